This design comes from an exercise in tuning for small area on the open sky130 flow, not from production work.
Where RTL was checked, it was by simulation tests only, not by an equivalence proof against the original.
Order is by start time. A run may have started before the one above it ended, and the first run may already hold edits.
Not every run is shown, and edits may drop behaviour that the tests do not exercise.
Only the layout flow was run in run 2; the RTL was not checked for function there.
Power figures rest on the tool's default switching activity, not on a simulated workload.

==> flow/design.v <==
module fpc_codec (
    input  wire        clk,
    input  wire        rst,
    input  wire        req_valid,
    output wire        req_ready,
    input  wire        req_we,
    input  wire        req_space,
    input  wire [8:0]  req_addr,
    input  wire [31:0] req_wdata,
    output reg         resp_valid,
    output reg  [31:0] resp_rdata
);
    localparam integer N = 130;
    localparam [3:0] E_NONE = 4'd0, E_SHORT = 4'd2, E_CSUM = 4'd3,
                     E_ILLEGAL = 4'd6, E_RANGE = 4'd7;
    reg  [8*N-1:0] ring;
    reg  [7:0]     pos;
    reg  [7:0]     head_new;
    wire [7:0] head = ring[7:0];
    wire [7:0] tapa = ring[8*26 +: 8];
    wire [7:0] tapb = ring[8*104 +: 8];
    always @(posedge clk)
        ring <= {head_new, ring[8*N-1:8]};
    always @(posedge clk)
        if (rst)               pos <= 8'd123;
        else if (pos == N - 1) pos <= 8'd0;
        else                   pos <= pos + 8'd1;
    reg [4:0] s_reg;      
    reg [1:0] s_b;        
    reg       s_first, s_last;
    always @(*) begin
        s_reg = 5'd31;  s_b = 2'd0;  s_first = 1'b0;  s_last = 1'b0;
        case (pos)
            8'd86:  begin s_reg = 5'd9;  s_b = 2'd0; s_first = 1'b1; end
            8'd87:  begin s_reg = 5'd9;  s_b = 2'd1; s_last = 1'b1; end
            8'd88:  begin s_reg = 5'd6;  s_b = 2'd0; s_first = 1'b1; end
            8'd89:  begin s_reg = 5'd6;  s_b = 2'd1; end
            8'd90:  begin s_reg = 5'd6;  s_b = 2'd2; end
            8'd91:  begin s_reg = 5'd6;  s_b = 2'd3; s_last = 1'b1; end
            8'd92:  begin s_reg = 5'd4;  s_b = 2'd0; s_first = 1'b1; end
            8'd93:  begin s_reg = 5'd4;  s_b = 2'd1; end
            8'd94:  begin s_reg = 5'd4;  s_b = 2'd2; s_last = 1'b1; end
            8'd95:  begin s_reg = 5'd11; s_b = 2'd0; s_first = 1'b1; end
            8'd96:  begin s_reg = 5'd11; s_b = 2'd1; end
            8'd97:  begin s_reg = 5'd11; s_b = 2'd2; end
            8'd98:  begin s_reg = 5'd11; s_b = 2'd3; s_last = 1'b1; end
            8'd99:  begin s_reg = 5'd12; s_b = 2'd0; s_first = 1'b1; end
            8'd100: begin s_reg = 5'd12; s_b = 2'd1; end
            8'd101: begin s_reg = 5'd12; s_b = 2'd2; end
            8'd102: begin s_reg = 5'd12; s_b = 2'd3; s_last = 1'b1; end
            8'd103: begin s_reg = 5'd5;  s_b = 2'd0; s_first = 1'b1; s_last = 1'b1; end
            8'd104: begin s_reg = 5'd0;  s_b = 2'd0; s_first = 1'b1; end
            8'd105: begin s_reg = 5'd0;  s_b = 2'd1; end
            8'd106: begin s_reg = 5'd0;  s_b = 2'd2; end
            8'd107: begin s_reg = 5'd0;  s_b = 2'd3; s_last = 1'b1; end
            8'd108: begin s_reg = 5'd1;  s_b = 2'd0; s_first = 1'b1; end
            8'd109: begin s_reg = 5'd1;  s_b = 2'd1; end
            8'd110: begin s_reg = 5'd1;  s_b = 2'd2; end
            8'd111: begin s_reg = 5'd1;  s_b = 2'd3; s_last = 1'b1; end
            8'd112: begin s_reg = 5'd2;  s_b = 2'd0; s_first = 1'b1; end
            8'd113: begin s_reg = 5'd2;  s_b = 2'd1; s_last = 1'b1; end
            8'd114: begin s_reg = 5'd3;  s_b = 2'd0; s_first = 1'b1; end
            8'd115: begin s_reg = 5'd3;  s_b = 2'd1; s_last = 1'b1; end
            8'd116: begin s_reg = 5'd8;  s_b = 2'd0; s_first = 1'b1; end
            8'd117: begin s_reg = 5'd8;  s_b = 2'd1; s_last = 1'b1; end
            8'd118: begin s_reg = 5'd13; s_b = 2'd2; s_first = 1'b1; end
            8'd119: begin s_reg = 5'd13; s_b = 2'd1; end
            8'd120: begin s_reg = 5'd13; s_b = 2'd0; s_last = 1'b1; end
            8'd121: begin s_reg = 5'd7;  s_b = 2'd0; s_first = 1'b1; end
            8'd122: begin s_reg = 5'd7;  s_b = 2'd1; s_last = 1'b1; end
            8'd123: begin s_reg = 5'd10; s_b = 2'd0; s_first = 1'b1; end
            8'd124: begin s_reg = 5'd10; s_b = 2'd1; end
            8'd125: begin s_reg = 5'd10; s_b = 2'd2; s_last = 1'b1; end
            8'd126: begin s_reg = 5'd18; s_b = 2'd0; s_first = 1'b1; end
            8'd127: begin s_reg = 5'd18; s_b = 2'd1; end
            8'd128: begin s_reg = 5'd18; s_b = 2'd2; end
            8'd129: begin s_reg = 5'd18; s_b = 2'd3; s_last = 1'b1; end
            default: ;
        endcase
    end
    wire s_isreg = (pos >= 8'd86);
    wire s_wbuf  = (pos < 8'd86);
    reg [7:0] rst_byte;
    always @(*)
        case (pos)
            8'd104:  rst_byte = 8'hA5;
            8'd105:  rst_byte = 8'h5A;
            8'd106:  rst_byte = 8'hC3;
            8'd107:  rst_byte = 8'h3C;
            default: rst_byte = 8'h00;
        endcase
    reg        init;       
    reg        run;        
    reg [3:0]  st_err;
    reg        st_crcok;
    reg        sk2, sk3, sk6, sk7;
    reg [15:0] crc;
    reg [7:0]  n_lo;
    reg        n_hinz;
    reg        okf, c1, cy;
    wire       pend   = req_valid && !init;
    wire       rspace = !req_space && (req_addr[8:5] == 4'd0);
    wire [4:0] rno    = req_addr[4:0];
    wire       wb_in  = req_space && (req_addr < 9'd86);
    wire       ring_reg = rspace && (rno <= 5'd13 || rno == 5'd18);
    wire       is_cmd = rspace && req_we && (rno == 5'd16);
    wire [31:0] w      = req_wdata;
    wire        fmt_ok = (w[31:8] == 24'd0);
    wire [7:0]  op     = w[7:0];
    wire o_srst   = fmt_ok && op == 8'h02;
    wire o_calc   = fmt_ok && op == 8'h10;
    wire o_stamp  = fmt_ok && op == 8'h11;
    wire o_check  = fmt_ok && op == 8'h12;
    wire o_ser    = fmt_ok && op == 8'h20;
    wire o_des    = fmt_ok && op == 8'h21;
    wire o_pack   = fmt_ok && op == 8'h24;
    wire o_unpack = fmt_ok && op == 8'h25;
    wire o_i2w    = fmt_ok && op == 8'h30;
    wire o_w2i    = fmt_ok && op == 8'h31;
    wire o_nop    = fmt_ok && op == 8'h00;
    wire o_clr    = fmt_ok && op == 8'h01;
    wire o_ring   = o_srst | o_calc | o_stamp | o_check | o_ser | o_des |
                    o_pack | o_unpack | o_i2w | o_w2i;
    wire cmd_ring = pend && is_cmd && o_ring;
    wire hit_wb  = pend && wb_in && (pos == {1'b0, req_addr[6:0]}) && (req_addr[8:7] == 2'd0);
    wire hit_reg = pend && ring_reg && s_isreg && (s_reg == rno);
    wire win    = run ? (pend && is_cmd) || init : (pos == 8'd123) && (cmd_ring || init);
    wire w_end  = win && (pos == 8'd122);
    wire x_srst = init || o_srst;
    wire x_calc = !init && o_calc, x_stamp = !init && o_stamp, x_check = !init && o_check;
    wire x_ser  = !init && o_ser,  x_des = !init && o_des;
    wire x_pack = !init && o_pack, x_unpack = !init && o_unpack;
    wire x_i2w  = !init && o_i2w,  x_w2i = !init && o_w2i;
    reg rdy;
    always @(*) begin
        rdy = 1'b0;
        if (!init) begin
            if (req_space)
                rdy = wb_in ? hit_wb : 1'b1;
            else if (ring_reg)
                rdy = req_we ? (hit_reg && s_last && (run || s_first))
                             : (hit_reg && s_first);
            else if (is_cmd && o_ring)
                rdy = w_end;
            else
                rdy = 1'b1;
        end
    end
    assign req_ready = rdy;
    wire acc = req_valid && rdy;
    always @(posedge clk)
        if (rst || acc || w_end)
            run <= 1'b0;
        else if (win || (pend && ring_reg && req_we && hit_reg && s_first))
            run <= 1'b1;
    wire big   = n_hinz || (n_lo > 8'd86);
    wire n_small = !n_hinz && (n_lo < 8'd2);
    wire rng   = big || n_small;
    wire eq14  = !n_hinz && (n_lo == 8'd14);
    wire [7:0] nm1 = n_lo - 8'd1;
    wire [7:0] nm2 = n_lo - 8'd2;
    wire [7:0] lim = x_calc ? n_lo : nm2;
    reg [15:0] crc_next;
    integer k;
    always @(*) begin
        crc_next = crc ^ {8'd0, head_new};
        for (k = 0; k < 8; k = k + 1)
            crc_next = crc_next[0] ? ((crc_next >> 1) ^ 16'hA001) : (crc_next >> 1);
    end
    wire stamp_on = x_ser || (x_stamp && !rng);
    wire csum_on  = (x_calc && !big) || (x_stamp && !rng) || x_ser || (x_check && !rng && okf);
    wire des_on   = x_des && eq14 && okf;
    wire       add_lo = (x_i2w && pos == 8'd112) || (x_w2i && pos == 8'd86);
    wire [7:0] ax     = x_i2w ? tapb : tapa;
    wire [7:0] axs    = ax ^ {8{x_w2i}};
    wire       acin   = add_lo ? !c1 : cy;
    wire [8:0] asum   = {1'b0, axs} + {8'd0, acin};
    wire [7:0] ares   = asum[7:0] ^ {8{x_w2i}};
    always @(*) begin
        head_new = head;
        if (hit_wb && req_we)
            head_new = req_wdata[7:0];
        else if (hit_reg && req_we)
            head_new = req_wdata[8*s_b +: 8];
        else if (win) begin
            if (x_srst && s_isreg)
                head_new = rst_byte;
            else if (x_ser && pos < 8'd12)
                head_new = tapb;
            else if (x_ser && pos == 8'd126)
                head_new = 8'd14;
            else if (x_ser && pos >= 8'd127)
                head_new = 8'd0;
            else if (stamp_on && s_wbuf && pos == nm2)
                head_new = crc[7:0];
            else if (stamp_on && s_wbuf && pos == nm1)
                head_new = crc[15:8];
            else if (csum_on && pos == 8'd116)
                head_new = crc[7:0];
            else if (csum_on && pos == 8'd117)
                head_new = crc[15:8];
            else if (des_on && pos >= 8'd104 && pos <= 8'd117)
                head_new = tapa;
            else if (x_pack && pos >= 8'd118 && pos <= 8'd120)
                head_new = tapb;
            else if (x_unpack && pos >= 8'd92 && pos <= 8'd94)
                head_new = tapa;
            else if ((x_i2w && (pos == 8'd112 || pos == 8'd113)) ||
                     (x_w2i && (pos == 8'd86 || pos == 8'd87)))
                head_new = ares;
        end
    end
    always @(posedge clk) begin
        cy <= asum[8];
        if (pos == 8'd123)      c1 <= (head == 8'd1);
        else if (pos == 8'd124 || pos == 8'd125) c1 <= c1 && (head == 8'd0);
        if (pos == 8'd126) begin
            n_lo <= head_new;  n_hinz <= 1'b0;
        end else if (pos >= 8'd127)
            n_hinz <= n_hinz || (head_new != 8'd0);
        if (pos == 8'd129)
            crc <= 16'd0;
        else if (s_wbuf && pos < lim)
            crc <= crc_next;
        if (pos == nm2)
            okf <= (crc[7:0] == head);
        else if (pos == nm1)
            okf <= okf && (crc[15:8] == head);
    end
    wire imm_cmd = acc && is_cmd && !o_ring;
    always @(posedge clk) begin
        if (rst) begin
            init <= 1'b1;
            st_err <= E_NONE;  st_crcok <= 1'b0;
            sk2 <= 1'b0;  sk3 <= 1'b0;  sk6 <= 1'b0;  sk7 <= 1'b0;
        end else if (w_end) begin
            init <= 1'b0;
            if (x_srst) begin
                st_err <= E_NONE;  st_crcok <= 1'b0;
                sk2 <= 1'b0;  sk3 <= 1'b0;  sk6 <= 1'b0;  sk7 <= 1'b0;
            end else if ((x_calc && big) || ((x_stamp || x_check) && rng)) begin
                st_err <= E_RANGE;  sk7 <= 1'b1;
                if (x_check) st_crcok <= 1'b0;
            end else if (x_des && !eq14) begin
                st_err <= E_SHORT;  sk2 <= 1'b1;  st_crcok <= 1'b0;
            end else if ((x_check || x_des) && !okf) begin
                st_err <= E_CSUM;  sk3 <= 1'b1;  st_crcok <= 1'b0;
            end else begin
                st_err <= E_NONE;
                if (x_check || x_des) st_crcok <= 1'b1;
            end
        end else if (imm_cmd) begin
            if (o_nop) st_err <= E_NONE;
            else if (o_clr) begin
                st_err <= E_NONE;
                sk2 <= 1'b0;  sk3 <= 1'b0;  sk6 <= 1'b0;  sk7 <= 1'b0;
            end else begin
                st_err <= E_ILLEGAL;  sk6 <= 1'b1;
            end
        end
    end
    reg       l_space, l_oob;
    reg [4:0] l_rno;
    always @(posedge clk) begin
        if (rst)
            resp_valid <= 1'b0;
        else
            resp_valid <= acc && !req_we;
        if (acc && !req_we) begin
            l_space <= req_space;
            l_oob   <= req_space ? !wb_in : !rspace;
            l_rno   <= rno;
        end
    end
    wire [7:0]  t0 = ring[8*129 +: 8];
    wire [7:0]  t1 = ring[7:0];
    wire [7:0]  t2 = ring[15:8];
    wire [7:0]  t3 = ring[23:16];
    wire [31:0] stat = {16'd0, sk7, sk6, 2'b00, sk3, sk2, 2'b00, 3'b000, st_crcok, st_err};
    always @(*) begin
        resp_rdata = 32'd0;
        if (l_oob)
            resp_rdata = 32'd0;
        else if (l_space)
            resp_rdata = {24'd0, t0};
        else
            case (l_rno)
                5'd0, 5'd1, 5'd6, 5'd11, 5'd12, 5'd18:
                       resp_rdata = {t3, t2, t1, t0};
                5'd4, 5'd10:
                       resp_rdata = {8'd0, t2, t1, t0};
                5'd13: resp_rdata = {8'd0, t0, t1, t2};
                5'd2, 5'd3, 5'd7, 5'd8, 5'd9:
                       resp_rdata = {16'd0, t1, t0};
                5'd5:  resp_rdata = {24'd0, t0};
                5'd17: resp_rdata = stat;
                5'd24: resp_rdata = 32'h46504301;        
                5'd25: resp_rdata = 32'd64;              
                5'd28: resp_rdata = 32'h3CC35AA5;        
                5'd29: resp_rdata = 32'h00008005;        
                5'd30: resp_rdata = 32'h00030000;        
                default: resp_rdata = 32'd0;
            endcase
    end
endmodule
==> flow/run.sh <==
#!/bin/bash
# synth_recipe.tcl (not shown) runs the flow's synth.tcl, then flattens the netlist and writes it again
# the make line also repeats each setting of config.mk as NAME=value (left out here)
make -C /OpenROAD-flow-scripts/flow DESIGN_CONFIG=/design/flow/config.mk WORK_HOME=/design/flow/orfs CLKGATE_MAP_FILE= SYNTH_SCRIPT=/design/flow/synth_recipe.tcl finish
==> flow/config.mk <==
export PLATFORM = sky130hd
export DESIGN_NAME = fpc_codec
export DESIGN_NICKNAME = fpc_codec
export VERILOG_FILES = /design/flow/design.v
export SDC_FILE = /design/flow/constraint.sdc
export NUM_CORES = 4
export LEC_CHECK = 0
export CAP_MARGIN = 20
export CORE_MARGIN = 2
export CORE_UTILIZATION = 40
export SLEW_MARGIN = 20
==> flow/constraint.sdc <==
create_clock -name core_clock -period 8.0 [get_ports {clk}]
set_input_delay 1.6000 -clock core_clock [delete_from_list [all_inputs] [get_ports {clk}]]
set_output_delay 1.6000 -clock core_clock [all_outputs]
set_load 0.01 [all_outputs]
==> results of run 1 <==
## final timing paths
check / cells after the start / slack, ns / endpoint
worst max register to register: 18 / 1.26 / crc[0]
worst min-delay path: 0 / 0.25 / ring[1019]
worst max-delay path: 13 / 0.65 / req_ready
worst min register to register: 0 / 0.25 / ring[1019]
## metal layers
metal	GRT usage	share of wire	vias to the layer above
met2	0.265	0.41	565
met3	0.0363	0.066	107
li1	-	-	7937
met1	0.279	0.50	8121
met5	0	0.00017	-
met4	0.0561	0.022	2
## cells in the final DEF, fill, tap and decap left out, types with 43 or more instances in the layout
master           netlist  final
nand2_1              125    125
xnor2_1               43     43
clkbuf_16              0     97
o21ai_0               56     56
a21oi_1               93     93
dfxtp_1             1077   1075
clkdlybuf4s50_1        0     79
nand3_1               47     47
nor2_1               102    102
buf_4                  3     45
nor3_1                46     46
## power by group through the flow
stage | Sequential [W] | Clock (W) | Combinational (W)
after detailed placement | 0.00605 | 0 | 0.00103
after global routing | 0.00596 | 0.00501 | 0.00112
after floorplan | 0.00591 | 0 | 0.000770
after global placement | 0.00605 | 0 | 0.00103
final | 0.00593 | 0.00465 | 0.00105
after CTS | 0.00594 | 0.00479 | 0.00104
## synthesized netlist by cell type, drive strengths merged (19+ instances only)
master  number
nor4        32
mux2i       28
o21ai       60
nand3       48
xor2        24
nand2b      23
xnor2       45
buf         29
clkbuf      54
ha          19
nor2       102
inv         28
nand4       23
a21oi       95
nor3        47
dfxtp     1077
nand2      125
## worst reg2reg max path: cells and delay by family, from the launching register on
kind,cells,cell delay (ns)
buffers and inverters,2,0.63
multiplexers,3,1.11
AO/OA/AOI/OAI,5,1.14
adder cells (fa/ha/maj),1,0.57
flip-flops,1,0.51
XOR/XNOR,2,0.57
AND/OR/NAND/NOR,5,2.05
## kinds of logic after synthesis
group	Yosys count
simple gates	550
mux	35
flops	1094
xor+xnor	71
compound gates	335
fa+ha+maj	19
buf+inv	112
## final cells by class
cell class	instances	area share
Sequential cell	1094	0.641
Multi-Input combinational cell	1010	0.192
Clock buffer	139	0.0811
Tap cell	950	0.0345
Timing Repair Buffer	124	0.0328
Clock inverter	40	0.0160
Inverter	29	0.00316
## per-stage QoR
| stage | area [um2] | setup WS, ns |
|---|---|---|
| after floorplan | 29100 | 1.59 |
| after global placement | 31100 | 0.359 |
| after detailed placement | 31100 | 0.365 |
| after CTS | 34400 | 0.731 |
| after global routing | 34500 | 0.496 |
| final | 34500 | 0.654 |
==> results.cfg, run 1 <==
[status]
outcome = timing/DRC/antenna clean

[global_routing]
grt_pass1_wl_um = 103000
grt_pass1_vias = 16200
grt_max_degree = 44
overflow = 0
antenna_found_initial = 2
track_usage = 0.185

[min_path]
min_from = ring[1027]
hp-class = register to register

[cells_and_area]
drive_gt1_frac = 0.105
area.sequential_mm2 = 0.0221
diodes = 0
syn2layout_area_growth_pct = 18.3
final_cells = 3386
fillers = 6204
multi_input_area_mm2 = 0.00661
nNetsFinal = 2421
largest_reg_flops = 1040
fin_util = 0.480

[clocking]
hold_buffers = 0
clkLatencyLatePin_ns = 0.67
path_clk_slew_ns = 0.07
cts.sinks = 1094
htreeDepth = 3
cts_made_buffers = 97
clock_path_buffers = 3
clockRootBuffer = clkbuf_16
ctsResizeCount = 0
tritoncts = done
cts_setup_buffers = 0

[floorplanning]
core_mm2 = 0.0717
initial_core_util = 0.406
die-width_um = 274
die_area_mm2 = 0.0750
die_y_um = 274
ios = 80
num_rows = 98

[timing]
setup_tns_ns = 0
worstMarginPinSlew_ns = 1.06
holdWs_ns = 0.253
finalCritPeriodShare = 0.918
setup_viol = 0
grt_setup_unrepaired = false
min_period_ns = 7.35
drv_slew = 0
slew_headroom = 0.290
fin_skew_ns = 0.0732
max_clock_freq_ghz = 0.136
finalHoldViolCount = 0

[pwr]
comb_power_share = 0.090
swShare = 0.241
worst_ir_drop_vdd_mv = 0.305
p_int_w = 0.00883
power_switching_w = 0.00280
clkPwrFrac = 0.400
pwr-share-seq = 0.510
leakagePower_nw = 13.2
pwr_density_cell_mw_per_mm2 = 338
power.total_w = 0.0116

[yosys]
netlist.area_leader.share = 0.740
async_reset_ff_frac = 0
synth_mux_area_frac = 0.0123
synth_largest_area_cell = dfxtp_1
synthXorXnorAreaFrac = 0.0237
syn_area_mm2 = 0.0291
synth_compound_area_frac = 0.0791
ys_seq_area_frac = 0.758
synthAdderAreaFrac = 0.00816
ys.flop_type = dfxtp_1
synth_area_leaders = dfxtp_1 (74%), edfxtp_1 (1.8%), nand2_1 (1.6%)
synth_comb_area_leader = simple AND/OR/NAND/NOR gates
yosysUniqueCellTypes = 104
yosysWarnings = 1
syn_area_per_cell_um2 = 13.1
syn_inst = 2216
synth-seq-cells = 1094
synth-edff-count = 17
yosys.area_share.simple = 0.103

[worst_setup_path]
cp_cell_sequence = inv_1 > ha_1 > buf_4 > nor3_1 > o221ai_1 > a2111o_1 > nor4_2 > mux2i_1 > nand4_1 > nor2_1 > nand3_1 > a21oi_1 > clkdlybuf4s50_1
critPathLaunch = pos[0]
crit_buf_inv = 3
cpPeakStageDelay_ns = 0.62
cp_max_fo = 11
cp-end-kind = primary output
cp.arrival_ns = 5.75
cp-start-kind = register
timing.rr.start = pos[0]
required_ns = 6.40
crit_slowest_cell = clkdlybuf4s50_1
critical-path-top-delay-family = simple AND/OR/NAND/NOR gates
worstSetupPathType = register to primary output

[drt]
detail-route-antenna-nets = 0
dr_total_vias = 16700
wirelength_um = 69000
firstDrtPassIters = 5
routedWlPerCell_um = 20.4
drc_errors = 0
drt_first_iter_violations = 1404
vias_per_cell = 4.94

[place]
dp_cells = 3207
gp_congestion = 0.946
port-buffer-count = 79
hpwl_um = 48800

[run]
drv_cap = 0
==> inputs of run 2 (changes only) <==
--- a/flow/design.v
+++ b/flow/design.v
@@ -260,6 +260,7 @@
         end
     end
-    reg       l_space, l_oob;
-    reg [4:0] l_rno;
+    reg [3:0] l_en;       
+    reg       l_rev;      
+    reg       l_stat, l_ver, l_fdmax, l_magic, l_crc0, l_crc1;
     always @(posedge clk) begin
         if (rst)
@@ -267,9 +268,25 @@
         else
             resp_valid <= acc && !req_we;
-        if (acc && !req_we) begin
-            l_space <= req_space;
-            l_oob   <= req_space ? !wb_in : !rspace;
-            l_rno   <= rno;
-        end
+        l_en  <= 4'd0;
+        l_rev <= 1'b0;
+        l_stat <= 1'b0;  l_ver <= 1'b0;  l_fdmax <= 1'b0;
+        l_magic <= 1'b0; l_crc0 <= 1'b0; l_crc1 <= 1'b0;
+        if (req_space)
+            l_en <= {3'd0, wb_in};
+        else if (rspace)
+            case (rno)
+                5'd0, 5'd1, 5'd6, 5'd11, 5'd12, 5'd18: l_en <= 4'b1111;
+                5'd4, 5'd10:                           l_en <= 4'b0111;
+                5'd13: begin                           l_en <= 4'b0111; l_rev <= 1'b1; end
+                5'd2, 5'd3, 5'd7, 5'd8, 5'd9:          l_en <= 4'b0011;
+                5'd5:                                  l_en <= 4'b0001;
+                5'd17: l_stat  <= 1'b1;
+                5'd24: l_ver   <= 1'b1;
+                5'd25: l_fdmax <= 1'b1;
+                5'd28: l_magic <= 1'b1;
+                5'd29: l_crc0  <= 1'b1;
+                5'd30: l_crc1  <= 1'b1;
+                default: ;
+            endcase
     end
     wire [7:0]  t0 = ring[8*129 +: 8];
@@ -278,28 +295,13 @@
     wire [7:0]  t3 = ring[23:16];
     wire [31:0] stat = {16'd0, sk7, sk6, 2'b00, sk3, sk2, 2'b00, 3'b000, st_crcok, st_err};
-    always @(*) begin
-        resp_rdata = 32'd0;
-        if (l_oob)
-            resp_rdata = 32'd0;
-        else if (l_space)
-            resp_rdata = {24'd0, t0};
-        else
-            case (l_rno)
-                5'd0, 5'd1, 5'd6, 5'd11, 5'd12, 5'd18:
-                       resp_rdata = {t3, t2, t1, t0};
-                5'd4, 5'd10:
-                       resp_rdata = {8'd0, t2, t1, t0};
-                5'd13: resp_rdata = {8'd0, t0, t1, t2};
-                5'd2, 5'd3, 5'd7, 5'd8, 5'd9:
-                       resp_rdata = {16'd0, t1, t0};
-                5'd5:  resp_rdata = {24'd0, t0};
-                5'd17: resp_rdata = stat;
-                5'd24: resp_rdata = 32'h46504301;        
-                5'd25: resp_rdata = 32'd64;              
-                5'd28: resp_rdata = 32'h3CC35AA5;        
-                5'd29: resp_rdata = 32'h00008005;        
-                5'd30: resp_rdata = 32'h00030000;        
-                default: resp_rdata = 32'd0;
-            endcase
-    end
+    wire [7:0]  b0 = l_rev ? t2 : t0;
+    wire [7:0]  b2 = l_rev ? t0 : t2;
+    always @(*)
+        resp_rdata = ({t3, b2, t1, b0} & {{8{l_en[3]}}, {8{l_en[2]}}, {8{l_en[1]}}, {8{l_en[0]}}})
+                   | (stat & {32{l_stat}})
+                   | (32'h46504301 & {32{l_ver}})
+                   | (32'd64 & {32{l_fdmax}})
+                   | (32'h3CC35AA5 & {32{l_magic}})
+                   | (32'h00008005 & {32{l_crc0}})
+                   | (32'h00030000 & {32{l_crc1}});
 endmodule
--- a/flow/config.mk
+++ b/flow/config.mk
@@ -9,3 +9,4 @@
 export CORE_MARGIN = 2
 export CORE_UTILIZATION = 40
+export CTS_BUF_LIST = sky130_fd_sc_hd__clkbuf_4
 export SLEW_MARGIN = 20
==> run 2 against run 1 <==
Effect of this change: worst setup slack got worse by 0.069 ns; via count grew 1.3%; cell count rose by 6.2%; register-to-register slack improved by 0.62 ns; sequential power grew 5.1%; clock power down 9.2%; largest power group unchanged.
==> results.cfg, run 2 <==
[pwr]
p_int_w = 0.00871
pwr_density_cell_mw_per_mm2 = 338
worst_ir_drop_vdd_mv = 0.152
power_switching_w = 0.00283
leakagePower_nw = 13.7
swShare = 0.245
comb_power_share = 0.095
clkPwrFrac = 0.365
pwr-share-seq = 0.540

[yosys]
yosys.cell_count.top_type = dfxtp_1
ys_seq_area_frac = 0.769
syn_inst = 2130
synth-seq-cells = 1098
synth_largest_area_cell = dfxtp_1
yosysUniqueCellTypes = 87
netlist.area_leader.share = 0.758
synth-edff-count = 10
yosysWarnings = 1
synth_area_leaders = dfxtp_1 (76%), mux2i_1 (2.0%), xnor2_1 (1.6%)
async_reset_ff_frac = 0
yosys-top-cells-count = dfxtp_1 (1088), nor2_1 (112), nand2_1 (71)
syn_area_per_cell_um2 = 13.5
ys.flop_type = dfxtp_1
syn_area_mm2 = 0.0287

[drt]
detail-route-antenna-nets = 0
firstDrtPassIters = 5
drt_first_iter_violations = 1048
dr_total_vias = 16900
drc_errors = 0
vias_per_cell = 4.71
wirelength_um = 65300
routedWlPerCell_um = 18.1

[floorplanning]
die_y_um = 272
die-width_um = 272
initial_core_util = 0.403
ios = 80
core_mm2 = 0.0712
die_area_mm2 = 0.0740
num_rows = 98

[cells_and_area]
final_common_cell = dfxtp_1
nNetsFinal = 2547
multi_input_area_mm2 = 0.00619
drive_gt1_frac = 0.198
layout_common_cells = dfxtp_1 (1087), clkbuf_4 (384), nor2_1 (112)
fillers = 6340
largest_reg_flops = 1040
syn2layout_area_growth_pct = 18.9
area.sequential_mm2 = 0.0221
postLayoutCellArea_mm2 = 0.0341

[clocking]
path_clk_slew_ns = 0.07
htreeDepth = 5
cts.sinks = 1098
clock_path_buffers = 4
clkLatencyLatePin_ns = 1.00
clockRootBuffer = clkbuf_4
hold_buffers = 0
cts_made_buffers = 276
tritoncts = done

[place]
dpl_worst_slack_ns = 0.362
dpl_cell_area_mm2 = 0.0310
hpwl_um = 43600
gp_congestion = 0.920
port-buffer-count = 79

[min_path]
min_from = ring[121]
min_path_cells = 0
hp-class = register to register
hold_end = ring[113]

[global_routing]
grt_max_degree = 38
track_usage = 0.179
grt_pass1_wl_um = 101000
grt_pass1_vias = 17700
overflow = 0
antenna_found_initial = 5

[timing]
holdWs_ns = 0.264
finalCritPeriodShare = 0.927
drv_slew = 0
setup_viol = 0
grt_setup_unrepaired = false
finalHoldViolCount = 0
setup_tns_ns = 0
worstMarginPinSlew_ns = 1.05
min_period_ns = 7.41
slew_headroom = 0.296
fin_skew_ns = 0.0762
fin_ws_ns = 0.585
max_clock_freq_ghz = 0.135

[worst_setup_path]
required_ns = 6.40
reg2reg_depth = 15
cp.arrival_ns = 5.81
cp_max_fo = 18
r2r_slack_ns = 1.88
timing.rr.start = pos[1]
cp-start-kind = register
r2r_end = crc[15]
cp-end-kind = primary output
worstSetupPathType = register to primary output

[run]
drv_cap = 0

[status]
outcome = timing/DRC/antenna clean
==> run 2: cell count changes after synthesis, moves of 10 or more <==
| cell | change |
|---|---|
| nor2_1 | +10 |
| nand3_1 | -12 |
| a21oi_1 | -26 |
| dfxtp_1 | +11 |
| nand2_1 | -54 |
| mux2i_1 | +28 |
==> run 2: metal layers <==
metal  wire length [um]  vias to the layer above  GRT usage  part of all wire
met2              29500                      580      0.278              0.45
met3               3880                      137     0.0540             0.059
li1                   -                     8150          -                 -
met5                  0                        -          0                 0
met4               2140                        0     0.0866             0.033
met1              29700                     8076      0.228              0.46
==> run 2: what timing repair did <==
action	CTS	global route
endpoints found under the setup margin	0	1
setup buffers	0	0
gates resized for setup	0	2
==> run 2: worst max-delay path by stage <==
stage / from / to / slack [ns] / cells past startpoint
finish: pos[1] / req_ready / 0.59 / 12
global route: pos[1] / req_ready / 0.15 / 12
CTS: pos[1] / req_ready / 0.25 / 13
detailed placement: req_wdata[15] / crc[15] / 0.36 / 26
global placement: req_wdata[15] / crc[15] / 0.39 / 26
floorplan: req_wdata[15] / crc[15] / 1.48 / 25
==> run 2: area by class of cell <==
cell class | instances | share of cell area
antenna | 3 | 0.000220
clock buffer | 384 | 0.0844
inverter | 28 | 0.00308
timing repair buffer | 161 | 0.0412
clock inverter | 55 | 0.00799
sequential | 1098 | 0.647
multi-input combinational | 917 | 0.181
tap | 950 | 0.0348
==> run 2: metrics by stage <==
stage                     total power [W]   util  std cells
final                              0.0115  0.479       3596
after global placement            0.00742  0.435       3154
after floorplan                   0.00695      -       2130
after CTS                          0.0117  0.479       3593
after detailed placement          0.00742  0.435       3154
after global routing               0.0122  0.479       3596
==> run 2: kinds of logic (layout without fill, tap and decap cells) <==
kind of cell / Yosys count / after routing / share of synthesized area
DFF: 1098 / 1098 / 0.769
and+or+nand+nor: 458 / 458 / 0.0861
AOI/OAI and AO/OA: 297 / 297 / 0.0725
buffers and inverters: 115 / 628 / 0.0161
xor gates and xnor gates: 81 / 81 / 0.0262
muxes: 62 / 62 / 0.0219
adders and majority gates: 19 / 19 / 0.00828
other: 0 / 3 / 0
==> run 2: worst max-delay path: stages (launching register included) <==
cell,delay [ns]
dfxtp_1,0.76
ha_1,0.84
nor3_1,0.17
a2111oi_2,0.46
a21oi_1,0.19
and2_1,0.22
a2111oi_0,0.59
xor2_1,0.29
o211a_1,0.27
a21oi_1,0.08
a211oi_1,0.22
buf_4,0.18
clkdlybuf4s50_1,0.53
==> run 2: power by group through the flow <==
stage	clock (W)	sequential [W]	combinational, W
after floorplan	0	0.00617	0.000776
after global placement	0	0.00635	0.00108
after detailed placement	0	0.00634	0.00108
after CTS	0.00442	0.00624	0.00109
after global routing	0.00472	0.00628	0.00118
final	0.00422	0.00623	0.00110
==> inputs of run 3 (changes only) <==
--- a/flow/design.v
+++ b/flow/design.v
@@ -171,44 +171,31 @@
     wire csum_on  = (x_calc && !big) || (x_stamp && !rng) || x_ser || (x_check && !rng && okf);
     wire des_on   = x_des && eq14 && okf;
-    wire       add_lo = (x_i2w && pos == 8'd112) || (x_w2i && pos == 8'd86);
-    wire [7:0] ax     = x_i2w ? tapb : tapa;
+    wire       use_a  = x_des || x_unpack || x_w2i;
+    wire       seq    = x_i2w || x_w2i;
+    wire [7:0] ax     = use_a ? tapa : tapb;
     wire [7:0] axs    = ax ^ {8{x_w2i}};
-    wire       acin   = add_lo ? !c1 : cy;
+    wire       acin   = seq && (s_first ? !c1 : cy);
     wire [8:0] asum   = {1'b0, axs} + {8'd0, acin};
     wire [7:0] ares   = asum[7:0] ^ {8{x_w2i}};
-    always @(*) begin
-        head_new = head;
-        if (hit_wb && req_we)
-            head_new = req_wdata[7:0];
-        else if (hit_reg && req_we)
-            head_new = req_wdata[8*s_b +: 8];
-        else if (win) begin
-            if (x_srst && s_isreg)
-                head_new = rst_byte;
-            else if (x_ser && pos < 8'd12)
-                head_new = tapb;
-            else if (x_ser && pos == 8'd126)
-                head_new = 8'd14;
-            else if (x_ser && pos >= 8'd127)
-                head_new = 8'd0;
-            else if (stamp_on && s_wbuf && pos == nm2)
-                head_new = crc[7:0];
-            else if (stamp_on && s_wbuf && pos == nm1)
-                head_new = crc[15:8];
-            else if (csum_on && pos == 8'd116)
-                head_new = crc[7:0];
-            else if (csum_on && pos == 8'd117)
-                head_new = crc[15:8];
-            else if (des_on && pos >= 8'd104 && pos <= 8'd117)
-                head_new = tapa;
-            else if (x_pack && pos >= 8'd118 && pos <= 8'd120)
-                head_new = tapb;
-            else if (x_unpack && pos >= 8'd92 && pos <= 8'd94)
-                head_new = tapa;
-            else if ((x_i2w && (pos == 8'd112 || pos == 8'd113)) ||
-                     (x_w2i && (pos == 8'd86 || pos == 8'd87)))
-                head_new = ares;
-        end
-    end
+    wire is_csum = (s_reg == 5'd8);
+    wire c_w     = (hit_wb || hit_reg) && req_we;
+    wire c_tap   = win && ((x_ser && pos < 8'd12) ||
+                           (des_on && (s_reg[4:2] == 3'd0 || is_csum)) ||
+                           (x_pack && s_reg == 5'd13) ||
+                           (x_unpack && s_reg == 5'd4) ||
+                           (x_i2w && s_reg == 5'd2) ||
+                           (x_w2i && s_reg == 5'd9));
+    wire st_lo   = stamp_on && s_wbuf && pos == nm2;
+    wire st_hi   = stamp_on && s_wbuf && pos == nm1;
+    wire c_crc   = win && (st_lo || st_hi || (csum_on && is_csum));
+    wire crc_hi  = st_hi || (!st_lo && s_b[0]);
+    wire c_const = win && ((x_srst && s_isreg) || (x_ser && s_reg == 5'd18));
+    wire [7:0] cbyte = x_srst ? rst_byte : {4'd0, s_first, s_first, s_first, 1'b0};
+    wire [7:0] wbyte = req_space ? req_wdata[7:0] : req_wdata[8*s_b +: 8];
+    wire [7:0] crcb  = crc_hi ? crc[15:8] : crc[7:0];
+    wire c_keep  = !(c_w || c_tap || c_crc || c_const);
+    always @(*)
+        head_new = ({8{c_keep}} & head) | ({8{c_w}} & wbyte) | ({8{c_tap}} & ares) |
+                   ({8{c_crc}} & crcb) | ({8{c_const}} & cbyte);
     always @(posedge clk) begin
         cy <= asum[8];
--- a/flow/config.mk
+++ b/flow/config.mk
@@ -9,4 +9,4 @@
 export CORE_MARGIN = 2
 export CORE_UTILIZATION = 40
-export CTS_BUF_LIST = sky130_fd_sc_hd__clkbuf_4
+export GPL_TIMING_DRIVEN = 0
 export SLEW_MARGIN = 20
==> run 3 against run 2 <==
Effect of this change: flip-flop and latch count did not move; final area fell by 3.6%; largest cell class unchanged; largest power group unchanged; critical endpoint unchanged; critical path type unchanged; sequential power fell by 8.2%; die area fell by 3.5%; clock power rose by 8.3%.
==> results.cfg, run 3 <==
[cells_and_area]
layout_common_cells = dfxtp_1 (1088), clkbuf_16 (96), nor2_1 (83)
nNetsFinal = 2193
final_cells = 3140
final_common_cell = dfxtp_1
syn2layout_area_growth_pct = 18.8
drive_gt1_frac = 0.0971
largest_reg_flops = 1040

[clocking]
cts.sinks = 1098
hold_buffers = 0
tritoncts = done
cts_setup_buffers = 0
ctsResizeCount = 0
clkLatencyLatePin_ns = 0.65
path_clk_slew_ns = 0.06
cts_made_buffers = 96
clock_path_buffers = 3
htreeDepth = 3
clockRootBuffer = clkbuf_16

[yosys]
synth_area_leaders = dfxtp_1 (79%), mux2i_1 (1.5%), xnor2_1 (1.4%)
synth-edff-count = 10
synth_largest_area_cell = dfxtp_1
async_reset_ff_frac = 0
ys_seq_area_frac = 0.797
syn_area_per_cell_um2 = 14.2
yosysUniqueCellTypes = 94
synth-seq-cells = 1098
netlist.area_leader.share = 0.786
yosys.cell_count.top_type = dfxtp_1
syn_area_mm2 = 0.0277
yosys-top-cells-count = dfxtp_1 (1088), nor2_1 (83), nand2_1 (71)
yosysWarnings = 1
syn_inst = 1952
ys.flop_type = dfxtp_1

[drt]
routedWlPerCell_um = 17.8
drc_errors = 0
detail-route-antenna-nets = 0
firstDrtPassIters = 5
dr_total_vias = 14400
drt_first_iter_violations = 902
wirelength_um = 55900
vias_per_cell = 4.59

[min_path]
hp-class = register to register
min_path_cells = 0

[floorplanning]
core_mm2 = 0.0686
initial_core_util = 0.404
die_area_mm2 = 0.0714
num_rows = 96
ios = 80
die-width_um = 267
die_y_um = 267

[worst_setup_path]
cp-start-kind = register
reg2reg_depth = 20
worstSetupPathType = register to primary output
cp.arrival_ns = 5.62
cp_max_fo = 8
required_ns = 6.40
cp-end-kind = primary output

[global_routing]
antenna_found_initial = 2
grt_max_degree = 17
track_usage = 0.157
grt_pass1_vias = 14400
overflow = 0
grt_pass1_wl_um = 85200

[timing]
slew_headroom = 0.325
min_period_ns = 7.22
grt_setup_unrepaired = false
finalHoldViolCount = 0
fin_skew_ns = 0.0383
holdWs_ns = 0.292
setup_viol = 0
drv_slew = 0
worstMarginPinSlew_ns = 1.01
max_clock_freq_ghz = 0.138
finalCritPeriodShare = 0.903
setup_tns_ns = 0

[run]
drv_cap = 0

[place]
dp_cells = 2961
gp_congestion = 0.911
hpwl_um = 37900
port-buffer-count = 77

[pwr]
worst_ir_drop_vdd_mv = 0.214
pwr_density_cell_mw_per_mm2 = 342
leakagePower_nw = 12.8

[status]
outcome = timing/DRC/antenna clean
## run 3: power by group
group | switching (W) | internal (W)
combinational | 0.000550 | 0.000401
clock | 0.00193 | 0.00264
sequential | 0.000118 | 0.00560
## run 3: metal layers
| metal | global-route usage | part of all wire | vias to the layer above |
|---|---|---|---|
| li1 | - | - | 7001 |
| met2 | 0.244 | 0.45 | 393 |
| met3 | 0.0326 | 0.055 | 99 |
| met1 | 0.215 | 0.47 | 6933 |
| met5 | 0 | 0 | - |
| met4 | 0.0609 | 0.028 | 0 |
## run 3: final cells by class
type / instances / area [um2]
antenna: 4 / 10.0
buffer: 56 / 253
clock buffer: 136 / 2730
clock inverter: 39 / 495
fill: 5927 / 35700
inverter: 26 / 97.6
multi-input combinational: 772 / 5290
sequential: 1098 / 22100
tap: 931 / 1160
timing repair buffer: 78 / 782
## run 3: stage by stage
| step | setup WS [ns] | instance area (um2) | util | total power, W |
|---|---|---|---|---|
| after global routing | 0.510 | 32900 | 0.480 | 0.0117 |
| after detailed placement | 0.751 | 29700 | 0.433 | 0.00679 |
| final | 0.779 | 32900 | 0.480 | 0.0112 |
| after CTS | 0.852 | 32900 | 0.480 | 0.0114 |
| after floorplan | 2.46 | 27700 | - | 0.00646 |
| after global placement | 0.353 | 29600 | 0.432 | 0.00678 |
## run 3: worst max-delay path, stage by stage (launching register included)
cell and delay (ns):
dfxtp_1 0.45, clkbuf_1 0.44, inv_1 0.16, ha_1 0.21, clkbuf_1 0.21, nor3_2 0.41, o21ai_1 0.23, a21oi_2 0.31
o31ai_2 0.26, a211o_1 0.32, a311o_1 0.40, nor3_1 0.37, o311a_1 0.29, o221a_2 0.30, clkdlybuf4s50_1 0.57
## run 3: worst paths after layout
path | end | from | slack [ns]
worst min-delay path | ring[25] | ring[33] | 0.29
worst min register to register | ring[25] | ring[33] | 0.29
worst max register to register | crc[0] | pos[1] | 0.94
worst max-delay path | req_ready | pos[1] | 0.78
## run 3: kinds of logic after synthesis
group                      count (synthesis)  synth area share
adders and majority gates                 19           0.00858
DFF                                     1098             0.797
and+or+nand+nor                          360            0.0696
AOI/OAI and AO/OA                        267            0.0682
buffers and inverters                     82            0.0126
muxes                                     49            0.0181
xor gates and xnor gates                  77            0.0259
==> inputs of run 4 (changes only) <==
--- a/flow/config.mk
+++ b/flow/config.mk
@@ -9,4 +9,6 @@
 export CORE_MARGIN = 2
 export CORE_UTILIZATION = 40
+export CTS_CLUSTER_DIAMETER = 80
+export CTS_CLUSTER_SIZE = 30
 export GPL_TIMING_DRIVEN = 0
 export SLEW_MARGIN = 20
==> run 4 against run 3 <==
Effect of this change: still clean on timing, DRC and antenna; routed wire length is 2.8% lower; power decreased by 16%; worst setup slack lost 0.014 ns; register-to-register slack better by 0.05 ns; area after synthesis stayed put; cell count decreased by 3.8%; critical path type unchanged; critical endpoint unchanged.
==> results.cfg, run 4 <==
[clocking]
clock_path_buffers = 3
cts_made_buffers = 46
clockRootBuffer = clkbuf_16
htreeDepth = 2
tritoncts = done
cts.sinks = 1098
cts_setup_buffers = 0
path_clk_slew_ns = 0.10
hold_buffers = 0
ctsResizeCount = 0
clkLatencyLatePin_ns = 0.62

[yosys]
synth-edff-count = 10
syn_inst = 1952
yosys.cell_count.top_type = dfxtp_1
ys.flop_type = dfxtp_1
yosysWarnings = 1
yosysUniqueCellTypes = 94
synth_area_leaders = dfxtp_1 (79%), mux2i_1 (1.5%), xnor2_1 (1.4%)
yosys-top-cells-count = dfxtp_1 (1088), nor2_1 (83), nand2_1 (71)
syn_area_mm2 = 0.0277
async_reset_ff_frac = 0
ys_seq_area_frac = 0.797
netlist.area_leader.share = 0.786
synth-seq-cells = 1098
synth_largest_area_cell = dfxtp_1
syn_area_per_cell_um2 = 14.2

[timing]
min_period_ns = 7.23
fin_ws_ns = 0.765
finalHoldViolCount = 0
setup_viol = 0
max_clock_freq_ghz = 0.138
fin_skew_ns = 0.0277
finalCritPeriodShare = 0.904
slew_headroom = 0.306
grt_setup_unrepaired = false
drv_slew = 0
setup_tns_ns = 0
worstMarginPinSlew_ns = 1.04

[place]
port-buffer-count = 77
gp_congestion = 0.911
dpl_worst_slack_ns = 0.751
dpl_cell_area_mm2 = 0.0297
hpwl_um = 37900

[drt]
top_layer = met4
met2_length_um = 24100
wl_met3_um = 2480
wl_met1_um = 26300
wirelength_um = 54300
firstDrtPassIters = 6
drt_first_iter_violations = 1101
routedWlPerCell_um = 18.0
vias_per_cell = 4.65
detail-route-antenna-nets = 0
drc_errors = 0
dr_total_vias = 14000

[cells_and_area]
layout_common_cells = dfxtp_1 (1088), nor2_1 (83), clkdlybuf4s50_1 (77)
fin_util = 0.453
postLayoutCellArea_mm2 = 0.0311
final_common_cell = dfxtp_1
syn2layout_area_growth_pct = 12.1
largest_reg_flops = 1040
drive_gt1_frac = 0.0565
fillers = 6069
nNetsFinal = 2143

[pwr]
pwr_density_cell_mw_per_mm2 = 302
worst_ir_drop_vdd_mv = 0.189
leakagePower_nw = 11.9

[min_path]
hp-class = register to register

[floorplanning]
core_mm2 = 0.0686
initial_core_util = 0.404
die_area_mm2 = 0.0714
ios = 80
num_rows = 96
die-width_um = 267
die_y_um = 267

[worst_setup_path]
cp-start-kind = register
critical_path.endpoint = req_ready
cp-end-kind = primary output
cp_max_fo = 8
cp.arrival_ns = 5.63
critPathLaunch = pos[1]
reg2reg_depth = 20
r2r_slack_ns = 0.99
timing.rr.start = pos[1]
worstSetupPathType = register to primary output
required_ns = 6.40
r2r_end = crc[0]

[global_routing]
grt_pass1_vias = 13800
antenna_found_initial = 2
grt_pass1_wl_um = 82400
track_usage = 0.151
grt_max_degree = 31
overflow = 0

[run]
drv_cap = 0

[status]
outcome = timing/DRC/antenna clean
-- run 4: cell counts after synthesis --
No cell type changed its count.
-- run 4: layer usage --
metal	vias up	track usage
met4	0	0.0483
met2	325	0.238
met3	88	0.0245
met5	-	0
met1	6794	0.213
li1	6838	-
-- run 4: worst max-delay path, stage by stage (launching register included) --
cell and delay [ns]:
dfxtp_1 0.46, clkbuf_1 0.46, inv_1 0.17, ha_1 0.21, clkbuf_1 0.21, nor3_2 0.41
o21ai_1 0.23, a21oi_2 0.33, o31ai_2 0.28, a211o_1 0.33, a311o_1 0.40, nor3_1 0.38
o311a_1 0.29, o221a_2 0.30, clkdlybuf4s50_1 0.57
-- run 4: cells by family (layout without fill, tap and decap cells) --
kind of cell / after synthesis / after routing / share of synthesized area
flops: 1098 / 1098 / 0.797
simple gates: 360 / 360 / 0.0696
compound gates: 267 / 267 / 0.0682
buf+inv: 82 / 218 / 0.0126
xor+xnor: 77 / 77 / 0.0259
mux: 49 / 49 / 0.0181
fa+ha+maj: 19 / 19 / 0.00858
other cells: 0 / 3 / 0
-- run 4: layout make-up --
class	count	area (um2)	area share
clock inverters	10	215	0.00693
diodes	3	7.51	0.000242
repair buffers	78	782	0.0252
well taps	931	1160	0.0375
clock buffers	48	1180	0.0380
plain buffers	56	253	0.00814
inverters	26	97.6	0.00314
flip-flops and latches	1098	22100	0.711
multi-input cells	772	5290	0.170
-- run 4: how the worst min path moves through the flow --
stage                     startpoint  depth (start not counted)          to
after floorplan           ring[1008]                          0  ring[1000]
after global placement     ring[849]                          0   ring[841]
after detailed placement   ring[298]                          0   ring[290]
after CTS                  ring[468]                          0   ring[460]
after global routing       ring[468]                          0   ring[460]
final                      ring[468]                          0   ring[460]
-- run 4: stage by stage --
step	cells	total power (W)	hold slack, ns
after floorplan	1952	0.00646	0.310
after global placement	2960	0.00678	0.310
after detailed placement	2961	0.00679	0.312
after CTS	3019	0.00950	0.311
after global routing	3019	0.00980	0.315
final	3022	0.00940	0.310
-- run 4: report_power, final --
part | switching [W] | total, W | internal, W
sequential | 0.000118 | 0.00572 | 0.00560
combinational | 0.000552 | 0.000953 | 0.000401
clock | 0.00159 | 0.00273 | 0.00114
total | 0.00225 | 0.00940 | 0.00714
==> inputs of run 5 (changes only) <==
==> flow/flow/run.sh (new file) <==
#!/bin/bash
# Standard layout with two changes: the port buffers are the smallest buffer
# cell, and clock tree synthesis adds no dummy loads.
set -o pipefail
export BUFFER_PORTS_ARGS="-buffer_cell sky130_fd_sc_hd__buf_1"
export CTS_ARGS="-sink_clustering_enable -repair_clock_nets -dont_use_dummy_load -sink_clustering_size 30 -sink_clustering_max_diameter 80"
bash standard.sh > standard.log 2>&1
status=$?
exit $status
==> flow/standard.sh (new file) <==
#!/bin/bash
# synth_recipe.tcl (not shown) runs the flow's synth.tcl, then flattens the netlist and writes it again
# the make line also repeats each setting of config.mk as NAME=value (left out here)
make -C /OpenROAD-flow-scripts/flow DESIGN_CONFIG=/design/flow/config.mk WORK_HOME=/design/flow/orfs CLKGATE_MAP_FILE= SYNTH_SCRIPT=/design/flow/synth_recipe.tcl "${@:-finish}"
--- a/flow/config.mk
+++ b/flow/config.mk
@@ -9,6 +9,4 @@
 export CORE_MARGIN = 2
 export CORE_UTILIZATION = 40
-export CTS_CLUSTER_DIAMETER = 80
-export CTS_CLUSTER_SIZE = 30
 export GPL_TIMING_DRIVEN = 0
 export SLEW_MARGIN = 20
removed: flow/run.sh
==> run 5 against run 4 <==
Effect of this change: still clean; worst setup slack improved by 0.42 ns; final area decreased by 2.3%; area after synthesis unchanged; global-route usage shrank 0.49 points; critical endpoint is now crc[0].
==> results.cfg, run 5 <==
[global_routing]
grt_pass1_vias = 13600
grt_max_degree = 31
overflow = 0
antenna_found_initial = 2
grt_pass1_wl_um = 79600
track_usage = 0.146

[drt]
firstDrtPassIters = 6
routedWlPerCell_um = 17.5
vias_per_cell = 4.62
top_layer = met4
drt_first_iter_violations = 973
wl_met1_um = 25800
detail-route-antenna-nets = 0
wl_met3_um = 2820
wirelength_um = 52600
drc_errors = 0
dr_total_vias = 13900
met2_length_um = 21900

[pwr]
power.total_w = 0.00916
pwr_density_cell_mw_per_mm2 = 302
leakagePower_nw = 11.6
worst_ir_drop_vdd_mv = 0.215

[worst_setup_path]
cp.arrival_ns = 7.37
cp_cell_sequence = clkbuf_1 > inv_1 > ha_1 > clkbuf_1 > clkbuf_1 > and3_1 > clkbuf_1 > a21oi_1 > o211ai_1 > buf_2 > mux2_1 > a22oi_1 > o21ai_0 > a221o_1 > a21o_1 > xor2_1 > xor2_1 > xnor3_2 > xnor3_1 > a21oi_1
crit_slowest_cell = clkbuf_1
cpMostUsedCell = clkbuf_1
worstSetupPathType = register to register
cp-start-kind = register
required_ns = 8.55
critical-path-top-delay-family = buffers and inverters
cp-end-kind = register
cp_max_fo = 10
crit_buf_inv = 6
cpPeakStageDelay_ns = 0.56
r2r_slack_ns = 1.18

[yosys]
yosysUniqueCellTypes = 94
async_reset_ff_frac = 0
yosys-top-cells-count = dfxtp_1 (1088), nor2_1 (83), nand2_1 (71)
synth_largest_area_cell = dfxtp_1
ys_seq_area_frac = 0.797
syn_inst = 1952
synth-edff-count = 10
synth-seq-cells = 1098
ys.flop_type = dfxtp_1
syn_area_per_cell_um2 = 14.2
yosys.cell_count.top_type = dfxtp_1
synth_area_leaders = dfxtp_1 (79%), mux2i_1 (1.5%), xnor2_1 (1.4%)
netlist.area_leader.share = 0.786
syn_area_mm2 = 0.0277
yosysWarnings = 1

[floorplanning]
num_rows = 96
die_area_mm2 = 0.0714
core_mm2 = 0.0686
ios = 80
die_y_um = 267
die-width_um = 267
initial_core_util = 0.404

[clocking]
cts_made_buffers = 46
path_clk_slew_ns = 0.10
ctsResizeCount = 0
cts_setup_buffers = 0
tritoncts = done
clkLatencyLatePin_ns = 0.61
clock_path_buffers = 3
clockRootBuffer = clkbuf_16
cts.sinks = 1098
htreeDepth = 2
hold_buffers = 0

[cells_and_area]
drive_gt1_frac = 0.0520
syn2layout_area_growth_pct = 9.50
largest_reg_flops = 1040
nNetsFinal = 2144
final_common_cell = dfxtp_1
layout_common_cells = dfxtp_1 (1088), nor2_1 (83), buf_1 (79)
fin_util = 0.442

[timing]
max_clock_freq_ghz = 0.147
fin_skew_ns = 0.0910
slew_headroom = 0.347
finalHoldViolCount = 0
min_period_ns = 6.82
setup_tns_ns = 0
holdWs_ns = 0.294
finalCritPeriodShare = 0.852
worstMarginPinSlew_ns = 0.973
setup_viol = 0
drv_slew = 0
grt_setup_unrepaired = false

[place]
hpwl_um = 36900
port-buffer-count = 77
gp_congestion = 0.920

[min_path]
hp-class = register to register

[run]
drv_cap = 0

[status]
outcome = timing/DRC/antenna clean
## run 5: changes by cell type in the layout (fill, tap and decap cells not counted), sizes merged
| cell | delta |
|---|---|
| bufinv | -1 |
| diode | -1 |
| clkdlybuf4s50 | -77 |
| inv | -5 |
| clkbuf | -2 |
| buf | +78 |
| clkinv | -4 |
## run 5: routing by layer
metal,global-route usage,vias to the layer above
met1,0.207,6680
met4,0.0626,0
li1,-,6810
met5,0,-
met2,0.218,338
met3,0.0291,91
## run 5: logic make-up after synthesis
kind of cell	share of synthesized area
buffers and inverters	0.0126
flip-flops	0.797
XOR/XNOR	0.0259
adder cells (fa/ha/maj)	0.00858
AO/OA/AOI/OAI	0.0682
multiplexers	0.0181
AND/OR/NAND/NOR	0.0696
## run 5: through the flow
stage	cells	setup WS [ns]	instance area, um2
floorplan	1952	2.46	27700
global placement	2960	1.21	29200
detailed placement	2961	1.30	29200
CTS	3007	1.36	30300
global route	3008	0.964	30300
finish	3010	1.18	30300
## run 5: final timing paths
| check | start | end | cells past startpoint |
|---|---|---|---|
| min reg2reg | ring[397] | ring[389] | 0 |
| min | ring[397] | ring[389] | 0 |
| max | pos[1] | crc[0] | 20 |
| max reg2reg | pos[1] | crc[0] | 20 |
## run 5: power by group
group	internal, W	switching (W)	total (W)
logic	0.000386	0.000553	0.000938
clock network	0.00103	0.00147	0.00250
registers	0.00560	0.000121	0.00572
total	0.00702	0.00214	0.00916
## run 5: area by class of cell
cell class,instances,area (um2)
fillers,6178,38200
flip-flops and latches,1098,22100
multi-input cells,772,5290
well taps,931,1160
clock buffers,46,1150
repair buffers,79,302
plain buffers,56,253
inverters,26,97.6
diodes,2,5.00
## run 5: worst reg2reg max path: stages (launching register included)
cell	delay (ns)
dfxtp_1	0.39
clkbuf_1	0.32
inv_1	0.18
ha_1	0.16
clkbuf_1	0.36
clkbuf_1	0.56
and3_1	0.26
clkbuf_1	0.56
a21oi_1	0.16
o211ai_1	0.48
buf_2	0.43
mux2_1	0.36
a22oi_1	0.26
o21ai_0	0.27
a221o_1	0.46
a21o_1	0.24
xor2_1	0.37
xor2_1	0.20
xnor3_2	0.32
xnor3_1	0.35
a21oi_1	0.13
==> inputs of run 6 (changes only) <==
==> flow/flow/run.sh (replaced) <==
#!/bin/bash
# Standard layout with two changes: the port buffers are the smallest buffer
# cell, and clock tree synthesis adds no dummy loads.
set -o pipefail
export BUFFER_PORTS_ARGS="-buffer_cell sky130_fd_sc_hd__buf_1"
export CTS_ARGS="-sink_clustering_enable -repair_clock_nets -dont_use_dummy_load -sink_clustering_size 20 -sink_clustering_max_diameter 50 -buf_list sky130_fd_sc_hd__clkbuf_8"
bash standard.sh > standard.log 2>&1
status=$?
exit $status
==> run 6 against run 5 <==
Effect of this change: still clean on timing, DRC and antenna; routed wire length increased by 0.55%; maximum frequency about the same; via count rose by 1.6%; sequential power is essentially flat; final area down 0.12%; count of clock-buffer cells in the layout increased by 35; cell count increased by 1.2%; critical endpoint unchanged; largest cell class unchanged; largest power group unchanged.
==> results.cfg, run 6 <==
[pwr]
pwr-share-seq = 0.632
comb_power_share = 0.104
power_switching_w = 0.00216
leakagePower_nw = 11.6
worst_ir_drop_vdd_mv = 0.170
swShare = 0.239
p_int_w = 0.00689
clkPwrFrac = 0.265
pwr_density_cell_mw_per_mm2 = 299

[yosys]
yosysWarnings = 1
synth_largest_area_cell = dfxtp_1
synth_area_leaders = dfxtp_1 (79%), mux2i_1 (1.5%), xnor2_1 (1.4%)
syn_area_per_cell_um2 = 14.2
async_reset_ff_frac = 0
netlist.area_leader.share = 0.786
yosysUniqueCellTypes = 94
syn_inst = 1952
synth-edff-count = 10
yosys-top-cells-count = dfxtp_1 (1088), nor2_1 (83), nand2_1 (71)
ys.flop_type = dfxtp_1
yosys.cell_count.top_type = dfxtp_1
ys_seq_area_frac = 0.797
synth-seq-cells = 1098
syn_area_mm2 = 0.0277

[status]
outcome = timing/DRC/antenna clean

[drt]
firstDrtPassIters = 5
dr_total_vias = 14100
wirelength_um = 52800
drt_first_iter_violations = 909
vias_per_cell = 4.64
routedWlPerCell_um = 17.4
drc_errors = 0
detail-route-antenna-nets = 0

[cells_and_area]
final_cells = 3045
layout_common_cells = dfxtp_1 (1088), nor2_1 (83), clkbuf_8 (81)
postLayoutCellArea_mm2 = 0.0303
nNetsFinal = 2179
fillers = 6197
syn2layout_area_growth_pct = 9.37
largest_reg_flops = 1040
drive_gt1_frac = 0.0677
final_common_cell = dfxtp_1

[worst_setup_path]
cp-start-kind = register
worstSetupPathType = register to register
r2r_end = crc[0]
critical-path-top-delay-family = buffers and inverters
r2r_slack_ns = 1.19
reg2reg_depth = 20
cp.arrival_ns = 7.42
cp-end-kind = register
cpMostUsedCell = clkbuf_1
cp_max_fo = 10
crit_slowest_cell = clkbuf_1
cp_cell_sequence = clkbuf_1 > inv_1 > ha_1 > clkbuf_1 > clkbuf_1 > and3_1 > clkbuf_1 > a21oi_1 > o211ai_1 > buf_2 > mux2_1 > a22oi_1 > o21ai_0 > a221o_1 > a21o_1 > xor2_1 > xor2_1 > xnor3_2 > xnor3_1 > a21oi_1
crit_buf_inv = 6
cpPeakStageDelay_ns = 0.53
timing.rr.start = pos[1]
required_ns = 8.61

[clocking]
cts_made_buffers = 81
ctsResizeCount = 0
clockRootBuffer = clkbuf_8
htreeDepth = 3
path_clk_slew_ns = 0.10
clock_path_buffers = 3
cts_setup_buffers = 0
hold_buffers = 0
clkLatencyLatePin_ns = 0.70
tritoncts = done
cts.sinks = 1098

[timing]
finalCritPeriodShare = 0.852
grt_setup_unrepaired = false
drv_slew = 0
max_clock_freq_ghz = 0.147
min_period_ns = 6.81
setup_tns_ns = 0
setup_viol = 0
slew_headroom = 0.313
fin_skew_ns = 0.124
finalHoldViolCount = 0
worstMarginPinSlew_ns = 1.03

[global_routing]
grt_pass1_wl_um = 80900
track_usage = 0.149
overflow = 0
grt_pass1_vias = 13900
grt_max_degree = 21
antenna_found_initial = 2

[place]
dpl_cell_area_mm2 = 0.0292
port-buffer-count = 77
gp_congestion = 0.920
dp_cells = 2961
hpwl_um = 36900

[floorplanning]
die_area_mm2 = 0.0714
initial_core_util = 0.404
ios = 80
core_mm2 = 0.0686
die_y_um = 267
die-width_um = 267
num_rows = 96

[min_path]
hp-class = register to register
min_from = ring[910]
hold_end = ring[902]
min_path_cells = 0

[run]
drv_cap = 0
==> run 6: cell counts after synthesis <==
Identical to the previous run, type by type.
==> run 6: logic make-up (layout without fill, tap and decap cells) <==
kind of cell	count (synthesis)	in the layout	share of synthesized area
flops	1098	1098	0.797
simple gates	360	360	0.0696
compound gates	267	267	0.0682
buf+inv	82	242	0.0126
xor+xnor	77	77	0.0259
mux	49	49	0.0181
fa+ha+maj	19	19	0.00858
other cells	0	2	0
==> run 6: per-layer routing <==
layer  track usage  wire [um]
met3        0.0303       2490
met1         0.211      26100
met5             0          0
met4        0.0623       1910
met2         0.223      22400
==> run 6: final cells by class <==
type / instances / area, um2 / area share
repair buffers: 79 / 302 / 0.00995
clock buffers: 81 / 1110 / 0.0368
multi-input cells: 772 / 5290 / 0.174
flip-flops and latches: 1098 / 22100 / 0.729
inverters: 26 / 97.6 / 0.00322
diodes: 2 / 5.00 / 0.000165
well taps: 931 / 1160 / 0.0384
plain buffers: 56 / 253 / 0.00834
==> run 6: worst max-delay path by stage <==
stage	start	cells after the start	end
global route	pos[1]	20	crc[0]
CTS	pos[1]	14	req_ready
floorplan	req_wdata[1]	16	crc[0]
finish	pos[1]	20	crc[0]
detailed placement	pos[1]	20	crc[0]
global placement	req_wdata[21]	19	crc[7]
==> run 6: power groups by stage <==
| stage | logic (W) | registers, W | clock network (W) |
|---|---|---|---|
| floorplan | 0.000676 | 0.00579 | 0 |
| global placement | 0.000922 | 0.00585 | 0 |
| CTS | 0.000936 | 0.00572 | 0.00252 |
| finish | 0.000938 | 0.00572 | 0.00240 |
| global route | 0.00101 | 0.00574 | 0.00273 |
| detailed placement | 0.000931 | 0.00584 | 0 |
==> run 6: through the flow <==
step	setup slack (ns)	power [W]	utilization	hold slack, ns
finish	1.19	0.00905	0.442	0.238
global route	0.915	0.00948	0.442	0.227
CTS	1.22	0.00918	0.442	0.216
detailed placement	1.30	0.00678	0.425	0.312
global placement	1.21	0.00677	0.425	0.310
floorplan	2.46	0.00646	-	0.310
==> inputs of run 7 (changes only) <==
==> flow/flow/run.sh (replaced) <==
#!/bin/bash
# Standard layout with two changes: the port buffers are the smallest buffer
# cell, and clock tree synthesis adds no dummy loads.
set -o pipefail
export REMOVE_ABC_BUFFERS=1
export BUFFER_PORTS_ARGS="-buffer_cell sky130_fd_sc_hd__buf_1"
export CTS_ARGS="-sink_clustering_enable -repair_clock_nets -dont_use_dummy_load -sink_clustering_size 30 -sink_clustering_max_diameter 80"
bash standard.sh > standard.log 2>&1
status=$?
exit $status
==> run 7 against run 6 <==
Effect of this change: largest cell class unchanged; worst hold slack better by 0.044 ns; register-to-register slack improved by 0.40 ns; worst setup slack better by 0.19 ns; area after synthesis unchanged; global-route usage shrank 1.1 points; largest power group unchanged; power up 0.53%; first-iteration DRC count is 12% higher; clock skew down 0.027 ns; clock power rose by 4%.
==> results.cfg, run 7 <==
[place]
hpwl_um = 33100
gp_congestion = 0.929
dp_cells = 2911
port-buffer-count = 79

[timing]
slew_headroom = 0.312
finalCritPeriodShare = 0.827
setup_tns_ns = 0
fin_skew_ns = 0.0974
max_clock_freq_ghz = 0.151
grt_setup_unrepaired = false
holdWs_ns = 0.282
min_period_ns = 6.62
worstMarginPinSlew_ns = 1.03
setup_viol = 0
finalHoldViolCount = 0
drv_slew = 0

[cells_and_area]
multi_input_area_mm2 = 0.00529
nNetsFinal = 2093
final_common_cell = dfxtp_1
syn2layout_area_growth_pct = 8.83
largest_reg_flops = 1040
area.sequential_mm2 = 0.0221
drive_gt1_frac = 0.0474
fillers = 6224
layout_common_cells = dfxtp_1 (1084), nor2_1 (83), buf_1 (79)
final_cells = 2957
diodes = 0

[worst_setup_path]
cp-end-kind = register
worstSetupPathType = input pin to register
cp-start-kind = input pin
cp.arrival_ns = 7.16
reg2reg_depth = 15
required_ns = 8.54
cp_max_fo = 11

[yosys]
yosys.cell_count.top_type = dfxtp_1
netlist.area_leader.share = 0.786
synth_largest_area_cell = dfxtp_1
syn_inst = 1952
async_reset_ff_frac = 0
yosysUniqueCellTypes = 94
synth-edff-count = 10
ys.flop_type = dfxtp_1
yosysWarnings = 1
synth_area_leaders = dfxtp_1 (79%), mux2i_1 (1.5%), xnor2_1 (1.4%)
syn_area_mm2 = 0.0277
synth-seq-cells = 1098
syn_area_per_cell_um2 = 14.2
yosys-top-cells-count = dfxtp_1 (1088), nor2_1 (83), nand2_1 (71)
ys_seq_area_frac = 0.797

[global_routing]
grt_pass1_wl_um = 77000
grt_max_degree = 37
track_usage = 0.138
antenna_found_initial = 3
grt_pass1_vias = 13500
overflow = 0

[floorplanning]
core_mm2 = 0.0686
ios = 80
die-width_um = 267
num_rows = 96
initial_core_util = 0.404
die_y_um = 267
die_area_mm2 = 0.0714

[pwr]
leakagePower_nw = 11.5
worst_ir_drop_vdd_mv = 0.169
power.total_w = 0.00910
pwr_density_cell_mw_per_mm2 = 302

[clocking]
hold_buffers = 0
htreeDepth = 2
tritoncts = done
clkLatencyLatePin_ns = 0.61
cts_setup_buffers = 0
ctsResizeCount = 0
clock_path_buffers = 3
path_clk_slew_ns = 0.10
cts_made_buffers = 46
cts.sinks = 1098
clockRootBuffer = clkbuf_16

[min_path]
min_path_cells = 0
hp-class = register to register

[drt]
dr_total_vias = 13900
wirelength_um = 49500
detail-route-antenna-nets = 0
drc_errors = 0
drt_first_iter_violations = 1021
firstDrtPassIters = 6
vias_per_cell = 4.68
routedWlPerCell_um = 16.7

[run]
drv_cap = 0

[status]
outcome = timing/DRC/antenna clean
run 7: critical path, cell delays in order:
cell,delay (ns)
buf_1,0.40
nor4b_2,0.62
nand4_1,0.52
nor3_1,0.71
a21oi_1,0.09
a21oi_1,0.27
ha_1,0.22
ha_1,0.24
nand4_1,0.12
xor2_1,0.21
a221o_1,0.41
a21o_1,0.26
xor2_1,0.29
xnor2_1,0.22
xnor3_2,0.46
xnor3_1,0.36
a21oi_1,0.15
run 7: final timing paths:
check,startpoint,end,slack [ns]
worst max-delay path,req_wdata[5],crc[0],1.38
worst min-delay path,ring[1007],ring[999],0.28
worst max register to register,pos[1],crc[0],1.59
worst min register to register,ring[1007],ring[999],0.28
run 7: per-stage QoR:
step           instance area (um2)   util  setup slack [ns]
4_1_cts                      30200  0.440              1.43
2_1_floorplan                27500      -              1.79
3_3_place_gp                 28900  0.422           -0.0717
5_1_grt                      30200  0.440              1.10
6_report                     30200  0.440              1.38
3_5_place_dp                 29000  0.423              1.07
run 7: layer usage:
metal	global-route usage	routed length, um	vias to the layer above
met1	0.197	24000	6711
li1	-	-	6709
met3	0.0190	2380	87
met2	0.216	21800	343
met4	0.0471	1360	0
met5	0	0	-
run 7: cells by family after synthesis:
family | synth area share
flip-flops | 0.797
multiplexers | 0.0181
AO/OA/AOI/OAI | 0.0682
AND/OR/NAND/NOR | 0.0696
buffers and inverters | 0.0126
XOR/XNOR | 0.0259
adder cells (fa/ha/maj) | 0.00858
run 7: power breakdown:
| group | internal (W) | total [W] | switching, W |
|---|---|---|---|
| Clock | 0.00103 | 0.00249 | 0.00146 |
| Sequential | 0.00560 | 0.00574 | 0.000140 |
| Combinational | 0.000383 | 0.000873 | 0.000490 |
run 7: area by class of cell:
class,count,area share
Sequential cell,1098,0.732
Multi-Input combinational cell,772,0.175
Tap cell,931,0.0386
Clock buffer,46,0.0382
Timing Repair Buffer,84,0.0122
Inverter,26,0.00324
==> inputs of run 8 (changes only) <==
==> flow/flow/run.sh (replaced) <==
#!/bin/bash
# Standard layout with two changes: the port buffers are the smallest buffer
# cell, and clock tree synthesis adds no dummy loads.
set -o pipefail
export REMOVE_ABC_BUFFERS=1
export BUFFER_PORTS_ARGS="-buffer_cell sky130_fd_sc_hd__buf_1"
export CTS_ARGS="-sink_clustering_enable -repair_clock_nets -dont_use_dummy_load -sink_clustering_size 20 -sink_clustering_max_diameter 40 -buf_list sky130_fd_sc_hd__clkbuf_8"
bash standard.sh > standard.log 2>&1
status=$?
exit $status
==> run 8 against run 7 <==
Effect of this change: clock power is 2% higher; register-to-register slack hardly changed; worst setup slack worse by 0.0094 ns; largest cell class unchanged; clock skew is 0.017 ns higher; power is 0.56% higher; sequential power hardly changed; maximum frequency is 0.14% lower; via count is 1.5% higher.
==> results.cfg, run 8 <==
[yosys]
synth_largest_area_cell = dfxtp_1
netlist.area_leader.share = 0.786
synth_compound_area_frac = 0.0682
synthXorXnorAreaFrac = 0.0259
ys_seq_area_frac = 0.797
synth-edff-count = 10
yosys.area_share.simple = 0.0696
yosys-top-cells-count = dfxtp_1 (1088), nor2_1 (83), nand2_1 (71)
synth_area_leaders = dfxtp_1 (79%), mux2i_1 (1.5%), xnor2_1 (1.4%)
synthAdderAreaFrac = 0.00858
ys.flop_type = dfxtp_1
async_reset_ff_frac = 0
syn_area_mm2 = 0.0277
yosysWarnings = 1
synth_mux_area_frac = 0.0181
yosys.cell_count.top_type = dfxtp_1
synth-seq-cells = 1098
yosysUniqueCellTypes = 94
synth_comb_area_leader = simple AND/OR/NAND/NOR gates
syn_area_per_cell_um2 = 14.2
syn_inst = 1952

[status]
outcome = timing/DRC/antenna clean

[drt]
wirelength_um = 50100
firstDrtPassIters = 7
vias_per_cell = 4.68
routedWlPerCell_um = 16.7
detail-route-antenna-nets = 0
drc_errors = 0
drt_first_iter_violations = 960
dr_total_vias = 14100

[worst_setup_path]
cp.arrival_ns = 5.03
cp-end-kind = primary output
required_ns = 6.40
cp-start-kind = register
cp_max_fo = 17
worstSetupPathType = register to primary output

[clocking]
cts_made_buffers = 93
clockRootBuffer = clkbuf_8
cts_setup_buffers = 0
path_clk_slew_ns = 0.10
htreeDepth = 3
ctsResizeCount = 0
cts.sinks = 1098
clkLatencyLatePin_ns = 0.69
tritoncts = done
hold_buffers = 0
clock_path_buffers = 3

[timing]
slew_headroom = 0.310
drv_slew = 0
worstMarginPinSlew_ns = 1.04
finalHoldViolCount = 0
max_clock_freq_ghz = 0.151
fin_skew_ns = 0.114
min_period_ns = 6.63
grt_setup_unrepaired = false
setup_viol = 0
finalCritPeriodShare = 0.828

[place]
gp_congestion = 0.929
dp_cells = 2911
port-buffer-count = 79
dpl_cell_area_mm2 = 0.0290
hpwl_um = 33100

[cells_and_area]
multi_input_area_mm2 = 0.00529
nNetsFinal = 2140
final_common_cell = dfxtp_1
layout_common_cells = dfxtp_1 (1084), clkbuf_8 (93), nor2_1 (83)
largest_reg_flops = 1040
area.sequential_mm2 = 0.0221
fillers = 6216
final_cells = 3005
drive_gt1_frac = 0.0690
syn2layout_area_growth_pct = 9.31
postLayoutCellArea_mm2 = 0.0303

[global_routing]
grt_pass1_vias = 14000
antenna_found_initial = 4
grt_pass1_wl_um = 78500
track_usage = 0.141
grt_max_degree = 37
overflow = 0

[floorplanning]
initial_core_util = 0.404
num_rows = 96
core_mm2 = 0.0686
die_area_mm2 = 0.0714
die_y_um = 267
die-width_um = 267
ios = 80

[run]
drv_cap = 0

[min_path]
hp-class = register to register

[pwr]
pwr_density_cell_mw_per_mm2 = 302
worst_ir_drop_vdd_mv = 0.165
power.total_w = 0.00915
leakagePower_nw = 11.6
-- run 8: worst max-delay path, cell delays in order, from the launching register on --
cell	delay [ns]
dfxtp_1	0.72
inv_1	0.17
ha_1	0.50
nor3_2	0.49
o21ai_1	0.18
a21oi_2	0.23
o31ai_1	0.23
a211o_1	0.33
a311o_1	0.40
nor3_1	0.42
o311a_1	0.30
o221a_2	0.25
buf_1	0.18
-- run 8: where the power goes --
part           switching, W  internal (W)
Clock               0.00151       0.00104
Sequential         0.000140       0.00560
Combinational      0.000489      0.000383
Total               0.00214       0.00702
-- run 8: final timing paths --
check,cells past startpoint,slack (ns),endpoint,from
min,0,0.28,ring[924],ring[932]
min reg2reg,0,0.28,ring[924],ring[932]
max reg2reg,16,1.59,crc[0],pos[1]
max,12,1.37,req_ready,pos[1]
-- run 8: cell families after synthesis --
logic type / count (synthesis)
compound gates: 267
xor+xnor: 77
fa+ha+maj: 19
buf+inv: 82
flops: 1098
mux: 49
simple gates: 360
-- run 8: cell type report --
cell class	instances	area share
diodes	1	0.0000826
clock buffers	93	0.0423
inverters	26	0.00322
multi-input cells	772	0.175
flip-flops and latches	1098	0.729
well taps	931	0.0385
repair buffers	84	0.0121
-- run 8: per-stage QoR --
stage                     hold slack [ns]  worst slack (ns)  TNS (ns)   util
after floorplan                     0.310              1.79         0      -
final                               0.285              1.37         0  0.442
after global placement              0.310           -0.0717    -0.415  0.422
after detailed placement            0.312              1.07         0  0.423
after global routing                0.282              1.12         0  0.442
after CTS                           0.282              1.34         0  0.442
-- run 8: metal layers --
| layer | vias up | share of wire | global-route usage |
|---|---|---|---|
| li1 | 6798 | - | - |
| met1 | 6812 | 0.48 | 0.196 |
| met2 | 335 | 0.44 | 0.218 |
| met3 | 106 | 0.047 | 0.0281 |
| met4 | 0 | 0.030 | 0.0551 |
| met5 | - | 0 | 0 |
==> inputs of run 9 (changes only) <==
==> flow/flow/run.sh (replaced) <==
#!/bin/bash
# Standard layout with two changes: the port buffers are the smallest buffer
# cell, and clock tree synthesis adds no dummy loads.
set -o pipefail
export REMOVE_ABC_BUFFERS=1
export BUFFER_PORTS_ARGS="-buffer_cell sky130_fd_sc_hd__buf_1"
export CTS_ARGS="-sink_clustering_enable -repair_clock_nets -dont_use_dummy_load -sink_clustering_size 35 -sink_clustering_max_diameter 50"
bash standard.sh > standard.log 2>&1
status=$?
exit $status
==> run 9 against run 8 <==
Effect of this change: cell count decreased by 0.80%; clock skew down 0.0054 ns; critical path depth rose by 5; flip-flop and latch count did not move; core utilization increased by 0.65 points; count of clock-buffer cells in the layout is 24 lower; sequential power barely moved; global-route usage about the same; worst hold slack worse by 0.041 ns; sequential share of layout area shrank 1.1 points; area after synthesis unchanged; worst setup slack improved by 0.072 ns.
==> results.cfg, run 9 <==
[status]
outcome = timing/DRC/antenna clean

[timing]
slew_headroom = 0.312
min_period_ns = 6.56
finalCritPeriodShare = 0.819
setup_tns_ns = 0
max_clock_freq_ghz = 0.153
setup_viol = 0
fin_skew_ns = 0.109
finalHoldViolCount = 0
grt_setup_unrepaired = false
drv_slew = 0
worstMarginPinSlew_ns = 1.03

[drt]
vias_per_cell = 4.70
drc_errors = 0
wirelength_um = 50000
routedWlPerCell_um = 16.8
drt_first_iter_violations = 978
dr_total_vias = 14000
firstDrtPassIters = 9
detail-route-antenna-nets = 0

[worst_setup_path]
critPathLaunch = req_wdata[5]
cpPeakStageDelay_ns = 0.69
cpMostUsedCell = a21oi_1
r2r_slack_ns = 1.64
cp_cell_sequence = buf_1 > nor4b_2 > nand4_1 > nor3_1 > a21oi_1 > a21oi_1 > ha_1 > ha_1 > nand4_1 > xor2_1 > a221o_1 > a21o_1 > xor2_1 > xnor2_1 > xnor3_2 > xnor3_1 > a21oi_1
cp.arrival_ns = 7.12
crit_buf_inv = 1
crit_slowest_cell = nor3_1
worstSetupPathType = input pin to register
required_ns = 8.56
reg2reg_depth = 16
critical_path.endpoint = crc[0]
r2r_end = crc[0]
path_depth = 17
cp-start-kind = input pin
timing.rr.start = pos[1]
critical-path-top-delay-family = simple AND/OR/NAND/NOR gates
cp_max_fo = 11
cp-end-kind = register

[clocking]
clockRootBuffer = clkbuf_16
cts_setup_buffers = 0
path_clk_slew_ns = 0.10
tritoncts = done
hold_buffers = 0
ctsResizeCount = 0
clkLatencyLatePin_ns = 0.64
htreeDepth = 3
cts.sinks = 1098
clock_path_buffers = 3
cts_made_buffers = 69

[yosys]
synth_area_leaders = dfxtp_1 (79%), mux2i_1 (1.5%), xnor2_1 (1.4%)
synth_mux_area_frac = 0.0181
async_reset_ff_frac = 0
yosysWarnings = 1
synth_largest_area_cell = dfxtp_1
synth_compound_area_frac = 0.0682
yosys-top-cells-count = dfxtp_1 (1088), nor2_1 (83), nand2_1 (71)
yosys.area_share.simple = 0.0696
synth-seq-cells = 1098
synth_comb_area_leader = simple AND/OR/NAND/NOR gates
syn_area_per_cell_um2 = 14.2
synthXorXnorAreaFrac = 0.0259
syn_area_mm2 = 0.0277
yosysUniqueCellTypes = 94
syn_inst = 1952
synth-edff-count = 10
netlist.area_leader.share = 0.786
ys_seq_area_frac = 0.797
synthAdderAreaFrac = 0.00858
yosys.cell_count.top_type = dfxtp_1
ys.flop_type = dfxtp_1

[pwr]
worst_ir_drop_vdd_mv = 0.136
leakagePower_nw = 11.8
pwr_density_cell_mw_per_mm2 = 315

[global_routing]
track_usage = 0.142
overflow = 0
grt_max_degree = 37
grt_pass1_vias = 13800
grt_pass1_wl_um = 78300
antenna_found_initial = 3

[place]
gp_congestion = 0.929
hpwl_um = 33100
port-buffer-count = 79
dp_cells = 2911

[floorplanning]
die_y_um = 267
die-width_um = 267
core_mm2 = 0.0686
num_rows = 96
initial_core_util = 0.404
ios = 80
die_area_mm2 = 0.0714

[cells_and_area]
layout_common_cells = dfxtp_1 (1084), nor2_1 (83), buf_1 (79)
final_common_cell = dfxtp_1
fillers = 6151
nNetsFinal = 2116
syn2layout_area_growth_pct = 10.9
final_cells = 2981
drive_gt1_frac = 0.0581
largest_reg_flops = 1040

[min_path]
hp-class = register to register

[run]
drv_cap = 0
[run 9: worst min-delay path by stage]
stage	startpoint	end	slack [ns]	cells past startpoint
floorplan	ring[1008]	ring[1000]	0.31	0
global placement	ring[27]	ring[19]	0.31	0
detailed placement	ring[1023]	ring[1015]	0.31	0
CTS	ring[181]	ring[173]	0.24	0
global route	ring[181]	ring[173]	0.24	0
finish	ring[181]	ring[173]	0.24	0
[run 9: final cells by class]
class                   count  area [um2]  share of cell area
well taps                 931        1160              0.0379
clock buffers              69        1730              0.0562
flip-flops and latches   1098       22100               0.719
diodes                      1        2.50           0.0000814
inverters                  26        97.6             0.00318
repair buffers             84         367              0.0119
multi-input cells         772        5290               0.172
[run 9: report_power, final]
part           switching, W  leakage (nW)  internal (W)
combinational      0.000490          2.08      0.000383
clock               0.00155         0.850       0.00153
sequential         0.000140          8.87       0.00560
total               0.00218          11.8       0.00751
[run 9: routing by layer]
layer,track usage,share of wire,vias up
li1,-,-,6774
met1,0.197,0.48,6775
met2,0.220,0.44,372
met3,0.0255,0.050,92
met4,0.0544,0.029,0
met5,0,0,-
[run 9: metrics by stage]
step	total power, W	utilization	hold slack (ns)	worst slack, ns	area, um2
5_1_grt	0.0101	0.448	0.244	1.12	30700
3_3_place_gp	0.00670	0.422	0.310	-0.0717	28900
3_5_place_dp	0.00672	0.423	0.312	1.07	29000
6_report	0.00969	0.448	0.244	1.44	30700
4_1_cts	0.00980	0.448	0.239	1.44	30700
2_1_floorplan	0.00644	-	0.310	1.79	27500
[run 9: kinds of logic (layout without fill, tap and decap cells)]
family | Yosys count | in the layout
compound gates | 267 | 267
flops | 1098 | 1098
other cells | 0 | 1
buf+inv | 82 | 179
fa+ha+maj | 19 | 19
simple gates | 360 | 360
xor+xnor | 77 | 77
mux | 49 | 49
==> inputs of run 10 (changes only) <==
==> flow/flow/run.sh (replaced) <==
#!/bin/bash
# Standard layout with two changes: the port buffers are the smallest buffer
# cell, and clock tree synthesis adds no dummy loads.
set -o pipefail
export REMOVE_ABC_BUFFERS=1
export BUFFER_PORTS_ARGS="-buffer_cell sky130_fd_sc_hd__buf_1"
export CTS_ARGS="-sink_clustering_enable -repair_clock_nets -dont_use_dummy_load -sink_clustering_size 25 -sink_clustering_max_diameter 60 -buf_list {sky130_fd_sc_hd__clkbuf_8 sky130_fd_sc_hd__clkbuf_16}"
bash standard.sh > standard.log 2>&1
status=$?
exit $status
==> run 10 against run 9 <==
Effect of this change: flip-flop and latch count did not move; sequential share of layout area is 0.83 points higher; routed wire length down 0.22%; worst hold slack improved by 0.013 ns; maximum frequency decreased by 0.61%; register-to-register slack improved by 0.10 ns; highest routed layer unchanged; global-route usage is 0.20 points lower.
==> results.cfg, run 10 <==
[drt]
firstDrtPassIters = 8
drt_first_iter_violations = 1045
drc_errors = 0
vias_per_cell = 4.69
wirelength_um = 49900
detail-route-antenna-nets = 0
dr_total_vias = 13900
routedWlPerCell_um = 16.8

[timing]
fin_skew_ns = 0.128
grt_setup_unrepaired = false
setup_viol = 0
worstMarginPinSlew_ns = 1.02
slew_headroom = 0.320
drv_slew = 0
finalCritPeriodShare = 0.824
min_period_ns = 6.60
max_clock_freq_ghz = 0.152
holdWs_ns = 0.256
setup_tns_ns = 0
finalHoldViolCount = 0

[yosys]
yosysUniqueCellTypes = 94
synthAdderAreaFrac = 0.00858
ys.flop_type = dfxtp_1
synth_mux_area_frac = 0.0181
synthXorXnorAreaFrac = 0.0259
async_reset_ff_frac = 0
netlist.area_leader.share = 0.786
ys_seq_area_frac = 0.797
yosys-top-cells-count = dfxtp_1 (1088), nor2_1 (83), nand2_1 (71)
synth_compound_area_frac = 0.0682
synth-edff-count = 10
yosysWarnings = 1
synth-seq-cells = 1098
syn_area_per_cell_um2 = 14.2
yosys.area_share.simple = 0.0696
synth_area_leaders = dfxtp_1 (79%), mux2i_1 (1.5%), xnor2_1 (1.4%)
yosys.cell_count.top_type = dfxtp_1
synth_comb_area_leader = simple AND/OR/NAND/NOR gates
syn_inst = 1952
syn_area_mm2 = 0.0277
synth_largest_area_cell = dfxtp_1

[pwr]
comb_power_share = 0.093
worst_ir_drop_vdd_mv = 0.160
leakagePower_nw = 11.6
power_switching_w = 0.00214
pwr_density_cell_mw_per_mm2 = 307
pwr-share-seq = 0.615
power.total_w = 0.00933
p_int_w = 0.00720
swShare = 0.229
clkPwrFrac = 0.292

[clocking]
path_clk_slew_ns = 0.09
cts_setup_buffers = 0
clockRootBuffer = clkbuf_16
clock_path_buffers = 3
htreeDepth = 2
hold_buffers = 0
cts.sinks = 1098
cts_made_buffers = 55
tritoncts = done
ctsResizeCount = 0
clkLatencyLatePin_ns = 0.64

[status]
outcome = timing/DRC/antenna clean

[cells_and_area]
largest_reg_flops = 1040
fillers = 6189
diodes = 0
syn2layout_area_growth_pct = 9.65
layout_common_cells = dfxtp_1 (1084), nor2_1 (83), buf_1 (79)
nNetsFinal = 2102
final_common_cell = dfxtp_1
final_cells = 2966
drive_gt1_frac = 0.0516

[worst_setup_path]
cp.arrival_ns = 7.17
r2r_slack_ns = 1.74
cp_max_fo = 11
reg2reg_depth = 15
worstSetupPathType = input pin to register
critical_path.endpoint = crc[0]
timing.rr.start = pos[1]
r2r_end = crc[0]
critPathLaunch = req_wdata[5]
cp-start-kind = input pin
cp-end-kind = register
required_ns = 8.57

[global_routing]
grt_pass1_wl_um = 77800
antenna_found_initial = 3
overflow = 0
grt_pass1_vias = 13600
track_usage = 0.140
grt_max_degree = 37

[floorplanning]
die_y_um = 267
die_area_mm2 = 0.0714
initial_core_util = 0.404
ios = 80
core_mm2 = 0.0686
num_rows = 96
die-width_um = 267

[run]
drv_cap = 0

[place]
dp_cells = 2911
port-buffer-count = 79
hpwl_um = 33100
gp_congestion = 0.929

[min_path]
hp-class = register to register
-- run 10: metal layers --
metal | vias to the layer above | part of all wire | track usage
met1 | 6758 | 0.49 | 0.198
met4 | 0 | 0.026 | 0.0497
met2 | 317 | 0.44 | 0.218
met5 | - | 0 | 0
met3 | 95 | 0.045 | 0.0196
li1 | 6740 | - | -
-- run 10: power groups by stage --
stage	Sequential, W	Combinational [W]	Clock, W
after floorplan	0.00581	0.000631	0
after global placement	0.00588	0.000824	0
after detailed placement	0.00586	0.000857	0
after CTS	0.00574	0.000868	0.00283
after global routing	0.00575	0.000953	0.00303
final	0.00574	0.000873	0.00272
-- run 10: through the flow --
step	setup WS, ns	instance area, um2	utilization
2_1_floorplan	1.79	27500	-
5_1_grt	1.11	30400	0.443
4_1_cts	1.46	30400	0.443
6_report	1.40	30400	0.443
3_5_place_dp	1.07	29000	0.423
3_3_place_gp	-0.0717	28900	0.422
-- run 10: how the worst min path moves through the flow --
stage | start | end | slack (ns) | cells past startpoint
after floorplan | ring[1008] | ring[1000] | 0.31 | 0
after global placement | ring[27] | ring[19] | 0.31 | 0
after detailed placement | ring[1023] | ring[1015] | 0.31 | 0
after CTS | ring[257] | ring[249] | 0.25 | 0
after global routing | ring[257] | ring[249] | 0.25 | 0
final | ring[257] | ring[249] | 0.26 | 0
-- run 10: area by class of cell --
cell class,instances,area [um2],area share
Inverter,26,97.6,0.00321
Multi-Input combinational cell,772,5290,0.174
Clock buffer,55,1380,0.0453
Timing Repair Buffer,84,367,0.0121
Sequential cell,1098,22100,0.727
Tap cell,931,1160,0.0383
-- run 10: kinds of logic after synthesis --
family / Yosys count
AND/OR/NAND/NOR: 360
flip-flops: 1098
multiplexers: 49
buffers and inverters: 82
adder cells (fa/ha/maj): 19
XOR/XNOR: 77
AO/OA/AOI/OAI: 267
-- run 10: critical path, stage by stage --
cell	delay (ns)
buf_1	0.39
nor4b_2	0.62
nand4_1	0.50
nor3_1	0.71
a21oi_1	0.10
a21oi_1	0.27
ha_1	0.22
ha_1	0.24
nand4_1	0.12
xor2_1	0.21
a221o_1	0.43
a21o_1	0.26
xor2_1	0.29
xnor2_1	0.22
xnor3_2	0.46
xnor3_1	0.36
a21oi_1	0.15
==> inputs of run 11 (changes only) <==
==> flow/flow/run.sh (replaced) <==
#!/bin/bash
# Standard layout with two changes: the port buffers are the smallest buffer
# cell, and clock tree synthesis adds no dummy loads.
set -o pipefail
export REMOVE_ABC_BUFFERS=1
export BUFFER_PORTS_ARGS="-buffer_cell sky130_fd_sc_hd__buf_1"
export CTS_ARGS="-sink_clustering_enable -repair_clock_nets -dont_use_dummy_load -sink_clustering_size 20 -sink_clustering_max_diameter 60 -buf_list sky130_fd_sc_hd__clkbuf_8"
bash standard.sh > standard.log 2>&1
status=$?
exit $status
==> run 11 against run 10 <==
Effect of this change: clock power down 18%; still clean on timing, DRC and antenna; critical path type is now register to primary output; count of clock-buffer cells in the layout is 14 higher; highest routed layer unchanged; first-iteration DRC count decreased by 4.5%; final area is 1.4% lower; die area unchanged; via count is 0.72% higher; critical path depth fell by 5.
==> results.cfg, run 11 <==
[worst_setup_path]
r2r_slack_ns = 1.63
timing.rr.start = pos[1]
reg2reg_depth = 15
r2r_end = crc[0]
cp-end-kind = primary output
worstSetupPathType = register to primary output
cp_max_fo = 17
required_ns = 6.40
cp.arrival_ns = 5.02
cp-start-kind = register

[clocking]
cts.sinks = 1098
cts_made_buffers = 69
htreeDepth = 3
tritoncts = done
path_clk_slew_ns = 0.10
cts_setup_buffers = 0
ctsResizeCount = 0
clock_path_buffers = 3
hold_buffers = 0
clockRootBuffer = clkbuf_8
clkLatencyLatePin_ns = 0.67

[pwr]
worst_ir_drop_vdd_mv = 0.143
power_switching_w = 0.00209
pwr_density_cell_mw_per_mm2 = 295
comb_power_share = 0.099
leakagePower_nw = 11.4
p_int_w = 0.00676
clkPwrFrac = 0.253
swShare = 0.236
pwr-share-seq = 0.648

[cells_and_area]
nNetsFinal = 2116
fin_util = 0.437
final_common_cell = dfxtp_1
largest_reg_flops = 1040
layout_common_cells = dfxtp_1 (1084), nor2_1 (83), buf_1 (79)
drive_gt1_frac = 0.0581
final_cells = 2981
syn2layout_area_growth_pct = 8.12
fillers = 6257

[yosys]
synth-seq-cells = 1098
syn_area_mm2 = 0.0277
yosys.cell_count.top_type = dfxtp_1
synth_largest_area_cell = dfxtp_1
yosysUniqueCellTypes = 94
synth_area_leaders = dfxtp_1 (79%), mux2i_1 (1.5%), xnor2_1 (1.4%)
netlist.area_leader.share = 0.786
ys.flop_type = dfxtp_1
synth-edff-count = 10
yosys-top-cells-count = dfxtp_1 (1088), nor2_1 (83), nand2_1 (71)
async_reset_ff_frac = 0
syn_area_per_cell_um2 = 14.2
ys_seq_area_frac = 0.797
yosysWarnings = 1
syn_inst = 1952

[timing]
drv_slew = 0
worstMarginPinSlew_ns = 1.04
setup_viol = 0
min_period_ns = 6.62
slew_headroom = 0.307
finalCritPeriodShare = 0.828
holdWs_ns = 0.283
fin_skew_ns = 0.121
max_clock_freq_ghz = 0.151
grt_setup_unrepaired = false
finalHoldViolCount = 0

[place]
hpwl_um = 33100
dp_cells = 2911
port-buffer-count = 79
gp_congestion = 0.929

[min_path]
hp-class = register to register
min_from = ring[529]
min_path_cells = 0
hold_end = ring[521]

[drt]
firstDrtPassIters = 5
detail-route-antenna-nets = 0
wirelength_um = 49900
dr_total_vias = 14000
routedWlPerCell_um = 16.7
vias_per_cell = 4.70
drc_errors = 0
drt_first_iter_violations = 998

[status]
outcome = timing/DRC/antenna clean

[floorplanning]
initial_core_util = 0.404
die-width_um = 267
core_mm2 = 0.0686
ios = 80
die_y_um = 267
num_rows = 96
die_area_mm2 = 0.0714

[global_routing]
antenna_found_initial = 4
grt_pass1_vias = 13800
grt_max_degree = 37
overflow = 0
grt_pass1_wl_um = 78000
track_usage = 0.141

[run]
drv_cap = 0
-- run 11: cell counts after synthesis --
Identical to the previous run, type by type.
-- run 11: worst max-delay path by stage --
| stage | start | endpoint | slack [ns] |
|---|---|---|---|
| 4_1_cts | pos[1] | req_ready | 1.37 |
| 5_1_grt | pos[1] | req_ready | 1.13 |
| 3_5_place_dp | req_wdata[5] | crc[0] | 1.07 |
| 6_report | pos[1] | req_ready | 1.38 |
| 3_3_place_gp | req_wdata[20] | crc[2] | -0.07 |
| 2_1_floorplan | req_wdata[21] | crc[1] | 1.79 |
-- run 11: critical path, cell delays in order, from the launching register on --
cell     delay [ns]
dfxtp_1        0.71
inv_1          0.17
ha_1           0.51
nor3_2         0.50
o21ai_1        0.19
a21oi_2        0.23
o31ai_1        0.24
a211o_1        0.34
a311o_1        0.40
nor3_1         0.42
o311a_1        0.29
o221a_2        0.25
buf_1          0.18
-- run 11: final cells by class --
class,instances,area (um2),share of cell area
antenna,1,2.50,0.0000835
clock buffer,69,950,0.0317
inverter,26,97.6,0.00326
multi-input combinational,772,5290,0.177
sequential,1098,22100,0.737
tap,931,1160,0.0389
timing repair buffer,84,367,0.0122
-- run 11: kinds of logic (layout without fill, tap and decap cells) --
logic type / Yosys count / count (layout) / share of synthesized area
AO/OA/AOI/OAI: 267 / 267 / 0.0682
XOR/XNOR: 77 / 77 / 0.0259
adder cells (fa/ha/maj): 19 / 19 / 0.00858
buffers and inverters: 82 / 179 / 0.0126
flip-flops: 1098 / 1098 / 0.797
multiplexers: 49 / 49 / 0.0181
other: 0 / 1 / 0
AND/OR/NAND/NOR: 360 / 360 / 0.0696
-- run 11: metrics by stage --
stage / total power [W] / setup slack (ns) / setup TNS, ns / area (um2)
6_report: 0.00885 / 1.38 / 0 / 30000
5_1_grt: 0.00927 / 1.13 / 0 / 30000
4_1_cts: 0.00896 / 1.37 / 0 / 30000
3_5_place_dp: 0.00672 / 1.07 / 0 / 29000
3_3_place_gp: 0.00670 / -0.0717 / -0.415 / 28900
2_1_floorplan: 0.00644 / 1.79 / 0 / 27500
-- run 11: routing by layer --
metal / vias to the layer above / global-route usage / share of wire
met3: 103 / 0.0252 / 0.047
li1: 6751 / - / -
met2: 360 / 0.217 / 0.44
met4: 0 / 0.0536 / 0.030
met5: - / 0 / 0
met1: 6796 / 0.199 / 0.48
-- run 11: power by group through the flow --
stage / Sequential (W) / Combinational (W) / Clock (W)
global placement: 0.00588 / 0.000824 / 0
CTS: 0.00574 / 0.000867 / 0.00235
global route: 0.00576 / 0.000952 / 0.00256
detailed placement: 0.00586 / 0.000857 / 0
finish: 0.00574 / 0.000873 / 0.00224
floorplan: 0.00581 / 0.000631 / 0
==> inputs of run 12 (changes only) <==
==> flow/flow/run.sh (replaced) <==
#!/bin/bash
# Standard layout with two changes: the port buffers are the smallest buffer
# cell, and clock tree synthesis adds no dummy loads.
set -o pipefail
export REMOVE_ABC_BUFFERS=1
export BUFFER_PORTS_ARGS="-buffer_cell sky130_fd_sc_hd__buf_1"
export CTS_ARGS="-sink_clustering_enable -repair_clock_nets -dont_use_dummy_load -sink_clustering_size 20 -sink_clustering_max_diameter 80 -buf_list sky130_fd_sc_hd__clkbuf_8"
bash standard.sh > standard.log 2>&1
status=$?
exit $status
==> run 12 against run 11 <==
Effect of this change: still clean on timing, DRC and antenna; first-iteration DRC count is 0.20% lower; combinational power hardly changed; area after synthesis unchanged; non-clock buffer count did not move; final area is essentially flat; clock skew shrank 0.011 ns; core utilization about the same; power decreased by 0.36%; critical endpoint unchanged; highest routed layer unchanged.
==> results.cfg, run 12 <==
[pwr]
worst_ir_drop_vdd_mv = 0.140
leakagePower_nw = 11.4
pwr_density_cell_mw_per_mm2 = 295
power.total_w = 0.00882

[drt]
wirelength_um = 49800
drt_first_iter_violations = 996
dr_total_vias = 13900
routedWlPerCell_um = 16.7
drc_errors = 0
vias_per_cell = 4.66
detail-route-antenna-nets = 0
firstDrtPassIters = 7

[timing]
slew_headroom = 0.295
worstMarginPinSlew_ns = 1.06
grt_setup_unrepaired = false
setup_viol = 0
min_period_ns = 6.58
holdWs_ns = 0.304
drv_slew = 0
fin_skew_ns = 0.109
max_clock_freq_ghz = 0.152
finalCritPeriodShare = 0.823
setup_tns_ns = 0
finalHoldViolCount = 0

[floorplanning]
die_area_mm2 = 0.0714
die-width_um = 267
initial_core_util = 0.404
num_rows = 96
die_y_um = 267
core_mm2 = 0.0686
ios = 80

[global_routing]
grt_pass1_vias = 13700
overflow = 0
grtUsageMet1 = 0.198
use_met3 = 0.0256
antenna_found_initial = 4
grt_use_met2 = 0.216
grt_max_degree = 37
track_usage = 0.140
grt_most_used_layer = met2
grt_pass1_wl_um = 77700

[clocking]
path_clk_slew_ns = 0.10
htreeDepth = 3
clkLatencyLatePin_ns = 0.66
clock_path_buffers = 3
cts_setup_buffers = 0
ctsResizeCount = 0
cts.sinks = 1098
cts_made_buffers = 67
tritoncts = done
hold_buffers = 0
clockRootBuffer = clkbuf_8

[worst_setup_path]
cp-end-kind = primary output
reg2reg_depth = 16
r2r_end = crc[0]
crit_slowest_cell = dfxtp_1
cp-start-kind = register
required_ns = 6.40
critPathLaunch = pos[1]
critical-path-top-delay-family = compound AO/OA/AOI/OAI gates
worstSetupPathType = register to primary output
r2r_slack_ns = 1.58
cp.arrival_ns = 4.98
crit_buf_inv = 2
cp_max_fo = 17
cpPeakStageDelay_ns = 0.71
cp_cell_sequence = inv_1 > ha_1 > nor3_2 > o21ai_1 > a21oi_2 > o31ai_1 > a211o_1 > a311o_1 > nor3_1 > o311a_1 > o221a_2 > buf_1
timing.rr.start = pos[1]

[run]
drv_cap = 0

[yosys]
async_reset_ff_frac = 0
syn_inst = 1952
synth-seq-cells = 1098
yosys-top-cells-count = dfxtp_1 (1088), nor2_1 (83), nand2_1 (71)
ys.flop_type = dfxtp_1
synth_area_leaders = dfxtp_1 (79%), mux2i_1 (1.5%), xnor2_1 (1.4%)
yosys.cell_count.top_type = dfxtp_1
synth_largest_area_cell = dfxtp_1
ys_seq_area_frac = 0.797
yosysUniqueCellTypes = 94
syn_area_per_cell_um2 = 14.2
synth-edff-count = 10
netlist.area_leader.share = 0.786
syn_area_mm2 = 0.0277
yosysWarnings = 1

[cells_and_area]
syn2layout_area_growth_pct = 8.02
drive_gt1_frac = 0.0572
final_common_cell = dfxtp_1
layout_common_cells = dfxtp_1 (1084), nor2_1 (83), buf_1 (79)
nNetsFinal = 2114
largest_reg_flops = 1040
final_cells = 2980

[status]
outcome = timing/DRC/antenna clean

[min_path]
min_from = ring[199]
hold_end = ring[191]
hp-class = register to register
min_path_cells = 0

[place]
dp_cells = 2911
hpwl_um = 33100
gp_congestion = 0.929
port-buffer-count = 79
## run 12: cell counts after synthesis
Identical to the previous run, type by type.
## run 12: report_power, final
group / internal [W] / leakage [nW] / switching (W)
clock network: 0.000760 / 0.482 / 0.00145
logic: 0.000383 / 2.08 / 0.000490
registers: 0.00560 / 8.87 / 0.000140
total: 0.00674 / 11.4 / 0.00208
## run 12: kinds of logic (layout without fill, tap and decap cells)
logic type,Yosys count,count (layout),share of synthesized area
buffers and inverters,82,177,0.0126
DFF,1098,1098,0.797
other,0,2,0
xor gates and xnor gates,77,77,0.0259
AOI/OAI and AO/OA,267,267,0.0682
and+or+nand+nor,360,360,0.0696
adders and majority gates,19,19,0.00858
muxes,49,49,0.0181
## run 12: worst reg2reg max path, cell delays in order, from the launching register on
cell	delay (ns)
dfxtp_1	0.51
inv_1	0.20
ha_1	0.70
and3_1	0.91
a21oi_1	0.23
o211ai_1	0.38
buf_4	0.27
mux2_2	0.34
a22oi_1	0.18
o21ai_0	0.29
a222oi_1	0.57
a21bo_2	0.33
xor2_2	0.18
xnor2_1	0.26
xnor3_2	0.53
xnor3_1	0.36
a21oi_1	0.15
## run 12: layout make-up
type | instances | area [um2]
antenna | 2 | 5.00
multi-input combinational | 772 | 5290
sequential | 1098 | 22100
timing repair buffer | 84 | 367
inverter | 26 | 97.6
tap | 931 | 1160
clock buffer | 67 | 922
fill | 6259 | 38700
## run 12: metal layers
metal | vias up | wire length, um
met1 | 6703 | 24100
li1 | 6749 | -
met4 | 0 | 1440
met5 | - | 0
met2 | 351 | 21800
met3 | 96 | 2450
## run 12: worst max path at each step
stage | slack, ns | depth (start not counted) | end
final | 1.42 | 12 | req_ready
after CTS | 1.36 | 12 | req_ready
after floorplan | 1.79 | 17 | crc[1]
after global routing | 1.14 | 17 | crc[0]
after detailed placement | 1.07 | 17 | crc[0]
after global placement | -0.07 | 18 | crc[2]
## run 12: per-stage QoR
stage | setup slack, ns | cell area (um2) | utilization
2_1_floorplan | 1.79 | 27500 | -
3_3_place_gp | -0.0717 | 28900 | 0.422
3_5_place_dp | 1.07 | 29000 | 0.423
4_1_cts | 1.36 | 29900 | 0.436
5_1_grt | 1.14 | 29900 | 0.436
6_report | 1.42 | 29900 | 0.436
==> inputs of run 13 (changes only) <==
==> flow/flow/run.sh (replaced) <==
#!/bin/bash
# Standard layout with two changes: the port buffers are the smallest buffer
# cell, and clock tree synthesis adds no dummy loads.
set -o pipefail
export REMOVE_ABC_BUFFERS=1
export BUFFER_PORTS_ARGS="-buffer_cell sky130_fd_sc_hd__buf_1"
export CTS_ARGS="-sink_clustering_enable -repair_clock_nets -dont_use_dummy_load -sink_clustering_size 10 -sink_clustering_max_diameter 50 -buf_list sky130_fd_sc_hd__clkbuf_4"
bash standard.sh > standard.log 2>&1
status=$?
exit $status
==> run 13 against run 12 <==
Effect of this change: largest power group unchanged; worst hold slack worse by 0.033 ns; final area is 0.23% higher; global-route usage increased by 0.44 points; via count grew 3.3%; still clean on timing, DRC and antenna.
==> results.cfg, run 13 <==
[yosys]
syn_inst = 1952
ys.flop_type = dfxtp_1
yosys.cell_count.top_type = dfxtp_1
synth_area_leaders = dfxtp_1 (79%), mux2i_1 (1.5%), xnor2_1 (1.4%)
ys_seq_area_frac = 0.797
synth-seq-cells = 1098
synth_largest_area_cell = dfxtp_1
yosysWarnings = 1
syn_area_mm2 = 0.0277
yosysUniqueCellTypes = 94
syn_area_per_cell_um2 = 14.2
netlist.area_leader.share = 0.786
async_reset_ff_frac = 0
synth-edff-count = 10
yosys-top-cells-count = dfxtp_1 (1088), nor2_1 (83), nand2_1 (71)

[global_routing]
antenna_found_initial = 4
grt_pass1_wl_um = 79600
grt_max_degree = 37
grt_pass1_vias = 14300
overflow = 0
track_usage = 0.145

[worst_setup_path]
cp_max_fo = 17
cp.arrival_ns = 5.28
required_ns = 6.40
cp-end-kind = primary output
cp-start-kind = register
worstSetupPathType = register to primary output

[floorplanning]
ios = 80
die_area_mm2 = 0.0714
core_mm2 = 0.0686
initial_core_util = 0.404
num_rows = 96
die_y_um = 267
die-width_um = 267

[pwr]
comb_power_share = 0.098
pwr_density_cell_mw_per_mm2 = 296
leakagePower_nw = 11.5
p_int_w = 0.00674
power_switching_w = 0.00214
clkPwrFrac = 0.255
pwr-share-seq = 0.646
worst_ir_drop_vdd_mv = 0.142
swShare = 0.241

[timing]
finalCritPeriodShare = 0.859
holdWs_ns = 0.271
setup_viol = 0
grt_setup_unrepaired = false
fin_ws_ns = 1.12
drv_slew = 0
slew_headroom = 0.305
max_clock_freq_ghz = 0.145
worstMarginPinSlew_ns = 1.04
min_period_ns = 6.88
finalHoldViolCount = 0
fin_skew_ns = 0.0921
setup_tns_ns = 0

[cells_and_area]
multi_input_area_mm2 = 0.00529
layout_common_cells = dfxtp_1 (1084), clkbuf_4 (131), nor2_1 (83)
area.sequential_mm2 = 0.0221
syn2layout_area_growth_pct = 8.27
fillers = 6282
postLayoutCellArea_mm2 = 0.0300
final_common_cell = dfxtp_1
drive_gt1_frac = 0.0857
nNetsFinal = 2178
fin_util = 0.437
largest_reg_flops = 1040

[clocking]
cts_made_buffers = 131
ctsResizeCount = 0
htreeDepth = 4
path_clk_slew_ns = 0.09
cts_setup_buffers = 0
tritoncts = done
cts.sinks = 1098
clock_path_buffers = 3
hold_buffers = 0
clockRootBuffer = clkbuf_4
clkLatencyLatePin_ns = 0.94

[place]
port-buffer-count = 79
hpwl_um = 33100
dpl_worst_slack_ns = 1.07
gp_congestion = 0.929
dpl_cell_area_mm2 = 0.0290

[drt]
firstDrtPassIters = 7
vias_per_cell = 4.71
wirelength_um = 50400
drt_first_iter_violations = 960
drc_errors = 0
dr_total_vias = 14400
detail-route-antenna-nets = 0
routedWlPerCell_um = 16.5

[min_path]
hp-class = register to register

[status]
outcome = timing/DRC/antenna clean

[run]
drv_cap = 0
run 13: cell counts after synthesis:
No cell type changed its count.
run 13: cell families after synthesis:
family / synth area share
adders and majority gates: 0.00858
DFF: 0.797
xor gates and xnor gates: 0.0259
muxes: 0.0181
AOI/OAI and AO/OA: 0.0682
buffers and inverters: 0.0126
and+or+nand+nor: 0.0696
run 13: layout make-up:
cell class,count,area share
Antenna cell,5,0.000417
Clock buffer,131,0.0328
Inverter,26,0.00325
Multi-Input combinational cell,772,0.176
Sequential cell,1098,0.736
Tap cell,931,0.0388
Timing Repair Buffer,84,0.0122
run 13: through the flow:
stage          power (W)  instances
4_1_cts          0.00901       3042
3_3_place_gp     0.00670       2906
2_1_floorplan    0.00644       1896
3_5_place_dp     0.00672       2911
5_1_grt          0.00934       3044
6_report         0.00887       3047
run 13: metal layers:
layer / wire length [um] / GRT usage / vias to the layer above
met2: 22200 / 0.219 / 421
met3: 2760 / 0.0336 / 106
met1: 24000 / 0.197 / 6907
met5: 0 / 0 / -
met4: 1390 / 0.0659 / 0
li1: - / - / 6930
run 13: final timing paths:
path              from  depth (start not counted)  slack (ns)         to
max             pos[1]                         12        1.12  req_ready
min          ring[528]                          0        0.27  ring[520]
max reg2reg     pos[1]                         15        1.69     crc[0]
min reg2reg  ring[528]                          0        0.27  ring[520]
run 13: power by group through the flow:
stage / logic (W) / registers [W] / clock network [W]
after floorplan: 0.000631 / 0.00581 / 0
after global placement: 0.000824 / 0.00588 / 0
after detailed placement: 0.000857 / 0.00586 / 0
after CTS: 0.000868 / 0.00574 / 0.00241
after global routing: 0.000952 / 0.00575 / 0.00263
final: 0.000873 / 0.00574 / 0.00226
run 13: critical path: stages (launching register included):
cell and delay, ns:
dfxtp_1 0.71, inv_1 0.17, ha_1 0.49, nor3_2 0.50, o21ai_1 0.18, a21oi_2 0.23
o31ai_1 0.23, a211o_1 0.34, a311o_1 0.39, nor3_1 0.41, o311a_1 0.30, o221a_2 0.26
buf_1 0.18
==> inputs of run 14 (changes only) <==
==> flow/flow/run.sh (replaced) <==
#!/bin/bash
# Standard layout with two changes: the port buffers are the smallest buffer
# cell, and clock tree synthesis adds no dummy loads.
set -o pipefail
export REMOVE_ABC_BUFFERS=1
export BUFFER_PORTS_ARGS="-buffer_cell sky130_fd_sc_hd__buf_1"
export CTS_ARGS="-sink_clustering_enable -repair_clock_nets -dont_use_dummy_load -sink_clustering_size 12 -sink_clustering_max_diameter 60 -buf_list {sky130_fd_sc_hd__clkbuf_4 sky130_fd_sc_hd__clkbuf_8}"
bash standard.sh > standard.log 2>&1
status=$?
exit $status
==> run 14 against run 13 <==
Effect of this change: register-to-register slack worse by 0.03 ns; first-iteration DRC count down 3.6%; via count down 1.0%; die area unchanged; non-clock buffer count unchanged; maximum frequency up 3.4%; critical path type unchanged; critical endpoint unchanged.
==> results.cfg, run 14 <==
[status]
outcome = timing/DRC/antenna clean

[pwr]
leakagePower_nw = 11.7
pwr_density_cell_mw_per_mm2 = 306
worst_ir_drop_vdd_mv = 0.142

[timing]
setup_tns_ns = 0
fin_ws_ns = 1.35
slew_headroom = 0.316
setup_viol = 0
max_clock_freq_ghz = 0.150
grt_setup_unrepaired = false
finalHoldViolCount = 0
finalCritPeriodShare = 0.831
drv_slew = 0
worstMarginPinSlew_ns = 1.03
fin_skew_ns = 0.132
min_period_ns = 6.65

[drt]
vias_per_cell = 4.71
detail-route-antenna-nets = 0
wirelength_um = 50300
routedWlPerCell_um = 16.7
firstDrtPassIters = 8
drc_errors = 0
drt_first_iter_violations = 925
dr_total_vias = 14200

[global_routing]
grt_pass1_wl_um = 79100
overflow = 0
antenna_found_initial = 5
grt_pass1_vias = 14200
track_usage = 0.143
grt_max_degree = 37

[clocking]
hold_buffers = 0
cts_setup_buffers = 0
cts.sinks = 1098
tritoncts = done
htreeDepth = 3
cts_made_buffers = 105
clockRootBuffer = clkbuf_8
clock_path_buffers = 3
ctsResizeCount = 0
clkLatencyLatePin_ns = 0.70
path_clk_slew_ns = 0.07

[floorplanning]
initial_core_util = 0.404
core_mm2 = 0.0686
num_rows = 96
ios = 80
die_area_mm2 = 0.0714
die_y_um = 267
die-width_um = 267

[yosys]
yosysUniqueCellTypes = 94
synth_area_leaders = dfxtp_1 (79%), mux2i_1 (1.5%), xnor2_1 (1.4%)
yosys.cell_count.top_type = dfxtp_1
async_reset_ff_frac = 0
yosys-top-cells-count = dfxtp_1 (1088), nor2_1 (83), nand2_1 (71)
syn_inst = 1952
yosysWarnings = 1
synth_largest_area_cell = dfxtp_1
synth-edff-count = 10
syn_area_per_cell_um2 = 14.2
syn_area_mm2 = 0.0277
ys.flop_type = dfxtp_1
netlist.area_leader.share = 0.786
synth-seq-cells = 1098
ys_seq_area_frac = 0.797

[worst_setup_path]
cp-start-kind = register
worstSetupPathType = register to primary output
critPathLaunch = pos[1]
cp_max_fo = 17
cp.arrival_ns = 5.05
cp-end-kind = primary output
required_ns = 6.40
timing.rr.start = pos[1]

[cells_and_area]
syn2layout_area_growth_pct = 9.90
nNetsFinal = 2152
multi_input_area_mm2 = 0.00529
final_common_cell = dfxtp_1
fillers = 6207
largest_reg_flops = 1040
drive_gt1_frac = 0.0743
layout_common_cells = dfxtp_1 (1084), clkbuf_8 (105), nor2_1 (83)
area.sequential_mm2 = 0.0221
postLayoutCellArea_mm2 = 0.0305

[place]
port-buffer-count = 79
dpl_cell_area_mm2 = 0.0290
hpwl_um = 33100
dpl_worst_slack_ns = 1.07
gp_congestion = 0.929

[min_path]
min_from = ring[123]
hp-class = register to register

[run]
drv_cap = 0
[run 14: worst max-delay path, stage by stage, from the launching register on]
cell and delay [ns]:
dfxtp_1 0.70, inv_1 0.17, ha_1 0.51, nor3_2 0.51, o21ai_1 0.19, a21oi_2 0.23
o31ai_1 0.23, a211o_1 0.34, a311o_1 0.40, nor3_1 0.41, o311a_1 0.30, o221a_2 0.26
buf_1 0.18
[run 14: cells by family (layout without fill, tap and decap cells)]
| family | after synthesis | after routing | synth area share |
|---|---|---|---|
| mux | 49 | 49 | 0.0181 |
| flops | 1098 | 1098 | 0.797 |
| fa+ha+maj | 19 | 19 | 0.00858 |
| other cells | 0 | 1 | 0 |
| compound gates | 267 | 267 | 0.0682 |
| xor+xnor | 77 | 77 | 0.0259 |
| simple gates | 360 | 360 | 0.0696 |
| buf+inv | 82 | 215 | 0.0126 |
[run 14: per-stage QoR]
step / power [W] / utilization / hold WS (ns) / instances
after floorplan: 0.00644 / - / 0.310 / 1896
after global placement: 0.00670 / 0.422 / 0.310 / 2906
after detailed placement: 0.00672 / 0.423 / 0.312 / 2911
after CTS: 0.00945 / 0.444 / 0.267 / 3016
after global routing: 0.00976 / 0.444 / 0.273 / 3017
final: 0.00931 / 0.444 / 0.276 / 3017
[run 14: metal layers]
layer | track usage | part of all wire | up-vias
met4 | 0.0560 | 0.030 | 0
met1 | 0.199 | 0.48 | 6894
met3 | 0.0271 | 0.047 | 121
met2 | 0.219 | 0.44 | 374
li1 | - | - | 6826
met5 | 0 | 0 | -
[run 14: path summary, 6_finish.rpt]
check / end / slack, ns / cells past startpoint
hold reg to reg: ring[115] / 0.28 / 0
setup reg to reg: crc[0] / 1.66 / 15
setup / recovery: req_ready / 1.35 / 12
hold / removal: ring[115] / 0.28 / 0
[run 14: area by class of cell]
type / instances / share of cell area
Sequential cell: 1098 / 0.725
Inverter: 26 / 0.00320
Timing Repair Buffer: 84 / 0.0120
Multi-Input combinational cell: 772 / 0.174
Clock buffer: 105 / 0.0475
Tap cell: 931 / 0.0383
Antenna cell: 1 / 0.0000822
[run 14: report_power, final]
part	switching (W)	internal, W
Combinational	0.000489	0.000383
Clock	0.00154	0.00116
Sequential	0.000140	0.00560
==> inputs of run 15 (changes only) <==
==> flow/flow/run.sh (replaced) <==
#!/bin/bash
# The standard layout (standard.sh, with its unchanged synthesis), with these
# settings changed:
#  - the buffers ABC put into the netlist are removed at floorplan;
#  - the port buffers are sky130_fd_sc_hd__buf_1 cells;
#  - clock tree synthesis builds the tree from clkbuf_8 cells, clusters up to 20
#    sinks within 60 um, and adds no dummy loads.
# standard.sh's output goes to standard.log; each tool's own logs stay under orfs/logs.
set -o pipefail
export REMOVE_ABC_BUFFERS=1
export BUFFER_PORTS_ARGS="-buffer_cell sky130_fd_sc_hd__buf_1"
export CTS_ARGS="-sink_clustering_enable -repair_clock_nets -dont_use_dummy_load -sink_clustering_size 20 -sink_clustering_max_diameter 60 -buf_list sky130_fd_sc_hd__clkbuf_8"
bash standard.sh > standard.log 2>&1
==> run 15 against run 14 <==
Effect of this change: synthesized cell count is the same; sequential share of layout area is 1.2 points higher; critical path type unchanged; global-route usage decreased by 0.14 points; flip-flop and latch count is the same; highest routed layer unchanged; via count down 1.4%.
==> results.cfg, run 15 <==
[yosys]
ys_seq_area_frac = 0.797
syn_area_per_cell_um2 = 14.2
async_reset_ff_frac = 0
synth_comb_area_leader = simple AND/OR/NAND/NOR gates
synth-seq-cells = 1098
ys.flop_type = dfxtp_1
synth_compound_area_frac = 0.0682
yosys.cell_count.top_type = dfxtp_1
yosys-top-cells-count = dfxtp_1 (1088), nor2_1 (83), nand2_1 (71)
yosys.area_share.simple = 0.0696
synth_area_leaders = dfxtp_1 (79%), mux2i_1 (1.5%), xnor2_1 (1.4%)
synth_largest_area_cell = dfxtp_1
synth-edff-count = 10
syn_inst = 1952
synth_mux_area_frac = 0.0181
yosysWarnings = 1
yosysUniqueCellTypes = 94
synthAdderAreaFrac = 0.00858
synthXorXnorAreaFrac = 0.0259
netlist.area_leader.share = 0.786
syn_area_mm2 = 0.0277

[place]
dpl_worst_slack_ns = 1.07
port-buffer-count = 79
gp_congestion = 0.929
hpwl_um = 33100

[floorplanning]
num_rows = 96
die-width_um = 267
core_mm2 = 0.0686
die_area_mm2 = 0.0714
ios = 80
die_y_um = 267
initial_core_util = 0.404

[clocking]
ctsResizeCount = 0
cts.sinks = 1098
htreeDepth = 3
hold_buffers = 0
clkLatencyLatePin_ns = 0.67
path_clk_slew_ns = 0.10
tritoncts = done
clockRootBuffer = clkbuf_8
clock_path_buffers = 3
cts_made_buffers = 69
cts_setup_buffers = 0

[cells_and_area]
layout_common_cells = dfxtp_1 (1084), nor2_1 (83), buf_1 (79)
final_common_cell = dfxtp_1
area.sequential_mm2 = 0.0221
largest_reg_flops = 1040
nNetsFinal = 2116
drive_gt1_frac = 0.0581
multi_input_area_mm2 = 0.00529
syn2layout_area_growth_pct = 8.12
fillers = 6257

[worst_setup_path]
required_ns = 6.40
cp-start-kind = register
r2r_end = crc[0]
reg2reg_depth = 15
critPathLaunch = pos[1]
crit_buf_inv = 2
cp-end-kind = primary output
timing.rr.start = pos[1]
cp.arrival_ns = 5.02
crit_slowest_cell = dfxtp_1
r2r_slack_ns = 1.63
cp_cell_sequence = inv_1 > ha_1 > nor3_2 > o21ai_1 > a21oi_2 > o31ai_1 > a211o_1 > a311o_1 > nor3_1 > o311a_1 > o221a_2 > buf_1
cpPeakStageDelay_ns = 0.71
cp_max_fo = 17
critical-path-top-delay-family = compound AO/OA/AOI/OAI gates
worstSetupPathType = register to primary output

[status]
outcome = timing/DRC/antenna clean

[global_routing]
grt_pass1_wl_um = 78000
track_usage = 0.141
grt_max_degree = 37
overflow = 0
antenna_found_initial = 4
grt_pass1_vias = 13800

[min_path]
hp-class = register to register
hold_end = ring[521]
min_path_cells = 0
min_from = ring[529]

[timing]
slew_headroom = 0.307
grt_setup_unrepaired = false
worstMarginPinSlew_ns = 1.04
holdWs_ns = 0.283
min_period_ns = 6.62
drv_slew = 0
finalHoldViolCount = 0
finalCritPeriodShare = 0.828
fin_skew_ns = 0.121
max_clock_freq_ghz = 0.151
setup_viol = 0
fin_ws_ns = 1.38

[drt]
drc_errors = 0
firstDrtPassIters = 5
wirelength_um = 49900
routedWlPerCell_um = 16.7
vias_per_cell = 4.70
drt_first_iter_violations = 998
detail-route-antenna-nets = 0
dr_total_vias = 14000

[run]
drv_cap = 0

[pwr]
pwr_density_cell_mw_per_mm2 = 295
worst_ir_drop_vdd_mv = 0.143
leakagePower_nw = 11.4
==> run 15: cell counts after synthesis <==
Identical to the previous run, type by type.
==> run 15: worst max-delay path by stage <==
stage	cells past startpoint	slack, ns	to
floorplan	17	1.79	crc[1]
global placement	18	-0.07	crc[2]
detailed placement	17	1.07	crc[0]
CTS	12	1.37	req_ready
global route	12	1.13	req_ready
finish	12	1.38	req_ready
==> run 15: per-layer routing <==
layer | track usage | wire length (um) | vias up
met4 | 0.0536 | 1500 | 0
met5 | 0 | 0 | -
met3 | 0.0252 | 2360 | 103
met2 | 0.217 | 21900 | 360
li1 | - | - | 6751
met1 | 0.199 | 24100 | 6796
==> run 15: through the flow <==
step | utilization | cell area [um2] | total power (W) | std cells | setup TNS, ns
finish | 0.437 | 30000 | 0.00885 | 2981 | 0
CTS | 0.437 | 30000 | 0.00896 | 2980 | 0
floorplan | - | 27500 | 0.00644 | 1896 | 0
detailed placement | 0.423 | 29000 | 0.00672 | 2911 | 0
global placement | 0.422 | 28900 | 0.00670 | 2906 | -0.415
global route | 0.437 | 30000 | 0.00927 | 2981 | 0
==> run 15: power breakdown <==
group	switching (W)	total (W)	internal, W
logic	0.000490	0.000873	0.000383
registers	0.000140	0.00574	0.00560
clock network	0.00146	0.00224	0.000781
==> run 15: logic make-up after synthesis <==
logic type	after synthesis
flip-flops	1098
AND/OR/NAND/NOR	360
adder cells (fa/ha/maj)	19
XOR/XNOR	77
AO/OA/AOI/OAI	267
buffers and inverters	82
multiplexers	49
==> run 15: final cells by class <==
type / instances / share of cell area
sequential: 1098 / 0.737
tap: 931 / 0.0389
clock buffer: 69 / 0.0317
antenna: 1 / 0.0000835
multi-input combinational: 772 / 0.177
timing repair buffer: 84 / 0.0122
inverter: 26 / 0.00326

-- what the ideal ports hide --
No port has a modelled driver above. Below, the same layouts with a new extraction and two added sets of constraints. Step 1, drivers: a clkbuf_16 drives clk and a buf_2 each remaining input, both assumed. Step 2 times the ports against the registers' clock, not the clock port: input delays grow and output delays shrink by t, the midpoint of the rising clock arrivals with the driver on. a / b / c = ideal ports / drivers / drivers and shift; a / b = the first two.
run	t, ns	slack for setup (ns)	worst hold slack (ns)	latest minus earliest clock arrival (ns)	cell pins on the clock port's net
run 1	0.699	0.654 / 0.589 / 0.225	0.253 / 0.253 / 0.253	0.078 / 0.077	1
run 2	1.036	0.585 / 0.522 / 0.335	0.264 / 0.264 / 0.264	0.104 / 0.104	1
run 3	0.684	0.779 / 0.726 / 0.564	0.292 / 0.292 / 0.292	0.039 / 0.040	1
run 4	0.651	0.765 / 0.712 / 0.641	0.310 / 0.310 / 0.310	0.040 / 0.041	1
run 5	0.625	1.181 / 1.181 / 1.181	0.294 / 0.294 / 0.294	0.106 / 0.106	1
run 6	0.691	1.188 / 1.188 / 1.188	0.238 / 0.238 / 0.238	0.128 / 0.128	1
run 7	0.619	1.382 / 1.403 / 0.787	0.282 / 0.282 / 0.282	0.099 / 0.099	1
run 8	0.692	1.373 / 1.320 / 0.775	0.285 / 0.285 / 0.285	0.119 / 0.120	1
run 9	0.640	1.444 / 1.414 / 0.832	0.244 / 0.244 / 0.244	0.115 / 0.116	1
run 10	0.634	1.405 / 1.399 / 0.796	0.256 / 0.256 / 0.256	0.131 / 0.130	1
run 11	0.658	1.378 / 1.326 / 0.759	0.283 / 0.283 / 0.283	0.121 / 0.121	1
run 12	0.658	1.418 / 1.366 / 0.788	0.304 / 0.304 / 0.304	0.110 / 0.110	1
run 13	0.941	1.124 / 1.071 / 0.669	0.271 / 0.271 / 0.271	0.099 / 0.098	1
run 14	0.692	1.352 / 1.299 / 0.855	0.276 / 0.276 / 0.276	0.133 / 0.133	1
run 15	0.658	1.378 / 1.326 / 0.759	0.283 / 0.283 / 0.283	0.121 / 0.121	1
After both steps every run listed still meets setup and hold. For run 12, which loses most, drivers alone change the setup slack by -0.052 ns; drivers and shift together by -0.630 ns.
